Source: an optimization exercise on an open RTL-to-GDS flow (aim: a short achievable clock period and few clock cycles). Production flows keep margins and buffers that such runs may drop. Function was checked by simulation only, so behaviour that the tests miss may differ from the original. The runs stand in the order in which they began. Some may have run side by side, so a run need not build on the results above it, and the first need not be the original design. Some runs may be left out. An edit can pass the tests and still lose a function that they never use. Power is estimated from default activity; no workload was simulated.

`design/flow/design.v`:
```
module simpleos_core (
    input  wire        clk,
    input  wire        rst,           
    output wire        mem_req,
    output wire        mem_we,
    output wire [10:0] mem_addr,
    output wire [31:0] mem_wdata,
    input  wire        mem_ack,
    input  wire [31:0] mem_rdata,
    input  wire [6:0]  rnd_value,
    output wire        rnd_take,
    output wire        out_valid,
    output wire [1:0]  out_port,
    output wire [31:0] out_data,
    output wire        anom_valid,
    output wire [31:0] anom_pc,
    output wire [31:0] anom_op,
    output wire        halted,
    output wire [1:0]  halt_code,     
    output wire [31:0] halt_addr,
    output wire [31:0] reg_ac,
    output wire [31:0] reg_x,
    output wire [31:0] reg_y,
    output wire [31:0] reg_sp,
    output wire [31:0] reg_pc,
    output wire [31:0] reg_ir,
    output wire        reg_mode       
);
    localparam [31:0] USER_LIMIT    = 32'd1000;
    localparam [31:0] INT_HANDLER   = 32'd1500;
    localparam [31:0] SYS_STACK_TOP = 32'd2000;
    localparam [2:0] FA_PC = 3'd0, FA_SP = 3'd1, FA_SPM1 = 3'd2, FA_SPX = 3'd3,
                     FA_OPR = 3'd4, FA_OPRIX = 3'd5, FA_MDR = 3'd6;
    function flt(input [31:0] a, input m);
        flt = a[31] || (a[30:11] != 21'd0) || (a[10:0] >= 11'd2000) ||
              (!m && (a[10:0] >= 11'd1000));
    endfunction
    function inr(input [31:0] a, input [10:0] lo, input [10:0] hi);
        inr = (a[31:11] == 21'd0) && (a[10:0] >= lo) && (a[10:0] <= hi);
    endfunction
    function fltp1(input [31:0] a, input m);
        fltp1 = !((a == 32'hFFFF_FFFF) || inr(a, 11'd0, m ? 11'd1998 : 11'd998));
    endfunction
    function fltm1(input [31:0] a, input m);
        fltm1 = !inr(a, 11'd1, m ? 11'd2000 : 11'd1000);
    endfunction
    function [31:0] add32(input [31:0] a, input [31:0] b, input cin);
        reg [31:0] g, p, gg, pp;
        integer i, d;
        begin
            g = a & b;
            p = a ^ b;
            gg = g;
            pp = p;
            gg[0] = g[0] | (p[0] & cin);
            for (d = 1; d < 32; d = d * 2)
                for (i = 31; i >= d; i = i - 1) begin
                    gg[i] = gg[i] | (pp[i] & gg[i-d]);
                    pp[i] = pp[i] & pp[i-d];
                end
            add32 = p ^ {gg[30:0], cin};
        end
    endfunction
    function fltsum(input [31:0] a, input [31:0] b, input m);
        reg [31:0] lo;
        reg [31:0] bn;
        reg        hz;
        begin
            lo = add32({21'd0, a[10:0]}, {21'd0, b[10:0]}, 1'b0);
            bn = add32({~b[31:11], 11'h7FF}, 32'd0, 1'b1);    
            hz = lo[11] ? (a[31:11] == ~b[31:11]) : (a[31:11] == bn[31:11]);
            fltsum = !hz || (lo[10:0] >= 11'd2000) || (!m && (lo[10:0] >= 11'd1000));
        end
    endfunction
    reg         s_f, s_o, s_d, s_g, s_x, s_w, s_u, s_q, s_h;    
    reg         bf;          
    reg         bad;         
    reg         ph;                                        
    reg  [31:0] pc, sp, ir, ac, x, y;
    reg         mode;
    reg         req, we;     
    reg  [10:0] aa;          
    reg  [31:0] wd;          
    reg  [31:0] opr;         
    reg  [31:0] mdr;         
    reg  [31:0] ix;          
    reg  [20:0] ixn;         
    reg  [12:0] th_c, th_b, th_d;    
    reg  [2:0]  fsrc;        
    reg  [31:0] far;         
    reg i_lv, i_lad, i_lind, i_idx, i_st, i_put, i_jmp, i_jeq, i_jne, i_call;
    reg i_ret, i_pop, i_int, i_iret, i_ldac;
    reg p_add, p_tox, p_fromx, p_toy, p_fromy;
    reg p_tosp, p_fromsp, p_incx, p_decx, p_push, p_int;
    reg rzr;     
    reg  [31:0] alu_b;       
    reg         alu_ci;
    wire q_add = p_add && rzr, q_tox = p_tox && rzr, q_fromx = p_fromx && rzr;
    wire q_toy = p_toy && rzr, q_fromy = p_fromy && rzr, q_tosp = p_tosp && rzr;
    wire q_fromsp = p_fromsp && rzr, q_incx = p_incx && rzr, q_decx = p_decx && rzr;
    wire q_push = p_push && rzr, q_int = p_int && rzr;
    reg         ov;  reg [1:0] opt; reg [31:0] od;
    reg         av;  reg [31:0] apc, aop;
    reg         take;
    reg         hlt; reg [1:0] hcode; reg [31:0] haddr;
    assign mem_req    = req && !bf && !bad;
    assign mem_we     = we;
    assign mem_addr   = aa;
    assign mem_wdata  = wd;
    assign rnd_take   = take;
    assign out_valid  = ov;
    assign out_port   = opt;
    assign out_data   = od;
    assign anom_valid = av;
    assign anom_pc    = apc;
    assign anom_op    = aop;
    assign halted     = hlt;
    assign halt_code  = hcode;
    assign halt_addr  = haddr;
    assign reg_ac     = ac;
    assign reg_x      = x;
    assign reg_y      = y;
    assign reg_sp     = sp;
    assign reg_pc     = pc;
    assign reg_ir     = ir;
    assign reg_mode   = mode;
    wire [31:0] pc1   = add32(pc, 32'd0, 1'b1);
    wire [31:0] spm1  = add32(sp, 32'hFFFF_FFFF, 1'b0);
    wire [31:0] spp1  = add32(sp, 32'd0, 1'b1);
    wire [31:0] acm1w = add32(ac, 32'hFFFF_FFFF, 1'b0);
    wire [10:0] acm1  = acm1w[10:0];
    wire [31:0] spx_w   = add32({21'd0, sp[10:0]}, {21'd0, x[10:0]}, 1'b0);
    wire [31:0] spac_w  = add32({21'd0, sp[10:0]}, {21'd0, ac[10:0]}, 1'b0);
    wire [10:0] spx_lo  = spx_w[10:0];
    wire [10:0] spac_lo = spac_w[10:0];
    wire f_pc   = flt(pc, mode);
    wire f_pcu  = flt(pc, 1'b0);
    wire f_pc1  = fltp1(pc, mode);
    wire f_opr  = flt(opr, mode);
    wire f_sp   = flt(sp, mode);
    wire f_ac   = flt(ac, mode);
    wire f_spm1 = fltm1(sp, mode);
    wire f_acm1 = fltm1(ac, mode);
    wire f_spp1 = fltp1(sp, mode);
    wire f_spx  = fltsum(sp, x, mode);
    wire f_spac = fltsum(sp, ac, mode);
    wire acz    = (ac == 32'd0);
    wire [31:0] ac_sum = add32(ac, alu_b, alu_ci);
    wire [31:0] x_p1  = add32(x, 32'd0, 1'b1);
    wire [31:0] x_m1  = add32(x, 32'hFFFF_FFFF, 1'b0);
    function [59:0] bounds(input [31:0] v, input m);
        reg [31:0] n;
        begin
            n = add32({~v[31:11], 11'h7FF}, 32'd0, 1'b1);
            bounds = {n[31:11],
                      13'd2048 - {2'b0, v[10:0]},
                      (m ? 13'd2000 : 13'd1000) - {2'b0, v[10:0]},
                      (m ? 13'd4048 : 13'd3048) - {2'b0, v[10:0]}};
        end
    endfunction
    wire [59:0] bnd_x  = bounds(x, mode);
    wire [59:0] bnd_y  = bounds(y, mode);
    wire [59:0] bnd_ac = bounds(ac, mode);
    reg  [31:0] fa;
    always @(*) begin
        case (fsrc)
            FA_SP:    fa = sp;
            FA_SPM1:  fa = spm1;
            FA_SPX:   fa = add32(sp, x, 1'b0);
            FA_OPR:   fa = opr;
            FA_OPRIX: fa = add32(opr, ix, 1'b0);
            FA_MDR:   fa = mdr;
            default:  fa = pc;
        endcase
    end
    wire [31:0] rd    = mem_rdata;
    wire        f_rd  = flt(rd, mode);
    wire [31:0] ilo_w = add32({21'd0, rd[10:0]}, {21'd0, ix[10:0]}, 1'b0);
    wire [10:0] ilo   = ilo_w[10:0];
    wire        i_cy  = {2'b0, rd[10:0]} >= th_c;
    wire        in_nc = (rd[31:11] == ixn) && !th_b[12] && ({2'b0, rd[10:0]} < th_b);
    wire        in_cy = (rd[31:11] == ~ix[31:11]) && ({2'b0, rd[10:0]} < th_d);
    wire        f_idx = !(i_cy ? in_cy : in_nc);
    wire        rz = (rd[31:6] == 26'd0);
    wire [5:0]  r6 = rd[5:0];
    wire c_opnd = (r6 >= 6'd1 && r6 <= 6'd5) || r6 == 6'd7 || r6 == 6'd9 ||
                  (r6 >= 6'd20 && r6 <= 6'd23);
    wire c_spx  = r6 == 6'd6;
    wire c_get  = r6 == 6'd8;
    wire c_rdsp = r6 == 6'd24 || r6 == 6'd28 || (r6 == 6'd30 && mode);
    wire c_push = r6 == 6'd27;
    wire c_int  = r6 == 6'd29 && !mode;
    wire c_end  = r6 == 6'd50;
    wire c_valid = (r6 >= 6'd1 && r6 <= 6'd30) || c_end;
    wire [31:0] ac_n;
    wire [31:0] x_n, y_n;
    wire [10:0] spe_lo   = q_tosp ? ac[10:0] : sp[10:0];
    wire        f_spe    = q_tosp ? f_ac : f_sp;
    wire [10:0] spem1_lo = q_tosp ? acm1 : spm1[10:0];
    wire        f_spem1  = q_tosp ? f_acm1 : f_spm1;
    wire [31:0] spe      = q_tosp ? ac : sp;
    wire        spx_wait = q_tosp || q_incx || q_decx;    
    wire [10:0] spxe_lo  = q_tox ? spac_lo : spx_lo;
    wire        f_spxe   = q_tox ? f_spac : f_spx;
    wire idx_wait = q_incx || q_decx;                     
    wire k_spx  = c_spx && !spx_wait;
    wire k_xw   = c_spx && spx_wait;
    wire k_iw   = (r6 == 6'd4 || r6 == 6'd5) && idx_wait;
    wire k_opnd = c_opnd && !k_iw;
    wire push_wait = q_add || q_fromx || q_fromy || q_fromsp;    
    wire k_push = c_push && !push_wait;
    wire k_uw   = c_push && push_wait;
    wire k_none = c_get || c_end || k_xw || k_iw || k_uw;
    wire k_pc1  = !(k_spx || c_rdsp || c_push || c_int || k_none);
    wire k_f    = k_pc1 && !k_opnd;                       
    wire [10:0] aF = ({11{k_pc1}} & pc1[10:0]) | ({11{k_spx}} & spxe_lo) |
                     ({11{c_rdsp}} & spe_lo) | ({11{k_push}} & spem1_lo) |
                     ({11{c_int}} & 11'd1999);
    wire bF = (k_pc1 && f_pc1) || (k_spx && f_spxe) || (c_rdsp && f_spe) || (k_push && f_spem1);
    wire [2:0] faF = k_spx ? FA_SPX : c_rdsp ? FA_SP : k_push ? FA_SPM1 : FA_PC;
    wire o_jmp = i_jmp || (i_jeq && acz) || (i_jne && !acz);
    wire o_rd  = i_lad || i_lind || i_st || o_jmp;
    wire o_d   = i_lad || i_lind || i_st || i_idx || i_call;
    wire [10:0] aO = o_rd ? rd[10:0] : i_idx ? ilo : i_call ? spm1[10:0] : pc1[10:0];
    wire        bO = o_rd ? f_rd : i_idx ? f_idx : i_call ? f_spm1 : f_pc1;
    wire        wO = i_st || i_call;
    wire [2:0] faO = (i_lad || i_lind || i_st) ? FA_OPR : i_idx ? FA_OPRIX :
                     i_call ? FA_SP : FA_PC;
    wire d_rd   = (i_lind && !ph) || i_ret;
    wire d_d    = (i_lind || i_int || i_iret) && !ph;
    wire d_spp1 = i_iret && !ph;
    wire d_1998 = i_int && !ph;
    wire d_1500 = i_int && ph;
    wire [10:0] aD = d_rd ? rd[10:0] : i_call ? opr[10:0] : d_spp1 ? spp1[10:0] :
                     d_1998 ? 11'd1998 : d_1500 ? 11'd1500 : pc[10:0];
    wire        bD = d_rd ? f_rd : i_call ? f_opr : d_spp1 ? f_spp1 :
                     (d_1998 || d_1500) ? 1'b0 : (i_iret ? f_pcu : f_pc);
    wire        wD = d_1998;
    wire [2:0] faD = (i_lind && !ph) ? FA_MDR : d_spp1 ? FA_SP : FA_PC;
    wire adv  = mem_ack && req && !bf && !bad;       
    wire s_p  = (s_f || s_o || s_d) && bf && !bad;   
    wire cF   = s_f && !bf && !bad;
    wire cO   = s_o && !bf && !bad;
    wire cD   = s_d && !bf && !bad;
    wire stF  = s_f && adv;
    wire stO  = s_o && adv;
    wire stD  = s_d && adv;
    wire ac_ld = (stO && i_lv) || (stD && (i_ldac || (i_lind && ph)));
    wire ac_hd = !(q_add || q_fromx || q_fromy || q_fromsp ||
                   ac_ld || s_g);
    assign ac_n = ({32{q_add}} & ac_sum) |
                  ({32{q_fromx}} & x) | ({32{q_fromy}} & y) | ({32{q_fromsp}} & sp) |
                  ({32{ac_ld}} & rd) | ({32{s_g}} & {25'd0, rnd_value}) | ({32{ac_hd}} & ac);
    assign x_n  = q_tox ? ac : q_incx ? x_p1 : q_decx ? x_m1 : x;
    assign y_n  = q_toy ? ac : y;
    wire sp_sm = q_push || (stO && i_call);
    wire sp_sp = stD && (i_ret || i_pop || (i_iret && !ph));
    wire sp_sr = stD && i_iret && ph;
    wire sp_hd = !(q_tosp || sp_sm || q_int || sp_sp || sp_sr);
    wire [31:0] sp_n = ({32{q_tosp}} & ac) | ({32{sp_sm}} & spm1) |
                       ({32{q_int}} & (SYS_STACK_TOP - 32'd2)) | ({32{sp_sp}} & spp1) |
                       ({32{sp_sr}} & rd) | ({32{sp_hd}} & sp);
    wire pc_s1 = stF || (stO && !o_jmp);
    wire pc_sr = (stO && o_jmp) || (stD && (i_ret || (i_iret && !ph)));
    wire pc_so = stD && i_call;
    wire pc_si = stD && i_int && ph;
    wire pc_hd = !(pc_s1 || pc_sr || pc_so || pc_si);
    wire [31:0] pc_n = ({32{pc_s1}} & pc1) | ({32{pc_sr}} & rd) | ({32{pc_so}} & opr) |
                       ({32{pc_si}} & INT_HANDLER) | ({32{pc_hd}} & pc);
    always @(posedge clk) begin
        av   <= 1'b0;
        ov   <= 1'b0;
        take <= 1'b0;
        {p_add, p_tox, p_fromx, p_toy, p_fromy} <= 5'd0;
        {p_tosp, p_fromsp, p_incx, p_decx, p_push, p_int} <= 6'd0;
        if (rst) begin
            s_f   <= 1'b1; s_o <= 1'b0; s_d <= 1'b0; s_g <= 1'b0; s_x <= 1'b0;
            s_w   <= 1'b0; s_u <= 1'b0; s_q <= 1'b0; s_h <= 1'b0;
            bf    <= 1'b0;
            bad   <= 1'b0;
            req   <= 1'b1;
            we    <= 1'b0;
            aa    <= 11'd0;
            ph    <= 1'b0;
            pc    <= 32'd0;
            sp    <= USER_LIMIT;
            ir    <= 32'hFFFF_FFFF;
            ac    <= 32'd0;
            x     <= 32'd0;
            y     <= 32'd0;
            mode  <= 1'b0;
            hlt   <= 1'b0;
            hcode <= 2'd0;
            haddr <= 32'd0;
        end else begin
            ac <= ac_n;
            x  <= x_n;
            y  <= y_n;
            sp <= sp_n;
            pc <= pc_n;
            if (q_int) mode <= 1'b1;
            if (sp_sr) mode <= 1'b0;
            if (bad) begin
                aa   <= pc[10:0];
                we   <= 1'b0;
                req  <= 1'b1;
                bf   <= f_pc;
                s_f  <= 1'b1; s_o <= 1'b0; s_d <= 1'b0; s_g <= 1'b0; s_x <= 1'b0; s_w <= 1'b0;
                s_u  <= 1'b0;
                s_h  <= 1'b0;
                bad  <= 1'b0;
                fsrc <= FA_PC;
            end else if (s_p) begin
                s_f  <= 1'b0; s_o <= 1'b0; s_d <= 1'b0;
                req  <= 1'b0;
                bf   <= 1'b0;
                s_q  <= 1'b1;
            end else if (stF) begin
                aa   <= aF;
                we   <= k_push || c_int;
                req  <= !k_none;
                bf   <= bF;
                s_f  <= k_f;
                s_o  <= k_opnd;
                s_d  <= k_spx || c_rdsp || k_push || c_int;
                s_u  <= rz && k_uw;
                s_g  <= rz && c_get;
                s_x  <= rz && k_xw;
                s_w  <= rz && k_iw;
                s_h  <= rz && c_end;
                bad  <= !rz && !k_f;
                fsrc <= faF;
            end else if (stO) begin
                aa   <= aO;
                we   <= wO;
                req  <= 1'b1;
                bf   <= bO;
                s_f  <= !o_d;
                s_o  <= 1'b0;
                s_d  <= o_d;
                fsrc <= faO;
            end else if (stD) begin
                aa   <= aD;
                we   <= wD;
                req  <= 1'b1;
                bf   <= bD;
                s_f  <= !d_d;
                s_d  <= d_d;
                fsrc <= faD;
            end else if (s_g || s_w) begin
                aa   <= pc[10:0];
                we   <= 1'b0;
                req  <= 1'b1;
                bf   <= f_pc;
                s_f  <= s_g;
                s_o  <= s_w;
                s_g  <= 1'b0;
                s_w  <= 1'b0;
                fsrc <= FA_PC;
                if (s_w) begin
                    ix <= ir[0] ? y : x;
                    {ixn, th_c, th_b, th_d} <= ir[0] ? bnd_y : bnd_x;
                end
            end else if (s_x) begin
                aa   <= spx_lo;
                we   <= 1'b0;
                req  <= 1'b1;
                bf   <= f_spx;
                s_d  <= 1'b1;
                s_x  <= 1'b0;
                fsrc <= FA_SPX;
            end else if (s_u) begin
                aa   <= spm1[10:0];
                we   <= 1'b1;
                wd   <= ac;
                req  <= 1'b1;
                bf   <= f_spm1;
                s_d  <= 1'b1;
                s_u  <= 1'b0;
                p_push <= 1'b1;
                fsrc <= FA_SPM1;
            end else if (s_q) begin
                s_q  <= 1'b0;
                s_h  <= 1'b1;
            end
            if (stF) ph <= 1'b0;
            else if (stD) ph <= 1'b1;
            if (cF) begin
                ir     <= rd;
                rzr    <= rz;
                i_lv   <= r6 == 6'd1;
                i_lad  <= r6 == 6'd2;
                i_lind <= r6 == 6'd3;
                i_idx  <= (r6 == 6'd4 || r6 == 6'd5);
                i_st   <= r6 == 6'd7;
                i_put  <= r6 == 6'd9;
                i_jmp  <= r6 == 6'd20;
                i_jeq  <= r6 == 6'd21;
                i_jne  <= r6 == 6'd22;
                i_call <= r6 == 6'd23;
                i_ret  <= r6 == 6'd24;
                i_pop  <= r6 == 6'd28;
                i_int  <= r6 == 6'd29;
                i_iret <= r6 == 6'd30;
                i_ldac <= (r6 == 6'd2 || r6 == 6'd4 || r6 == 6'd5 || r6 == 6'd6 ||
                                 r6 == 6'd28);
                ix     <= rd[0] ? (q_toy ? ac : y) : (q_tox ? ac : x);
                {ixn, th_c, th_b, th_d} <= rd[0] ? (q_toy ? bnd_ac : bnd_y) : (q_tox ? bnd_ac : bnd_x);
                wd     <= c_int ? spe : ac;
                alu_b  <= r6[0] ? (r6[1] ? y_n : ~y_n) : (r6[1] ? x_n : ~x_n);
                alu_ci <= !r6[1];
                apc    <= pc;
                aop    <= rd;
            end
            if (stF) begin
                p_add    <= r6 >= 6'd10 && r6 <= 6'd13;
                p_tox    <= r6 == 6'd14;
                p_fromx  <= r6 == 6'd15;
                p_toy    <= r6 == 6'd16;
                p_fromy  <= r6 == 6'd17;
                p_tosp   <= r6 == 6'd18;
                p_fromsp <= r6 == 6'd19;
                p_incx   <= r6 == 6'd25;
                p_decx   <= r6 == 6'd26;
                p_push   <= k_push;
                p_int    <= c_int;
                if (!(rz && c_valid)) av <= 1'b1;
                if (rz && c_get) take <= 1'b1;
            end
            if (cO) opr <= rd;
            if (cD) mdr <= rd;
            if (cO && i_st)          wd <= ac;
            if (cO && i_call)        wd <= pc1;
            if (stD && i_int && !ph) wd <= pc;
            if (cO && i_put) begin
                opt <= rd[1:0];
                od  <= ac;
            end
            if (stO && i_put) ov <= (rd == 32'd1) || (rd == 32'd2);
            if (stF && rz && c_end) hlt <= 1'b1;
            if (s_p) far <= fa;
            if (s_q) begin
                hlt   <= 1'b1;
                haddr <= far;
                hcode <= (!mode && !far[31]) ? 2'd1 : 2'd2;
            end
        end
    end
endmodule
```
`design/flow/run.sh`:
```
#!/bin/bash
# synth_recipe.tcl (not shown) runs the flow's synth.tcl, then flattens the netlist and writes it again
# the make line also repeats each setting of config.mk as NAME=value (left out here)
make -C /OpenROAD-flow-scripts/flow DESIGN_CONFIG=/design/flow/config.mk WORK_HOME=/design/flow/orfs CLKGATE_MAP_FILE= SYNTH_SCRIPT=/design/flow/synth_recipe.tcl finish
```
`design/flow/config.mk`:
```
export PLATFORM = sky130hd
export DESIGN_NAME = simpleos_core
export DESIGN_NICKNAME = simpleos_core
export VERILOG_FILES = /design/flow/design.v
export SDC_FILE = /design/flow/constraint.sdc
export NUM_CORES = 4
export LEC_CHECK = 0
export CAP_MARGIN = 20
export CORE_MARGIN = 2
export CORE_UTILIZATION = 30
export PLACE_DENSITY = 0.6
export SETUP_SLACK_MARGIN = 4.0
export SLEW_MARGIN = 20
export TNS_END_PERCENT = 30
```
`design/flow/constraint.sdc`:
```
create_clock -name core_clock -period 7.0 [get_ports {clk}]
set_input_delay 1.4000 -clock core_clock [delete_from_list [all_inputs] [get_ports {clk}]]
set_output_delay 1.4000 -clock core_clock [all_outputs]
set_load 0.01 [all_outputs]
```
==> results of run 1 <==
[synth_stat cells, types with 77 or more instances]
cell type | n | share of area
edfxtp_1 | 352 | 0.24
a211oi_1 | 97 | 0.016
ha_1 | 171 | 0.048
a221oi_1 | 77 | 0.015
nor3_1 | 135 | 0.015
xnor2_1 | 274 | 0.053
dfxtp_1 | 266 | 0.12
inv_1 | 166 | 0.014
xor2_1 | 136 | 0.027
nand3_1 | 165 | 0.018
clkbuf_1 | 386 | 0.032
o21ai_0 | 333 | 0.037
mux2i_1 | 179 | 0.040
a21oi_1 | 415 | 0.046
nand2_1 | 550 | 0.046
nor2_1 | 503 | 0.042
[metal layers]
metal  share of wire  wire length, um  track usage
met3            0.13            33800       0.0992
met5         0.00049              125            0
met2            0.41           105000        0.459
met4           0.065            16600        0.166
met1            0.39           100000        0.419
[stage by stage]
stage	hold slack (ps)	setup slack (ps)
6_report	469	3480
5_1_grt	491	3440
4_1_cts	473	3530
3_5_place_dp	460	1320
3_3_place_gp	452	1470
2_1_floorplan	457	3160
[final cells by class]
| type | count | area (um2) |
|---|---|---|
| diodes | 14 | 35.0 |
| well taps | 1944 | 2430 |
| flip-flops and latches | 618 | 16200 |
| repair buffers | 1008 | 10600 |
| inverters | 169 | 668 |
| clock buffers | 110 | 2360 |
| fillers | 14600 | 86900 |
| multi-input cells | 4146 | 29600 |
| clock inverters | 42 | 526 |
[cells by family (layout without fill, tap and decap cells)]
family,after synthesis,in the layout,share of synthesized area
other cells,0,14,0
buf+inv,633,1329,0.0541
xor+xnor,410,410,0.0799
mux,198,198,0.0446
simple gates,1804,1808,0.189
compound gates,1553,1553,0.228
flops,618,618,0.354
fa+ha+maj,177,177,0.0503
[worst max-delay path: stages]
cell,delay [ps]
buf_8,100
buf_12,110
buf_4,120
buf_6,130
nand2b_1,230
nor3_2,330
a222oi_1,190
buf_4,170
and4_4,240
a22oi_2,230
nand3_2,140
nor2_1,160
o2111ai_1,110
nor4_1,340
a21oi_1,110
[timing repair]
| action | 4_1_cts | 5_1_grt |
|---|---|---|
| setup buffers | 237 | 124 |
| endpoints found under the hold margin | 0 | 0 |
| hold buffers | 0 | 0 |
| setup endpoints to repair | 836 | 724 |
| gates cloned | 14 | 1 |
| gates resized for setup | 769 | 570 |
| pin swaps | 155 | 133 |
[power by group]
part	total, mW	leakage (nW)	switching, mW	internal (mW)
logic	7.86	18.9	4.84	3.02
registers	5.10	5.53	0.485	4.62
clock network	4.59	1.42	1.95	2.63
total	17.5	25.8	7.28	10.3
[final timing paths]
check | start | to | slack, ps | cells after the start
max reg2reg | ac[17] | pc[22] | 3560 | 14
min | ir[20] | ir[20] | 470 | 2
min reg2reg | ir[20] | ir[20] | 470 | 2
max | mem_rdata[5] | bf | 3480 | 15
==> results.yml, run 1 <==
status:
  outcome: "no timing/DRC/antenna violations"
setup_path:
  path_class: "in -> reg"
  cp.arrival_ps: 4140
  cp.required_ps: 7620
  worstSetupEndpointType: "flip-flop"
  crit_path_start_kind: "input pin"
  cp_max_fo: 5
placement:
  placement.io_buffers: 415
  place_congestion: 1.03
  post-place-cells: 7508
  detailedPlacementHpwl_mm: 175
  post_dp_cell_area_mm2: 0.0515
timing:
  slew_headroom: 0.199
  clock_skew_ps: 61.8
  setup_repair_after_global_routing_missed_its_margin: "yes"
  hold_violations: 0
  report.final.setup_viol: 0
  tightestPinTransition_ps: 1190
  finalWorstPathRequiredPeriod_ps: 3520
  min_period_over_period: 0.502
  maxClockFrequency_mhz: 284
  finalMaxSlewViolations: 0
  final.setup.tns_ps: 0
synth:
  async_flop_share: 0
  synth-edff-count: 352
  syn-instance-count: 5393
  synth-seq-area-share: 0.354
  syn_nets: 5612
  synth_seq_cells: 618
  synth_area_mm2: 0.0449
  mean_cell_area_of_the_mapped_netlist_um2: 8.33
  yosys.cell_types.count: 94
  warnings_synthesis: 1
  synthFlopType: "edfxtp_1"
global_routing:
  grt_pass1_wl_mm: 350
  largest_net_degree_at_the_start_of_global_routing: 77
  antenna_found_initial: 22
  gr-usage-all-layers: 0.317
  globalRouteOverflowTotal: 0
  via_count_of_the_first_global_routing_pass: 46100
cts:
  clock_tree.root_cell: "clkbuf_16"
  clk_pin_slew_ps: 70
  cts.sinks: 618
  max_root_sink_buffers: 3
  htree_num_levels: 3
  tritoncts.num_buffers: 81
  clkLatencyLatePin_ps: 760
  cts_tree: "built"
pwr:
  vdd_drop_max_mv: 0.202
  power-per-cell-area_mw_per_mm2: 281
  leakage_nw: 25.8
  total_power_mw: 17.5
die:
  placementRows: 142
  design.die.area_mm2: 0.153
  num_io_pins: 416
  chipHeight_um: 391
  die_x_um: 391
  core_area_mm2: 0.149
  floorplan.initialDensity: 0.301
final_layout:
  layout.cells.non_filler: 8051
  areaGrowthSynthToFinish_pct: 38.8
  layout_commonest_cell: "nand2_1"
  final_cell_mix: "nand2_1, nor2_1, buf_4, a21oi_1, edfxtp_1"
  final_core_utilization: 0.418
  final_cell_area_mm2: 0.0624
  num-nets-final: 6243
  layout-drive-gt1-share: 0.222
drt:
  wl_per_instance_um: 31.8
  drt_first_pass_iters: 7
  post_drt_via_cell_ratio: 6.24
  antenna_left: 0
  drcViolationCount: 0
  detail_route.iter0.violations: 7768
  routed-via-count: 50200
  drt_wl_total_mm: 256
job:
  max_cap_viol_count: 0
min_path:
  min-delay-path-class: "reg -> reg"
Testbench counts, summed over its fixed seeds: cycles 169,155.
==> run 2: changes to the inputs <==
--- a/design/flow/design.v
+++ b/design/flow/design.v
@@ -73,6 +73,7 @@
         end
     endfunction
-    reg         s_f, s_o, s_d, s_g, s_x, s_w, s_u, s_q, s_h;    
+    reg         s_f, s_o, s_d, s_x, s_w, s_u, s_q, s_h;    
     reg         bf;          
+    reg         bfr;         
     reg         bad;         
     reg         ph;                                        
@@ -102,7 +103,7 @@
     reg         ov;  reg [1:0] opt; reg [31:0] od;
     reg         av;  reg [31:0] apc, aop;
-    reg         take;
+    reg         take;        
     reg         hlt; reg [1:0] hcode; reg [31:0] haddr;
-    assign mem_req    = req && !bf && !bad;
+    assign mem_req    = req && !bf && !bfr && !bad;
     assign mem_we     = we;
     assign mem_addr   = aa;
@@ -208,8 +209,8 @@
     wire k_iw   = (r6 == 6'd4 || r6 == 6'd5) && idx_wait;
     wire k_opnd = c_opnd && !k_iw;
-    wire push_wait = q_add || q_fromx || q_fromy || q_fromsp;    
+    wire push_wait = q_add || q_fromx || q_fromy || q_fromsp || take;    
     wire k_push = c_push && !push_wait;
     wire k_uw   = c_push && push_wait;
-    wire k_none = c_get || c_end || k_xw || k_iw || k_uw;
+    wire k_none = c_end || k_xw || k_iw || k_uw;
     wire k_pc1  = !(k_spx || c_rdsp || c_push || c_int || k_none);
     wire k_f    = k_pc1 && !k_opnd;                       
@@ -223,5 +224,6 @@
     wire o_d   = i_lad || i_lind || i_st || i_idx || i_call;
     wire [10:0] aO = o_rd ? rd[10:0] : i_idx ? ilo : i_call ? spm1[10:0] : pc1[10:0];
-    wire        bO = o_rd ? f_rd : i_idx ? f_idx : i_call ? f_spm1 : f_pc1;
+    wire        bO = !(o_rd || i_idx) && (i_call ? f_spm1 : f_pc1);
+    wire        rO = (o_rd && f_rd) || (i_idx && f_idx);
     wire        wO = i_st || i_call;
     wire [2:0] faO = (i_lad || i_lind || i_st) ? FA_OPR : i_idx ? FA_OPRIX :
@@ -234,13 +236,15 @@
     wire [10:0] aD = d_rd ? rd[10:0] : i_call ? opr[10:0] : d_spp1 ? spp1[10:0] :
                      d_1998 ? 11'd1998 : d_1500 ? 11'd1500 : pc[10:0];
-    wire        bD = d_rd ? f_rd : i_call ? f_opr : d_spp1 ? f_spp1 :
-                     (d_1998 || d_1500) ? 1'b0 : (i_iret ? f_pcu : f_pc);
+    wire        bD = !d_rd && (i_call ? f_opr : d_spp1 ? f_spp1 :
+                     (d_1998 || d_1500) ? 1'b0 : (i_iret ? f_pcu : f_pc));
+    wire        rD = d_rd && f_rd;
     wire        wD = d_1998;
     wire [2:0] faD = (i_lind && !ph) ? FA_MDR : d_spp1 ? FA_SP : FA_PC;
-    wire adv  = mem_ack && req && !bf && !bad;       
-    wire s_p  = (s_f || s_o || s_d) && bf && !bad;   
-    wire cF   = s_f && !bf && !bad;
-    wire cO   = s_o && !bf && !bad;
-    wire cD   = s_d && !bf && !bad;
+    wire bfa  = bf || bfr;
+    wire adv  = mem_ack && req && !bfa && !bad;      
+    wire s_p  = (s_f || s_o || s_d) && bfa && !bad;  
+    wire cF   = s_f && !bfa && !bad;
+    wire cO   = s_o && !bfa && !bad;
+    wire cD   = s_d && !bfa && !bad;
     wire stF  = s_f && adv;
     wire stO  = s_o && adv;
@@ -248,8 +252,8 @@
     wire ac_ld = (stO && i_lv) || (stD && (i_ldac || (i_lind && ph)));
     wire ac_hd = !(q_add || q_fromx || q_fromy || q_fromsp ||
-                   ac_ld || s_g);
+                   ac_ld || take);
     assign ac_n = ({32{q_add}} & ac_sum) |
                   ({32{q_fromx}} & x) | ({32{q_fromy}} & y) | ({32{q_fromsp}} & sp) |
-                  ({32{ac_ld}} & rd) | ({32{s_g}} & {25'd0, rnd_value}) | ({32{ac_hd}} & ac);
+                  ({32{ac_ld}} & rd) | ({32{take}} & {25'd0, rnd_value}) | ({32{ac_hd}} & ac);
     assign x_n  = q_tox ? ac : q_incx ? x_p1 : q_decx ? x_m1 : x;
     assign y_n  = q_toy ? ac : y;
@@ -275,7 +279,8 @@
         {p_tosp, p_fromsp, p_incx, p_decx, p_push, p_int} <= 6'd0;
         if (rst) begin
-            s_f   <= 1'b1; s_o <= 1'b0; s_d <= 1'b0; s_g <= 1'b0; s_x <= 1'b0;
+            s_f   <= 1'b1; s_o <= 1'b0; s_d <= 1'b0; s_x <= 1'b0;
             s_w   <= 1'b0; s_u <= 1'b0; s_q <= 1'b0; s_h <= 1'b0;
             bf    <= 1'b0;
+            bfr   <= 1'b0;
             bad   <= 1'b0;
             req   <= 1'b1;
@@ -306,5 +311,6 @@
                 req  <= 1'b1;
                 bf   <= f_pc;
-                s_f  <= 1'b1; s_o <= 1'b0; s_d <= 1'b0; s_g <= 1'b0; s_x <= 1'b0; s_w <= 1'b0;
+                bfr  <= 1'b0;
+                s_f  <= 1'b1; s_o <= 1'b0; s_d <= 1'b0; s_x <= 1'b0; s_w <= 1'b0;
                 s_u  <= 1'b0;
                 s_h  <= 1'b0;
@@ -315,4 +321,5 @@
                 req  <= 1'b0;
                 bf   <= 1'b0;
+                bfr  <= 1'b0;
                 s_q  <= 1'b1;
             end else if (stF) begin
@@ -321,9 +328,9 @@
                 req  <= !k_none;
                 bf   <= bF;
+                bfr  <= 1'b0;
                 s_f  <= k_f;
                 s_o  <= k_opnd;
                 s_d  <= k_spx || c_rdsp || k_push || c_int;
                 s_u  <= rz && k_uw;
-                s_g  <= rz && c_get;
                 s_x  <= rz && k_xw;
                 s_w  <= rz && k_iw;
@@ -336,4 +343,5 @@
                 req  <= 1'b1;
                 bf   <= bO;
+                bfr  <= rO;
                 s_f  <= !o_d;
                 s_o  <= 1'b0;
@@ -345,15 +353,14 @@
                 req  <= 1'b1;
                 bf   <= bD;
+                bfr  <= rD;
                 s_f  <= !d_d;
                 s_d  <= d_d;
                 fsrc <= faD;
-            end else if (s_g || s_w) begin
+            end else if (s_w) begin
                 aa   <= pc[10:0];
                 we   <= 1'b0;
                 req  <= 1'b1;
                 bf   <= f_pc;
-                s_f  <= s_g;
-                s_o  <= s_w;
-                s_g  <= 1'b0;
+                s_o  <= 1'b1;
                 s_w  <= 1'b0;
                 fsrc <= FA_PC;
==> run 2 against run 1 <==
Fmax fell by 0.38%; via count rose by 0.99%; largest cell class unchanged; combinational power rose by 53%; non-clock buffer count fell by 23.
==> results.yml, run 2 <==
status:
  outcome: "no timing/DRC/antenna violations"
cts:
  max_root_sink_buffers: 3
  clkLatencyLatePin_ps: 760
  cts.sinks: 618
  clock_tree.root_cell: "clkbuf_16"
  clk_pin_slew_ps: 70
  cts_tree: "built"
  htree_num_levels: 3
  ctsHoldBuffers: 0
  tritoncts.num_buffers: 84
die:
  chipHeight_um: 391
  die_x_um: 391
  design.die.area_mm2: 0.153
  floorplan.initialDensity: 0.303
  placementRows: 141
  num_io_pins: 416
  core_area_mm2: 0.148
timing:
  final.setup.tns_ps: 0
  maxClockFrequency_mhz: 283
  clock_skew_ps: 46.4
  finalWorstPathRequiredPeriod_ps: 3530
  min_period_over_period: 0.504
  report.final.setup_viol: 0
  setup_repair_after_global_routing_missed_its_margin: "yes"
  hold_violations: 0
  finalMaxSlewViolations: 0
  slew_headroom: 0.0699
  tightestPinTransition_ps: 1380
setup_path:
  cp_max_fo: 8
  r2r_slack_ps: 3470
  cpPeakStageDelay_ps: 540
  cp.arrival_ps: 4170
  crit_path_start_kind: "flip-flop"
  r2r-end: "bf"
  cp_slowest_cell: "dfxtp_2"
  critical_path_depth: 11
  crit_family: "simple AND/OR/NAND/NOR gates"
  path_class: "reg -> reg"
  cp-startpoint: "sp[20]"
  critical_path_buf_inv_count: 1
  worst_r2r_startpoint: "sp[20]"
  worstSetupEndpointType: "flip-flop"
  reg2regPathDepth: 11
  cp.required_ps: 7640
  critical_path_cell_sequence: "buf_4, and3_1, nand3_1, or4_1, nor3_2, a311o_1, o311ai_0, a31oi_1, nor4_1, a21oi_1, nor2_1"
final_layout:
  layout-drive-gt1-share: 0.221
  layout_commonest_cell: "nand2_1"
  fillers: 14400
  layout.area.seq_mm2: 0.0162
  num-nets-final: 6324
  areaGrowthSynthToFinish_pct: 38.8
  final_cell_mix: "nand2_1, nor2_1, buf_4, a21oi_1, edfxtp_1"
  multi_input_comb_area_mm2: 0.0295
drt:
  drcViolationCount: 0
  wl_met1_mm: 103
  route.met2.wl_mm: 105
  drt_wl_total_mm: 260
  detail_route_met3_wl_mm: 35.3
  antenna_left: 0
  post_drt_via_cell_ratio: 6.25
  highest-signal-layer: "met5"
  routed-via-count: 50700
  wl_per_instance_um: 32.0
  detail_route.iter0.violations: 7714
  drt_first_pass_iters: 7
global_routing:
  antenna_found_initial: 13
  largest_net_degree_at_the_start_of_global_routing: 79
  gr-usage-all-layers: 0.323
  grt_pass1_wl_mm: 355
  globalRouteOverflowTotal: 0
  via_count_of_the_first_global_routing_pass: 46400
pwr:
  switching_pwr_mw: 10.1
  power.sequential.fraction: 0.260
  combPwrFrac: 0.530
  leakage_nw: 25.1
  total_power_mw: 22.7
  power-per-cell-area_mw_per_mm2: 365
  share_clk_of_total_power: 0.210
  vdd_drop_max_mv: 0.205
  swShare: 0.444
  internal_power_mw: 12.6
synth:
  synthFlopType: "edfxtp_1"
  mean_cell_area_of_the_mapped_netlist_um2: 8.18
  synth_top_area_frac: 0.236
  syn-instance-count: 5482
  synth_most_common_cell: "nand2_1"
  warnings_synthesis: 1
  synth_top_cell_by_area: "edfxtp_1"
  netlist_top_cells_count: "nand2_1, nor2_1, a21oi_1"
  synth_seq_cells: 618
  synth-seq-area-share: 0.355
  yosys.cell_types.count: 88
  synth-edff-count: 352
  netlist_top_cells_area: "edfxtp_1, dfxtp_1, nand2_1"
  async_flop_share: 0
  synth_area_mm2: 0.0448
  syn_nets: 5701
min_path:
  min-delay-path-class: "reg -> reg"
  worstHoldEndpoint: "ir[18]"
  holdCritStartpoint: "ir[18]"
  worstHoldPathCells: 2
placement:
  placement.io_buffers: 415
  place_congestion: 1.02
  detailedPlacementHpwl_mm: 177
job:
  max_cap_viol_count: 0
## run 2: cells by family after synthesis
kind of cell	synth area share
flops	0.355
xor+xnor	0.0807
fa+ha+maj	0.0504
simple gates	0.194
mux	0.0396
compound gates	0.227
buf+inv	0.0542
## run 2: final cells by class
| class | instances | share of cell area |
|---|---|---|
| Multi-Input combinational cell | 4237 | 0.474 |
| Sequential cell | 618 | 0.261 |
| Timing Repair Buffer | 985 | 0.166 |
| Tap cell | 1930 | 0.0388 |
| Clock buffer | 112 | 0.0385 |
| Inverter | 179 | 0.0118 |
| Clock inverter | 46 | 0.00951 |
| Antenna cell | 8 | 0.000322 |
## run 2: timing repair
item / CTS / global route
setup endpoints to repair: 749 / 569
gates cloned: 21 / 1
pin swaps: 233 / 107
resized for setup: 849 / 558
setup buffers: 237 / 121
## run 2: worst max-delay path by stage
stage	end	slack (ps)
2_1_floorplan	ix[0]	3100
4_1_cts	reg_ac[12]	3410
3_5_place_dp	aa[0]	1790
6_report	bf	3470
3_3_place_gp	bfr	1670
5_1_grt	bf	3450
## run 2: per-layer routing
layer,vias to the layer above,track usage
met5,-,0
li1,21400,-
met3,874,0.0966
met4,10,0.163
met2,4021,0.463
met1,24400,0.437
## run 2: per-stage QoR
step	utilization	cell area, um2	hold WS, ps	worst slack (ps)	std cells
2_1_floorplan	-	44900	457	3100	5482
5_1_grt	0.420	62200	479	3450	8108
3_3_place_gp	0.347	51300	452	1670	7569
6_report	0.420	62200	470	3470	8115
4_1_cts	0.401	59400	473	3410	7985
3_5_place_dp	0.347	51300	456	1790	7569
## run 2: worst min-delay path: stages, from the launching register on
cell and delay, ps:
dfxtp_1 310, nand2_1 50, nand3_1 60
## run 2: power by group through the flow
stage          registers [mW]  logic, mW  clock network [mW]
4_1_cts                  5.91       11.0                4.82
6_report                 5.91       12.0                4.76
5_1_grt                  5.96       12.5                4.94
3_5_place_dp             5.99       9.23                   0
2_1_floorplan            5.71       5.25                   0
3_3_place_gp             5.99       9.20                   0
Testbench counts for the RTL of run 2, summed over its fixed seeds: cycles 166,772.
==> run 3: changes to the inputs <==
--- a/design/flow/config.mk
+++ b/design/flow/config.mk
@@ -8,6 +8,6 @@
 export CAP_MARGIN = 20
 export CORE_MARGIN = 2
-export CORE_UTILIZATION = 30
-export PLACE_DENSITY = 0.6
+export CORE_UTILIZATION = 45
+export PLACE_DENSITY = 0.65
 export SETUP_SLACK_MARGIN = 4.0
 export SLEW_MARGIN = 20
==> run 3 against run 2 <==
Synthesized area unchanged; global-route usage increased by 13 points; critical path depth unchanged; clock power decreased by 13%; sequential cell count unchanged; via count increased by 0.95%; final cell count decreased by 8.5%; sequential share of layout area increased by 0.60 points; highest routed layer unchanged; critical endpoint unchanged; setup slack improved by 47 ps; total power decreased by 2.2%; still clean.
==> results.yml, run 3 <==
synth:
  synth_area_mm2: 0.0448
  synth_seq_cells: 618
  synth_top_cell_by_area: "edfxtp_1"
  synth_fa_ha_area_frac: 0.0504
  yosys.cell_types.count: 88
  synth-seq-area-share: 0.355
  synthFlopType: "edfxtp_1"
  syn_nets: 5701
  netlist_top_cells_count: "nand2_1, nor2_1, a21oi_1"
  share_of_cell_area_taken_by_muxes_after_synthesis: 0.0396
  complex_gate_fraction_of_the_synthesized_area: 0.227
  synth_top_area_frac: 0.236
  mean_cell_area_of_the_mapped_netlist_um2: 8.18
  xor_xnor_fraction_of_synth_area: 0.0807
  synthSimpleGateAreaFrac: 0.194
  syn-instance-count: 5482
  netlist_top_cells_area: "edfxtp_1, dfxtp_1, nand2_1"
  synth-edff-count: 352
  synth_most_common_cell: "nand2_1"
  warnings_synthesis: 1
  dominant_combinational_cell_family_by_area_after_synthesis: "compound AO/OA/AOI/OAI gates"
  async_flop_share: 0
final_layout:
  layout-drive-gt1-share: 0.206
  layout_commonest_cell: "nand2_1"
  layout.cells.non_filler: 7426
  final_cell_mix: "nand2_1, nor2_1, a21oi_1, buf_4, edfxtp_1"
  areaGrowthSynthToFinish_pct: 34.9
  num-nets-final: 6290
global_routing:
  antenna_found_initial: 12
  via_count_of_the_first_global_routing_pass: 46600
  globalRouteOverflowTotal: 0
  grt_pass1_wl_mm: 340
  gr-usage-all-layers: 0.457
  largest_net_degree_at_the_start_of_global_routing: 87
setup_path:
  r2r-end: "bf"
  reg2regPathDepth: 11
  crit_path_start_kind: "flip-flop"
  path_class: "reg -> reg"
  r2r_slack_ps: 3520
  worst_r2r_startpoint: "pc[30]"
  worstSetupEndpointType: "flip-flop"
  cp_max_fo: 10
  cp.required_ps: 7560
  cp.arrival_ps: 4040
cts:
  htree_num_levels: 3
  clkLatencyLatePin_ps: 680
  clock_tree.root_cell: "clkbuf_16"
  tritoncts.num_buffers: 74
  clk_pin_slew_ps: 70
  cts.sinks: 618
  cts_tree: "built"
  ctsHoldBuffers: 0
  max_root_sink_buffers: 3
min_path:
  holdCritStartpoint: "ir[20]"
  worstHoldEndpoint: "ir[20]"
  min-delay-path-class: "reg -> reg"
  worstHoldPathCells: 2
drt:
  drcViolationCount: 0
  post_drt_via_cell_ratio: 6.89
  detail_route.iter0.violations: 8746
  drt_wl_total_mm: 247
  routed-via-count: 51200
  wl_per_instance_um: 33.2
  drt_first_pass_iters: 10
  antenna_left: 0
timing:
  hold_violations: 0
  final.setup.tns_ps: 0
  report.final.setup_viol: 0
  min_period_over_period: 0.498
  clock_skew_ps: 35.2
  worst_slack_ps: 3520
  finalWorstPathRequiredPeriod_ps: 3480
  tightestPinTransition_ps: 1190
  maxClockFrequency_mhz: 287
  hold-worst-slack_ps: 463
  slew_headroom: 0.203
  setup_repair_after_global_routing_missed_its_margin: "yes"
  finalMaxSlewViolations: 0
pwr:
  vdd_drop_max_mv: 0.206
  power-per-cell-area_mw_per_mm2: 367
  leakage_nw: 23.8
die:
  num_io_pins: 416
  die_x_um: 320
  design.die.area_mm2: 0.102
  floorplan.initialDensity: 0.455
  core_area_mm2: 0.0986
  placementRows: 115
  chipHeight_um: 320
placement:
  dpl_worst_slack_ps: 1640
  post-place-cells: 6932
  placement.io_buffers: 415
  detailedPlacementHpwl_mm: 162
  place_congestion: 1.01
status:
  outcome: "no timing/DRC/antenna violations"
job:
  max_cap_viol_count: 0
==> run 3: cell counts after synthesis <==
No cell type changed its count.
==> run 3: worst max path at each step <==
stage | from | end | slack [ps] | cells after the start
floorplan | mem_ack | ix[0] | 3100 | 7
global placement | mem_rdata[4] | wd[31] | 1720 | 10
detailed placement | mem_rdata[4] | wd[26] | 1640 | 9
CTS | sp[22] | reg_sp[22] | 3470 | 2
global route | ac[11] | bf | 3460 | 14
finish | pc[30] | bf | 3520 | 11
==> run 3: metrics by stage <==
step                area, um2   util  power (mW)
finish                  60500  0.613        22.2
global route            60400  0.613        22.7
CTS                     58500  0.593        21.1
detailed placement      50500  0.513        15.1
global placement        50500  0.513        15.1
floorplan               44900      -        11.0
==> run 3: cell families after synthesis <==
kind of cell,count (synthesis)
mux,176
fa+ha+maj,177
simple gates,1883
xor+xnor,413
compound gates,1578
buf+inv,637
flops,618
==> run 3: timing repair <==
item                                    in CTS  in global routing
endpoints found under the setup margin     670                582
cloned                                      24                  6
gates resized for setup                    808                313
setup buffers                              235                 83
pin swaps                                  238                 91
==> run 3: area by class of cell <==
class                   count  area, um2
fillers                  8567      38100
multi-input cells        4241      29700
flip-flops and latches    618      16100
repair buffers            957       9730
clock buffers             106       2170
well taps                1287       1610
inverters                 179        736
clock inverters            31        347
diodes                      7       17.5
==> run 3: power by group <==
| group | switching, mW | total [mW] | internal, mW | leakage [nW] |
|---|---|---|---|---|
| Combinational | 7.51 | 12.3 | 4.80 | 17.0 |
| Sequential | 0.757 | 5.79 | 5.03 | 5.55 |
| Clock | 1.76 | 4.12 | 2.36 | 1.22 |
| Total | 10.0 | 22.2 | 12.2 | 23.8 |
==> run 3: layer usage <==
| metal | share of wire | wire length (um) | up-vias | track usage |
|---|---|---|---|---|
| met5 | 0.00012 | 29 | - | 0 |
| met2 | 0.39 | 96900 | 4575 | 0.637 |
| met4 | 0.072 | 17700 | 4 | 0.258 |
| met1 | 0.37 | 91700 | 24300 | 0.605 |
| met3 | 0.16 | 40400 | 983 | 0.167 |
| li1 | - | - | 21300 | - |
==> run 3: critical path, stage by stage (launching register included) <==
cell	delay, ps
dfxtp_1	300
buf_4	200
nor4_1	470
nand4_1	170
or4_1	630
a221o_1	480
a21oi_1	240
o311ai_0	130
a31oi_1	420
nor4_1	110
a21oi_1	160
nor2_1	60
==> run 4: changes to the inputs <==
--- a/design/flow/design.v
+++ b/design/flow/design.v
@@ -31,5 +31,5 @@
     localparam [31:0] SYS_STACK_TOP = 32'd2000;
     localparam [2:0] FA_PC = 3'd0, FA_SP = 3'd1, FA_SPM1 = 3'd2, FA_SPX = 3'd3,
-                     FA_OPR = 3'd4, FA_OPRIX = 3'd5, FA_MDR = 3'd6;
+                     FA_OPR = 3'd4, FA_OPRIX = 3'd5;
     function flt(input [31:0] a, input m);
         flt = a[31] || (a[30:11] != 21'd0) || (a[10:0] >= 11'd2000) ||
@@ -84,5 +84,4 @@
     reg  [31:0] wd;          
     reg  [31:0] opr;         
-    reg  [31:0] mdr;         
     reg  [31:0] ix;          
     reg  [20:0] ixn;         
@@ -101,6 +100,6 @@
     wire q_fromsp = p_fromsp && rzr, q_incx = p_incx && rzr, q_decx = p_decx && rzr;
     wire q_push = p_push && rzr, q_int = p_int && rzr;
-    reg         ov;  reg [1:0] opt; reg [31:0] od;
-    reg         av;  reg [31:0] apc, aop;
+    reg         ov;  reg [1:0] opt;
+    reg         av;  reg [31:0] apc;
     reg         take;        
     reg         hlt; reg [1:0] hcode; reg [31:0] haddr;
@@ -112,8 +111,8 @@
     assign out_valid  = ov;
     assign out_port   = opt;
-    assign out_data   = od;
+    assign out_data   = ac;      
     assign anom_valid = av;
     assign anom_pc    = apc;
-    assign anom_op    = aop;
+    assign anom_op    = ir;      
     assign halted     = hlt;
     assign halt_code  = hcode;
@@ -171,5 +170,4 @@
             FA_OPR:   fa = opr;
             FA_OPRIX: fa = add32(opr, ix, 1'b0);
-            FA_MDR:   fa = mdr;
             default:  fa = pc;
         endcase
@@ -240,5 +238,5 @@
     wire        rD = d_rd && f_rd;
     wire        wD = d_1998;
-    wire [2:0] faD = (i_lind && !ph) ? FA_MDR : d_spp1 ? FA_SP : FA_PC;
+    wire [2:0] faD = (i_lind && !ph) ? FA_OPR : d_spp1 ? FA_SP : FA_PC;
     wire bfa  = bf || bfr;
     wire adv  = mem_ack && req && !bfa && !bad;      
@@ -418,5 +416,4 @@
                 alu_ci <= !r6[1];
                 apc    <= pc;
-                aop    <= rd;
             end
             if (stF) begin
@@ -436,5 +433,5 @@
             end
             if (cO) opr <= rd;
-            if (cD) mdr <= rd;
+            if (cD && i_lind && !ph) opr <= rd;
             if (cO && i_st)          wd <= ac;
             if (cO && i_call)        wd <= pc1;
@@ -442,5 +439,4 @@
             if (cO && i_put) begin
                 opt <= rd[1:0];
-                od  <= ac;
             end
             if (stO && i_put) ov <= (rd == 32'd1) || (rd == 32'd2);
--- a/design/flow/config.mk
+++ b/design/flow/config.mk
@@ -8,6 +8,6 @@
 export CAP_MARGIN = 20
 export CORE_MARGIN = 2
-export CORE_UTILIZATION = 45
-export PLACE_DENSITY = 0.65
+export CORE_UTILIZATION = 30
+export PLACE_DENSITY = 0.6
 export SETUP_SLACK_MARGIN = 4.0
 export SLEW_MARGIN = 20
==> run 4 against run 3 <==
Core utilization down 20 points; sequential cell count fell by 96; non-clock buffer count increased by 25; critical path depth unchanged; routed wire length is 0.47% lower; setup slack worse by 91 ps; clock skew grew 12 ps; first-iteration DRC count decreased by 19%; die area is 40% higher; count of clock-buffer cells in the layout down 26; sequential power decreased by 23%; synthesized cell count down 1.1%.
==> results.yml, run 4 <==
timing:
  hold_violations: 0
  tightestPinTransition_ps: 1080
  report.final.setup_viol: 0
  finalWorstPathRequiredPeriod_ps: 3570
  clock_skew_ps: 47.3
  maxClockFrequency_mhz: 280
  setup_repair_after_global_routing_missed_its_margin: "yes"
  final.setup.tns_ps: 0
  min_period_over_period: 0.511
  finalMaxSlewViolations: 0
  slew_headroom: 0.278
synth:
  yosys.cell_types.count: 89
  netlist_top_cells_area: "edfxtp_1, dfxtp_1, xnor2_1"
  synthSimpleGateAreaFrac: 0.208
  synth_top_area_frac: 0.183
  dominant_combinational_cell_family_by_area_after_synthesis: "compound AO/OA/AOI/OAI gates"
  synth_seq_cells: 522
  synth-seq-area-share: 0.309
  xor_xnor_fraction_of_synth_area: 0.0812
  complex_gate_fraction_of_the_synthesized_area: 0.244
  syn_nets: 5639
  syn-instance-count: 5420
  warnings_synthesis: 1
  synth_top_cell_by_area: "edfxtp_1"
  netlist_top_cells_count: "nand2_1, nor2_1, a21oi_1"
  synth-edff-count: 256
  share_of_cell_area_taken_by_muxes_after_synthesis: 0.0373
  synth_fa_ha_area_frac: 0.0537
  synthFlopType: "dfxtp_1"
  synth_area_mm2: 0.0421
  mean_cell_area_of_the_mapped_netlist_um2: 7.76
  async_flop_share: 0
  synth_most_common_cell: "nand2_1"
drt:
  wl_met1_mm: 95.2
  drcViolationCount: 0
  post_drt_via_cell_ratio: 6.21
  drt_first_pass_iters: 9
  detail_route_met3_wl_mm: 31.6
  detail_route.iter0.violations: 7117
  wl_per_instance_um: 31.2
  highest-signal-layer: "met5"
  route.met2.wl_mm: 102
  routed-via-count: 48900
  drt_wl_total_mm: 246
  antenna_left: 0
global_routing:
  via_count_of_the_first_global_routing_pass: 45200
  largest_net_degree_at_the_start_of_global_routing: 88
  globalRouteOverflowTotal: 0
  grt_pass1_wl_mm: 338
  antenna_found_initial: 18
  gr-usage-all-layers: 0.326
die:
  chipHeight_um: 378
  core_area_mm2: 0.139
  die_x_um: 378
  placementRows: 137
  design.die.area_mm2: 0.143
  floorplan.initialDensity: 0.302
  num_io_pins: 416
min_path:
  min-delay-path-class: "reg -> reg"
cts:
  tritoncts.num_buffers: 67
  clkLatencyLatePin_ps: 730
  htree_num_levels: 3
  clock_tree.root_cell: "clkbuf_16"
  ctsHoldBuffers: 0
  clk_pin_slew_ps: 60
  max_root_sink_buffers: 3
  cts.sinks: 522
  cts_tree: "built"
pwr:
  vdd_drop_max_mv: 0.167
  power-per-cell-area_mw_per_mm2: 277
  leakage_nw: 23.5
final_layout:
  num-nets-final: 6160
  layout_commonest_cell: "nand2_1"
  layout-drive-gt1-share: 0.216
  layout.cells.non_filler: 7876
  final_cell_mix: "nand2_1, nor2_1, a21oi_1, buf_4, o21ai_0"
  final_core_utilization: 0.416
  areaGrowthSynthToFinish_pct: 38.0
placement:
  detailedPlacementHpwl_mm: 170
  placement.io_buffers: 415
  place_congestion: 1.04
  post-place-cells: 7388
setup_path:
  cp_slowest_cell: "or4_4"
  worstSetupEndpointType: "flip-flop"
  cp.required_ps: 7560
  crit_path_start_kind: "flip-flop"
  cp.arrival_ps: 4140
  crit_path_frequent_cell: "or4_4"
  critical_path_cell_sequence: "buf_12, or4_4, or4_4, or3_4, nor3b_2, o21ai_2, a221oi_2, o2111ai_1, or4_4, a31oi_4, nor4_1"
  path_class: "reg -> reg"
  cpPeakStageDelay_ps: 600
  cp_max_fo: 4
status:
  outcome: "no timing/DRC/antenna violations"
job:
  max_cap_viol_count: 0
-- run 4: cell types whose count changed after synthesis, moves of 16 or more --
cell / delta
buf_4: +60
edfxtp_1: -96
xor2_1: -38
o21ai_0: +18
nand3_1: -40
nor3_1: +18
inv_1: -41
clkbuf_1: +28
a211oi_1: +16
o221ai_1: -53
-- run 4: final timing paths --
path / from / slack (ps) / cells after the start / to
worst max register to register: ac[19] / 3430 / 11 / bf
worst min-delay path: aa[3] / 470 / 2 / aa[3]
worst min register to register: aa[3] / 470 / 2 / aa[3]
worst max-delay path: ac[19] / 3430 / 11 / bf
-- run 4: critical path: cells and delay by family, from the launching register on --
kind	cells	cell delay [ps]
compound gates	4	700
buf+inv	1	110
flops	1	330
simple gates	6	2280
-- run 4: kinds of logic after synthesis --
family / count (synthesis)
AOI/OAI and AO/OA: 1614
xor gates and xnor gates: 390
adders and majority gates: 177
buffers and inverters: 672
DFF: 522
muxes: 156
and+or+nand+nor: 1889
-- run 4: repair_timing --
item                                    4_1_cts  5_1_grt
pin swaps                                   213      133
cloned                                       14        4
setup buffers                               231      111
resized for setup                           747      515
endpoints found under the setup margin      726      632
-- run 4: through the flow --
step	setup slack, ps	hold WS (ps)	cell area [um2]	power, mW
after detailed placement	1420	461	48100	10.9
after global routing	3390	483	58000	16.5
final	3430	466	58000	16.0
after global placement	1520	459	48100	10.9
after floorplan	2730	457	42200	8.01
after CTS	3460	470	55300	15.4
-- run 4: layout make-up --
cell class                      instances  area, um2
Antenna cell                            4       10.0
Clock buffer                           80       1820
Clock inverter                         44        384
Fill cell                           13800      81300
Inverter                              136        561
Multi-Input combinational cell       4232      29300
Sequential cell                       522      13300
Tap cell                             1876       2350
Timing Repair Buffer                  982      10300
-- run 4: power breakdown --
part           leakage, nW  switching [mW]  internal, mW
logic                 17.7            4.83          3.11
clock network         1.09            1.62          2.03
registers             4.65           0.511          3.95
total                 23.5            6.96          9.09
-- run 4: per-layer routing --
metal / up-vias / global-route usage
met2: 3756 / 0.479
met3: 822 / 0.0818
li1: 20800 / -
met1: 23500 / 0.432
met4: 8 / 0.186
met5: - / 0
Testbench counts for the RTL of run 4, summed over its fixed seeds: cycles 166,772.
==> run 5: changes to the inputs <==
--- a/design/flow/design.v
+++ b/design/flow/design.v
@@ -31,5 +31,5 @@
     localparam [31:0] SYS_STACK_TOP = 32'd2000;
     localparam [2:0] FA_PC = 3'd0, FA_SP = 3'd1, FA_SPM1 = 3'd2, FA_SPX = 3'd3,
-                     FA_OPR = 3'd4, FA_OPRIX = 3'd5;
+                     FA_OPR = 3'd4, FA_OPRIX = 3'd5, FA_MDR = 3'd6;
     function flt(input [31:0] a, input m);
         flt = a[31] || (a[30:11] != 21'd0) || (a[10:0] >= 11'd2000) ||
@@ -84,4 +84,5 @@
     reg  [31:0] wd;          
     reg  [31:0] opr;         
+    reg  [31:0] mdr;         
     reg  [31:0] ix;          
     reg  [20:0] ixn;         
@@ -100,6 +101,6 @@
     wire q_fromsp = p_fromsp && rzr, q_incx = p_incx && rzr, q_decx = p_decx && rzr;
     wire q_push = p_push && rzr, q_int = p_int && rzr;
-    reg         ov;  reg [1:0] opt;
-    reg         av;  reg [31:0] apc;
+    reg         ov;  reg [1:0] opt; reg [31:0] od;
+    reg         av;  reg [31:0] apc, aop;
     reg         take;        
     reg         hlt; reg [1:0] hcode; reg [31:0] haddr;
@@ -111,8 +112,8 @@
     assign out_valid  = ov;
     assign out_port   = opt;
-    assign out_data   = ac;      
+    assign out_data   = od;
     assign anom_valid = av;
     assign anom_pc    = apc;
-    assign anom_op    = ir;      
+    assign anom_op    = aop;
     assign halted     = hlt;
     assign halt_code  = hcode;
@@ -170,4 +171,5 @@
             FA_OPR:   fa = opr;
             FA_OPRIX: fa = add32(opr, ix, 1'b0);
+            FA_MDR:   fa = mdr;
             default:  fa = pc;
         endcase
@@ -238,5 +240,5 @@
     wire        rD = d_rd && f_rd;
     wire        wD = d_1998;
-    wire [2:0] faD = (i_lind && !ph) ? FA_OPR : d_spp1 ? FA_SP : FA_PC;
+    wire [2:0] faD = (i_lind && !ph) ? FA_MDR : d_spp1 ? FA_SP : FA_PC;
     wire bfa  = bf || bfr;
     wire adv  = mem_ack && req && !bfa && !bad;      
@@ -416,4 +418,5 @@
                 alu_ci <= !r6[1];
                 apc    <= pc;
+                aop    <= rd;
             end
             if (stF) begin
@@ -433,5 +436,5 @@
             end
             if (cO) opr <= rd;
-            if (cD && i_lind && !ph) opr <= rd;
+            if (cD) mdr <= rd;
             if (cO && i_st)          wd <= ac;
             if (cO && i_call)        wd <= pc1;
@@ -439,4 +442,5 @@
             if (cO && i_put) begin
                 opt <= rd[1:0];
+                od  <= ac;
             end
             if (stO && i_put) ov <= (rd == 32'd1) || (rd == 32'd2);
--- a/design/flow/config.mk
+++ b/design/flow/config.mk
@@ -8,7 +8,7 @@
 export CAP_MARGIN = 20
 export CORE_MARGIN = 2
-export CORE_UTILIZATION = 30
-export PLACE_DENSITY = 0.6
-export SETUP_SLACK_MARGIN = 4.0
+export CORE_UTILIZATION = 40
+export PLACE_DENSITY = 0.65
+export SETUP_SLACK_MARGIN = 4.5
 export SLEW_MARGIN = 20
-export TNS_END_PERCENT = 30
+export TNS_END_PERCENT = 20
==> run 5 against run 4 <==
Clock skew fell by 7.1 ps; largest cell class unchanged; critical path depth rose by 2; worst hold slack got worse by 0.76 ps; register-to-register slack barely moved; final cell count fell by 0.25%; global-route usage rose by 8.2 points; sequential power rose by 31%; via count rose by 7.5%; total power rose by 42%; first-iteration DRC count rose by 32%; count of clock-buffer cells in the layout rose by 24; critical path type unchanged.
==> results.yml, run 5 <==
die:
  core_area_mm2: 0.111
  chipHeight_um: 339
  placementRows: 122
  num_io_pins: 416
  design.die.area_mm2: 0.115
  floorplan.initialDensity: 0.404
  die_x_um: 339
pwr:
  internal_power_mw: 12.6
  power.sequential.fraction: 0.257
  total_power_mw: 22.8
  leakage_nw: 25.0
  combPwrFrac: 0.557
  vdd_drop_max_mv: 0.206
  switching_pwr_mw: 10.2
  share_clk_of_total_power: 0.186
  swShare: 0.448
  power-per-cell-area_mw_per_mm2: 356
global_routing:
  gr-usage-all-layers: 0.409
  antenna_found_initial: 3
  largest_net_degree_at_the_start_of_global_routing: 154
  via_count_of_the_first_global_routing_pass: 47400
  globalRouteOverflowTotal: 0
  grt_pass1_wl_mm: 345
synth:
  netlist_top_cells_area: "edfxtp_1, dfxtp_1, nand2_1"
  synthFlopType: "edfxtp_1"
  synth-edff-count: 352
  syn-instance-count: 5482
  async_flop_share: 0
  synth_top_area_frac: 0.236
  syn_nets: 5701
  yosys.cell_types.count: 88
  mean_cell_area_of_the_mapped_netlist_um2: 8.18
  synth_most_common_cell: "nand2_1"
  netlist_top_cells_count: "nand2_1, nor2_1, a21oi_1"
  synth_area_mm2: 0.0448
  synth_top_cell_by_area: "edfxtp_1"
  synth_seq_cells: 618
  warnings_synthesis: 1
  synth-seq-area-share: 0.355
placement:
  place_congestion: 1.05
  placement.io_buffers: 415
  detailedPlacementHpwl_mm: 164
timing:
  finalMaxSlewViolations: 0
  setup_repair_after_global_routing_missed_its_margin: "yes"
  maxClockFrequency_mhz: 279
  slew_headroom: 0.253
  final.setup.tns_ps: 0
  hold_violations: 0
  finalWorstPathRequiredPeriod_ps: 3580
  min_period_over_period: 0.511
  report.final.setup_viol: 0
  tightestPinTransition_ps: 1120
  clock_skew_ps: 40.2
min_path:
  min-delay-path-class: "reg -> reg"
final_layout:
  final_core_utilization: 0.577
  layout-drive-gt1-share: 0.275
  layout_commonest_cell: "nand2_1"
  areaGrowthSynthToFinish_pct: 42.8
  final_cell_mix: "nand2_1, buf_4, nor2_1, a21oi_1, edfxtp_1"
  num-nets-final: 6520
status:
  outcome: "no timing/DRC/antenna violations"
cts:
  max_root_sink_buffers: 3
  clock_tree.root_cell: "clkbuf_16"
  tritoncts.num_buffers: 77
  cts.sinks: 618
  clk_pin_slew_ps: 60
  htree_num_levels: 3
  cts_tree: "built"
  clkLatencyLatePin_ps: 690
setup_path:
  worstSetupEndpointType: "flip-flop"
  crit_family: "compound AO/OA/AOI/OAI gates"
  cp.required_ps: 7540
  crit_path_start_kind: "flip-flop"
  cpPeakStageDelay_ps: 600
  critical_path_buf_inv_count: 5
  cp_max_fo: 16
  critical_path_cell_sequence: "buf_12, clkinvlp_4, ha_4, or4b_4, nand4b_1, o31a_1, a211oi_4, buf_6, o21ai_4, buf_4, bufbuf_16, a222oi_1, a21oi_2"
  path_class: "reg -> reg"
  cp_slowest_cell: "a222oi_1"
  cp.arrival_ps: 4120
drt:
  routed-via-count: 52600
  post_drt_via_cell_ratio: 6.70
  drt_wl_total_mm: 252
  detail_route.iter0.violations: 9387
  drcViolationCount: 0
  drt_first_pass_iters: 10
  antenna_left: 0
  wl_per_instance_um: 32.1
job:
  max_cap_viol_count: 0
-- run 5: power by group through the flow --
| stage | Combinational (mW) | Clock, mW | Sequential, mW |
|---|---|---|---|
| 2_1_floorplan | 5.25 | 0 | 5.71 |
| 3_3_place_gp | 9.06 | 0 | 5.95 |
| 3_5_place_dp | 9.11 | 0 | 5.95 |
| 4_1_cts | 11.4 | 4.25 | 5.88 |
| 5_1_grt | 13.0 | 4.38 | 5.90 |
| 6_report | 12.7 | 4.25 | 5.86 |
-- run 5: path summary, 6_finish.rpt --
kind,startpoint,to,slack (ps),cells after the start
min,ir[17],ir[17],470,2
max reg2reg,ac[1],pc[13],3420,13
max,ac[1],pc[13],3420,13
min reg2reg,ir[17],ir[17],470,2
-- run 5: cells by family after synthesis --
kind of cell,Yosys count,synth area share
multiplexers,176,0.0396
AO/OA/AOI/OAI,1578,0.227
AND/OR/NAND/NOR,1883,0.194
flip-flops,618,0.355
adder cells (fa/ha/maj),177,0.0504
XOR/XNOR,413,0.0807
buffers and inverters,637,0.0542
-- run 5: repair_timing --
item | in CTS | in global routing
setup endpoints to repair | 1040 | 1038
resized for setup | 917 | 978
cloned | 31 | 4
pin swaps | 234 | 191
setup buffers | 264 | 284
hold buffers | 0 | 0
-- run 5: area by class of cell --
type                            instances  area [um2]
Sequential cell                       618       16300
Fill cell                            9672       47000
Clock inverter                         40         378
Multi-Input combinational cell       4238       30300
Tap cell                             1488        1860
Inverter                              179         766
Antenna cell                            2        5.00
Clock buffer                          104        2230
Timing Repair Buffer                 1187       12200
-- run 5: worst register-to-register path: cells and delay by family (launching register included) --
family,cells,cell delay (ps)
compound gates,5,1340
buf+inv,5,920
flops,1,330
simple gates,2,730
fa+ha+maj,1,150
-- run 5: layer usage --
| metal | share of wire | track usage |
|---|---|---|
| met1 | 0.37 | 0.543 |
| met2 | 0.39 | 0.572 |
| met3 | 0.16 | 0.131 |
| met4 | 0.080 | 0.248 |
| met5 | 0.00023 | 0.00542 |
-- run 5: per-stage QoR --
stage	std cells	setup WS (ps)	instance area (um2)	hold WS, ps
after detailed placement	7127	1630	50800	453
after floorplan	5482	3100	44900	457
final	7856	3420	64000	465
after CTS	7566	3410	59500	467
after global placement	7126	1850	50800	445
after global routing	7854	3400	64000	492
Testbench counts for the RTL of run 5, summed over its fixed seeds: cycles 166,772.
==> run 6: changes to the inputs <==
--- a/design/flow/design.v
+++ b/design/flow/design.v
@@ -31,5 +31,5 @@
     localparam [31:0] SYS_STACK_TOP = 32'd2000;
     localparam [2:0] FA_PC = 3'd0, FA_SP = 3'd1, FA_SPM1 = 3'd2, FA_SPX = 3'd3,
-                     FA_OPR = 3'd4, FA_OPRIX = 3'd5, FA_MDR = 3'd6;
+                     FA_OPR = 3'd4, FA_OPRIX = 3'd5;
     function flt(input [31:0] a, input m);
         flt = a[31] || (a[30:11] != 21'd0) || (a[10:0] >= 11'd2000) ||
@@ -84,5 +84,4 @@
     reg  [31:0] wd;          
     reg  [31:0] opr;         
-    reg  [31:0] mdr;         
     reg  [31:0] ix;          
     reg  [20:0] ixn;         
@@ -101,6 +100,6 @@
     wire q_fromsp = p_fromsp && rzr, q_incx = p_incx && rzr, q_decx = p_decx && rzr;
     wire q_push = p_push && rzr, q_int = p_int && rzr;
-    reg         ov;  reg [1:0] opt; reg [31:0] od;
-    reg         av;  reg [31:0] apc, aop;
+    reg         ov;  reg [1:0] opt;
+    reg         av;  reg [31:0] apc;
     reg         take;        
     reg         hlt; reg [1:0] hcode; reg [31:0] haddr;
@@ -112,8 +111,8 @@
     assign out_valid  = ov;
     assign out_port   = opt;
-    assign out_data   = od;
+    assign out_data   = ac;      
     assign anom_valid = av;
     assign anom_pc    = apc;
-    assign anom_op    = aop;
+    assign anom_op    = ir;      
     assign halted     = hlt;
     assign halt_code  = hcode;
@@ -171,5 +170,4 @@
             FA_OPR:   fa = opr;
             FA_OPRIX: fa = add32(opr, ix, 1'b0);
-            FA_MDR:   fa = mdr;
             default:  fa = pc;
         endcase
@@ -240,5 +238,5 @@
     wire        rD = d_rd && f_rd;
     wire        wD = d_1998;
-    wire [2:0] faD = (i_lind && !ph) ? FA_MDR : d_spp1 ? FA_SP : FA_PC;
+    wire [2:0] faD = (i_lind && !ph) ? FA_OPR : d_spp1 ? FA_SP : FA_PC;
     wire bfa  = bf || bfr;
     wire adv  = mem_ack && req && !bfa && !bad;      
@@ -418,5 +416,4 @@
                 alu_ci <= !r6[1];
                 apc    <= pc;
-                aop    <= rd;
             end
             if (stF) begin
@@ -436,5 +433,5 @@
             end
             if (cO) opr <= rd;
-            if (cD) mdr <= rd;
+            if (cD && i_lind && !ph) opr <= rd;
             if (cO && i_st)          wd <= ac;
             if (cO && i_call)        wd <= pc1;
@@ -442,5 +439,4 @@
             if (cO && i_put) begin
                 opt <= rd[1:0];
-                od  <= ac;
             end
             if (stO && i_put) ov <= (rd == 32'd1) || (rd == 32'd2);
--- a/design/flow/config.mk
+++ b/design/flow/config.mk
@@ -8,7 +8,7 @@
 export CAP_MARGIN = 20
 export CORE_MARGIN = 2
-export CORE_UTILIZATION = 40
+export CORE_UTILIZATION = 45
 export PLACE_DENSITY = 0.65
-export SETUP_SLACK_MARGIN = 4.5
+export SETUP_SLACK_MARGIN = 4.0
 export SLEW_MARGIN = 20
-export TNS_END_PERCENT = 20
+export TNS_END_PERCENT = 30
==> run 6 against run 5 <==
Still clean on timing, DRC and antenna; worst hold slack better by 12 ps; combinational power is 38% lower; non-clock buffer count is 180 lower; fmax is 0.49% lower; critical path type unchanged.
==> results.yml, run 6 <==
cts:
  clock_tree.root_cell: "clkbuf_16"
  htree_num_levels: 3
  clkLatencyLatePin_ps: 680
  clk_pin_slew_ps: 60
  cts.sinks: 522
  max_root_sink_buffers: 3
  cts_tree: "built"
  tritoncts.num_buffers: 66
final_layout:
  fillers: 8094
  final_core_utilization: 0.616
  layout_commonest_cell: "nand2_1"
  num-nets-final: 6185
  layout.cells.non_filler: 7275
  final_cell_mix: "nand2_1, nor2_1, a21oi_1, buf_4, clkdlybuf4s50_1"
  layout-drive-gt1-share: 0.213
  areaGrowthSynthToFinish_pct: 36.2
setup_path:
  cp_max_fo: 5
  crit_path_start_kind: "flip-flop"
  cp.required_ps: 7560
  path_class: "reg -> reg"
  cp.arrival_ps: 4160
  worstSetupEndpointType: "flip-flop"
timing:
  report.final.setup_viol: 0
  hold_violations: 0
  clock_skew_ps: 37.9
  maxClockFrequency_mhz: 278
  finalMaxSlewViolations: 0
  finalWorstPathRequiredPeriod_ps: 3600
  final.setup.tns_ps: 0
  hold-worst-slack_ps: 478
  tightestPinTransition_ps: 1100
  min_period_over_period: 0.514
  setup_repair_after_global_routing_missed_its_margin: "yes"
  slew_headroom: 0.249
synth:
  synth_top_cell_by_area: "edfxtp_1"
  synth_seq_cells: 522
  async_flop_share: 0
  warnings_synthesis: 1
  syn-instance-count: 5420
  synth_top_area_frac: 0.183
  synthFlopType: "dfxtp_1"
  syn_nets: 5639
  netlist_top_cells_count: "nand2_1, nor2_1, a21oi_1"
  synth_area_mm2: 0.0421
  synth-edff-count: 256
  synth_most_common_cell: "nand2_1"
  netlist_top_cells_area: "edfxtp_1, dfxtp_1, xnor2_1"
  yosys.cell_types.count: 89
  synth-seq-area-share: 0.309
  mean_cell_area_of_the_mapped_netlist_um2: 7.76
pwr:
  total_power_mw: 16.0
  leakage_nw: 22.6
  vdd_drop_max_mv: 0.206
  power-per-cell-area_mw_per_mm2: 280
global_routing:
  largest_net_degree_at_the_start_of_global_routing: 133
  gr-usage-all-layers: 0.463
  antenna_found_initial: 13
  globalRouteOverflowTotal: 0
  grt_pass1_wl_mm: 323
  via_count_of_the_first_global_routing_pass: 45300
die:
  core_area_mm2: 0.0929
  design.die.area_mm2: 0.0959
  floorplan.initialDensity: 0.453
  placementRows: 112
  num_io_pins: 416
  die_x_um: 310
  chipHeight_um: 310
drt:
  drt_wl_total_mm: 234
  detail_route.iter0.violations: 8879
  routed-via-count: 49800
  wl_per_instance_um: 32.2
  drt_first_pass_iters: 10
  post_drt_via_cell_ratio: 6.85
  antenna_left: 0
  drcViolationCount: 0
placement:
  post-place-cells: 6755
  placement.io_buffers: 415
  detailedPlacementHpwl_mm: 154
  place_congestion: 1.07
min_path:
  min-delay-path-class: "reg -> reg"
status:
  outcome: "no timing/DRC/antenna violations"
job:
  max_cap_viol_count: 0
-- run 6: final timing paths --
check	start	endpoint	slack, ps	cells after the start
max	ac[21]	pc[27]	3400	14
min	far[28]	haddr[28]	480	2
max reg2reg	ac[21]	pc[27]	3400	14
min reg2reg	far[28]	haddr[28]	480	2
-- run 6: logic make-up (layout without fill, tap and decap cells) --
kind of cell | count (synthesis) | in the layout | synth area share
compound gates | 1614 | 1615 | 0.244
mux | 156 | 156 | 0.0373
flops | 522 | 522 | 0.309
other cells | 0 | 2 | 0
simple gates | 1889 | 1895 | 0.208
xor+xnor | 390 | 390 | 0.0812
fa+ha+maj | 177 | 177 | 0.0537
buf+inv | 672 | 1264 | 0.0665
-- run 6: critical path: stages (launching register included) --
cell and delay (ps):
dfxtp_2 330, buf_12 120, or4_4 580, or4_4 550, nor4_4 190, buf_6 180
mux2i_4 300, nor2b_4 310, buf_4 160, a21o_4 140, buf_4 120, buf_12 120
a21o_1 120, nand2_1 60, a21oi_1 180
-- run 6: layout make-up --
class / count / area (um2) / area share
antenna: 2 / 5.00 / 0.0000874
inverter: 136 / 543 / 0.00948
sequential: 522 / 13200 / 0.231
multi-input combinational: 4233 / 29400 / 0.513
tap: 1254 / 1570 / 0.0274
timing repair buffer: 1007 / 10300 / 0.180
clock inverter: 27 / 293 / 0.00511
clock buffer: 94 / 1950 / 0.0341
-- run 6: where the power goes --
group / switching, mW / total (mW) / internal [mW]
Combinational: 4.81 / 7.93 / 3.13
Clock: 1.54 / 3.64 / 2.11
Sequential: 0.508 / 4.46 / 3.95
-- run 6: stage by stage --
step | instance area, um2 | setup WS [ps]
finish | 57300 | 3400
global route | 57300 | 3360
CTS | 55100 | 3480
detailed placement | 47200 | 1710
global placement | 47200 | 1790
floorplan | 42200 | 2730
-- run 6: layer usage --
layer | share of wire | global-route usage
met1 | 0.36 | 0.606
met5 | 0.00047 | 0
met3 | 0.16 | 0.158
met4 | 0.081 | 0.283
met2 | 0.39 | 0.654
-- run 6: repair_timing --
item,4_1_cts,5_1_grt
pin swaps,236,125
setup buffers,276,100
gates resized for setup,757,368
setup endpoints to repair,672,633
endpoints found under the hold margin,0,0
gates cloned,18,3
hold buffers,0,0
Testbench counts for the RTL of run 6, summed over its fixed seeds: cycles 166,772.

## what the ideal ports hide
The results above use ideal ports. As a check the final layouts listed here were re-extracted and re-timed, cells and wires unchanged. Step 1 assumes that a clkbuf_16 drives the clock port and a buf_2 every other input. Step 2 moves the port delays by t, midway between the first and last clock arrival at a register: inputs arrive t later, outputs are due t later. That takes back most of the time a late clock gives input paths. Slacks: ideal ports / drivers / drivers and shift; pairs: ideal ports / drivers.
| run | t (ns) | setup WS [ns] | worst data-port slew with drivers (ns) | pins driven straight from the clock port |
|---|---|---|---|---|
| run 1 | 0.811 | 3.483 / 3.466 / 2.703 | 0.06 | 1 |
| run 2 | 0.809 | 3.470 / 3.470 / 2.759 | 0.30 | 1 |
| run 3 | 0.746 | 3.517 / 3.517 / 3.013 | 0.08 | 1 |
| run 4 | 0.789 | 3.426 / 3.426 / 2.934 | 0.06 | 1 |
| run 5 | 0.747 | 3.420 / 3.420 / 2.997 | 0.09 | 1 |
| run 6 | 0.736 | 3.402 / 3.402 / 2.840 | 0.10 | 1 |
After both steps setup and hold are still met in every run listed. The setup slack of run 1, which loses most, moves by -0.017 ns with the drivers and by -0.780 ns with both steps.
